This design comes from an exercise in tuning for small area, a short achievable clock period and few clock cycles per item on the open sky130 flow, not from production work. In this exercise RTL edits were held to simulation tests only and were not proved equivalent to the original. Runs are listed by start time; runs that overlapped did not see each other's results, and the first one shown may already differ from the original design. Not every run is shown, and edits may drop behaviour that the tests do not exercise.

File: run.sh
#!/bin/bash
# synth_recipe.tcl (not shown) runs the flow's synth.tcl, then flattens the netlist and writes it again
# the make line also repeats each setting of config.mk as NAME=value (left out here)
make -C /OpenROAD-flow-scripts/flow DESIGN_CONFIG=/design/flow/config.mk WORK_HOME=/design/flow/orfs CLKGATE_MAP_FILE= SYNTH_SCRIPT=/design/flow/synth_recipe.tcl finish
File: config.mk
export PLATFORM = sky130hd
export DESIGN_NAME = mont_unit
export DESIGN_NICKNAME = mont_unit
export VERILOG_FILES = /design/flow/design.v
export SDC_FILE = /design/flow/constraint.sdc
export NUM_CORES = 4
export LEC_CHECK = 0
export CAP_MARGIN = 20
export CORE_MARGIN = 2
export CORE_UTILIZATION = 28
export PLACE_DENSITY = 0.45
export SLEW_MARGIN = 20
File: constraint.sdc
create_clock -name core_clock -period 14.0 [get_ports {clk}]
set_input_delay 2.8000 -clock core_clock [delete_from_list [all_inputs] [get_ports {clk}]]
set_output_delay 2.8000 -clock core_clock [all_outputs]
set_load 0.01 [all_outputs]
File: design.v
module mont_unit (
    input  wire         clk,
    input  wire         rst,
    input  wire         start,
    input  wire [1:0]   op,
    input  wire [255:0] a,
    input  wire [255:0] b,
    input  wire [255:0] m,
    output wire         ready,
    output reg          done,
    output wire [255:0] result
);
    localparam WR = 269;     
    localparam WT = 270;     
    localparam ST_IDLE = 3'd0;
    localparam ST_DBL  = 3'd1;
    localparam ST_MONT = 3'd2;
    localparam ST_MSB  = 3'd3;
    localparam ST_CONV = 3'd4;
    localparam ST_FSUB = 3'd5;
    reg [2:0]    state;
    reg [8:0]    cnt;
    reg          mfull;      
    reg          pw;         
    reg          msbop;      
    reg          gen;        
    reg [3:0]    minv;       
    reg [255:0]  X;          
    reg [255:0]  Y;          
    reg [255:0]  M;          
    reg [255:0]  D;          
    reg [WR-1:0] S;          
    reg [WR-1:0] C;          
    reg          cin;        
    reg          f_msb, f_dbl, f_conv;
    reg [2:0]    nstate;
    wire msb = f_msb;
    wire [256:0] yv = {pw, Y & {256{~pw}}};
    wire [3:0]   xd = X[3:0];
    wire [2:0]   dd = X[255:253];
    wire [5:0]   hsum = {1'b0, S[268:264]} + {1'b0, C[268:264]};
    wire [4:0]   h = hsum[4:0];
    wire [3:0]   t = S[3:0] + C[3:0] + {3'd0, cin}
                   + (xd[0] ? yv[3:0] : 4'd0)
                   + (xd[1] ? {yv[2:0], 1'b0} : 4'd0)
                   + (xd[2] ? {yv[1:0], 2'b0} : 4'd0)
                   + (xd[3] ? {yv[0], 3'b0} : 4'd0);
    wire [7:0]   tq = t * minv;
    wire [3:0]   q = tq[3:0];
    wire [255:0] opm = msb ? D : M;
    wire g0 = msb ? dd[0] : xd[0];
    wire g1 = msb ? dd[1] : xd[1];
    wire g2 = msb ? dd[2] : xd[2];
    wire [3:0] gm = msb ? h[3:0] : q;
    wire [WT-1:0] r_y0 = g0 ? {13'd0, yv} : {WT{1'b0}};
    wire [WT-1:0] r_y1 = g1 ? {12'd0, yv, 1'b0} : {WT{1'b0}};
    wire [WT-1:0] r_y2 = g2 ? {11'd0, yv, 2'b0} : {WT{1'b0}};
    wire [WT-1:0] r_7  = msb ? (h[4] ? {10'd0, D, 4'b0} : {WT{1'b0}})
                             : (xd[3] ? {10'd0, yv, 3'b0} : {WT{1'b0}});
    wire [WT-1:0] r_m0 = gm[0] ? {14'd0, opm} : {WT{1'b0}};
    wire [WT-1:0] r_m1 = gm[1] ? {13'd0, opm, 1'b0} : {WT{1'b0}};
    wire [WT-1:0] r_m2 = gm[2] ? {12'd0, opm, 2'b0} : {WT{1'b0}};
    wire [WT-1:0] r_m3 = gm[3] ? {11'd0, opm, 3'b0} : {WT{1'b0}};
    wire [WT-1:0] in_s = msb ? {6'd0, S[263:0]} : {1'b0, S};
    wire [WT-1:0] in_c = msb ? {6'd0, C[263:0]} : {1'b0, C};
    wire [WT-1:0] s1 = in_s ^ in_c ^ r_y0;
    wire [WT-1:0] c1 = {((in_s & in_c) | (in_s & r_y0) | (in_c & r_y0)), cin};
    wire [WT-1:0] s2 = r_y1 ^ r_y2 ^ r_7;
    wire [WT-1:0] c2 = {((r_y1 & r_y2) | (r_y1 & r_7) | (r_y2 & r_7)), 1'b0};
    wire [WT-1:0] s3 = s1 ^ c1 ^ s2;
    wire [WT-1:0] c3 = {((s1 & c1) | (s1 & s2) | (c1 & s2)), 1'b0};
    wire [WT-1:0] s4 = s3 ^ c3 ^ c2;
    wire [WT-1:0] c4 = {((s3 & c3) | (s3 & c2) | (c3 & c2)), 1'b0};
    wire [WT-1:0] s5 = s4 ^ c4 ^ r_m0;
    wire [WT-1:0] c5 = {((s4 & c4) | (s4 & r_m0) | (c4 & r_m0)), 1'b0};
    wire [WT-1:0] s6 = s5 ^ c5 ^ r_m1;
    wire [WT-1:0] c6 = {((s5 & c5) | (s5 & r_m1) | (c5 & r_m1)), 1'b0};
    wire [WT-1:0] s7 = s6 ^ c6 ^ r_m2;
    wire [WT-1:0] c7 = {((s6 & c6) | (s6 & r_m2) | (c6 & r_m2)), 1'b0};
    wire [WT-1:0] ts = s7 ^ c7 ^ r_m3;
    wire [WT-1:0] tc = {((s7 & c7) | (s7 & r_m3) | (c7 & r_m3)), 1'b0};
    wire          dbl  = f_dbl;
    wire          conv = f_conv;
    wire [263:0]  pa   = dbl ? {7'd0, D, 1'b0} : S[263:0];
    wire [263:0]  pb   = conv ? C[263:0] : {8'hff, ~M};
    wire [263:0]  res  = pa + pb + {263'd0, conv ? cin : 1'b1};
    wire          neg  = res[263];
    wire          below2m = (S[268:257] == 12'd0) && (S[256:240] < M[255:239]);
    function [3:0] neg_inv16(input [3:0] v);
        case (v[3:1])
            3'd0: neg_inv16 = 4'd15;
            3'd1: neg_inv16 = 4'd5;
            3'd2: neg_inv16 = 4'd3;
            3'd3: neg_inv16 = 4'd9;
            3'd4: neg_inv16 = 4'd7;
            3'd5: neg_inv16 = 4'd13;
            3'd6: neg_inv16 = 4'd11;
            default: neg_inv16 = 4'd1;
        endcase
    endfunction
    always @(*) begin
        nstate = state;
        case (state)
            ST_IDLE: if (start) nstate = (op[1] || !m[255]) ? ST_DBL : ST_MONT;
            ST_DBL:  if (cnt == 9'd0) nstate = msbop ? ST_MSB : ST_MONT;
            ST_MONT: if (cnt == 9'd0) nstate = ST_CONV;
            ST_MSB:  if (cnt == 9'd0) nstate = ST_MONT;
            ST_CONV: nstate = (mfull || gen) ? ST_FSUB : ST_MSB;
            ST_FSUB: if (gen || below2m) nstate = ST_IDLE;
            default: nstate = ST_IDLE;
        endcase
        if (rst) nstate = ST_IDLE;
    end
    reg f_idle, f_mont, f_fsub;
    always @(posedge clk) begin
        f_idle <= (nstate == ST_IDLE);
        f_mont <= (nstate == ST_MONT);
        f_msb  <= (nstate == ST_MSB);
        f_dbl  <= (nstate == ST_DBL);
        f_conv <= (nstate == ST_CONV);
        f_fsub <= (nstate == ST_FSUB);
    end
    assign ready  = (state == ST_IDLE);
    assign result = S[255:0];
    always @(posedge clk) begin
        state <= nstate;
        done  <= !rst && (state == ST_FSUB) && (gen || below2m);
        case (state)
            ST_IDLE: begin
                mfull <= m[255];
                pw    <= (op == 2'd1) || (op == 2'd2);
                msbop <= op[1];
                gen   <= 1'b0;
                cnt   <= (op[1] || !m[255]) ? (m[255] ? 9'd8 : 9'd263) : 9'd63;
            end
            ST_DBL:  cnt <= (cnt == 9'd0) ? (msbop ? 9'd90 : 9'd63) : cnt - 9'd1;
            ST_MONT: cnt <= cnt - 9'd1;
            ST_MSB:  cnt <= (cnt == 9'd0) ? (gen ? 9'd68 : 9'd4) : cnt - 9'd1;
            ST_CONV: begin
                cnt <= 9'd91;
                if (!(mfull || gen)) gen <= 1'b1;
            end
            default: ;
        endcase
    end
    always @(posedge clk) begin
        if (f_idle) begin
            X    <= a;
            Y    <= b;
            M    <= m;
            minv <= neg_inv16(m[3:0]);
            D    <= {m[255], 254'd0, ~m[255]};
            S    <= {13'd0, (op == 2'd1) ? b : 256'd0};
            C    <= {WR{1'b0}};
            cin  <= 1'b0;
        end
        if (f_dbl)
            D <= neg ? {D[254:0], 1'b0} : res[255:0];
        if (f_mont) begin
            S   <= {3'd0, ts[WT-1:4]};
            C   <= {3'd0, tc[WT-1:4]};
            cin <= |(ts[3:0] | tc[3:0]);
            X   <= {4'd0, X[255:4]};
        end
        if (f_msb) begin
            S   <= {ts[265:0], 3'd0};
            C   <= {tc[265:0], 3'd0};
            cin <= 1'b0;
            X   <= {X[252:0], 3'd0};
        end
        if (f_conv) begin
            S   <= {5'd0, res};
            C   <= {WR{1'b0}};
            cin <= 1'b0;
        end
        if (f_fsub && !neg)
            S <= {5'd0, res};
    end
endmodule
==> run summary, run 1 <==
After detailed routing, the number of vias per cell comes to 5.246. The hold slack came out at 0.5086 ns. TritonCTS built the clock tree. Synthesis produced a netlist whose cell count is 16890.

The floorplan die height is 762.0 um. The floorplan core area came out at 572900 um2. The global-route wire length before repair is between 1000000 and 1500000 um. The final count of pins violating max slew came out at 0. The die extent in x came out at 762.0 um. The achievable frequency is 0.1096 GHz. The sequential fraction of the synthesis area came out at 0.2787.

Walking the worst path, the cells encountered are buf_4 -> buf_4 -> mux2i_1 -> ha_1 -> a21oi_1 -> o21ai_0 -> a21oi_1 -> a31oi_1 -> o211ai_1 -> a311oi_1 -> o21ai_2 -> o21bai_2 -> xnor2_4 -> a21oi_4 -> nand2_4 -> buf_4 -> buf_4. The kind of cell with the highest combined delay along the critical path is compound AO/OA/AOI/OAI gates. The routed wirelength normalized by instance count came out at 29.89 um.

The total number of placement rows is ~280. The remaining max-slew budget at the tightest pin is 0.08898. The hold-fix buffer count after cts came out at 0. The initial antenna violation count is around 150.

Counting flops with an async set or reset pin after synthesis yields a share of 0. The critical path's slowest cell is sky130_fd_sc_hd__dfxtp_4. The maximum clock skew at final layout is 0.08268 ns.

1031 I/O pins were placed. The run finished with no timing, DRC or antenna violations. In this run the worst hold path is classified as reg2reg.

The minimum setup slack among reg-to-reg paths is 4.88 ns. The worst setup path is launched from a register. The post-CTS setup buffer count came out at 0. The area overhead of the layout relative to synthesis came out at 14.35%.

The share of post-route cells with drive strength above 1 came out at 0.06608. The detailed-routing iteration count for the pre-antenna-repair pass came out at 8. The endpoint arrival time on the critical path came out at 9.71 ns. Clock-pin slew was measured on the worst setup and hold paths at 0.06 ns. The shortest clock period the worst path allows after layout came out at 9.122 ns. The starting density of the core came out at 0.2808. The sum of net half-perimeters after detailed placement is 595300 um.

The hold violation count in the final report is 0. The number of buffer and inverter stages on the critical path came out at 4. The pin slew with the least headroom to its limit came out at 1.354 ns. Port buffering added 1030 buffers. Counting the buffers created by CTS gives 221.

The warning count from the yosys run is 1. The tree is rooted in a sky130_fd_sc_hd__clkbuf_16. The via count of the first global-routing pass came out at approximately 130k.

The count of H-tree levels built during CTS is 4. The number of endpoints failing setup at the final stage came out at 0. The most numerous cell type found on the critical path is sky130_fd_sc_hd__buf_4. The count of max-cap constraint violations is 0. The worst-skew pair later-pin latency is 1.00 ns.

The number of enable-type register cells in the synthesized netlist came out at ~1300. The total negative slack came out at 0 ns. The residual overflow from global routing is 0. The pin count of the biggest net entering global routing came out at between 150 and 200. The dominant synthesized flop cell is sky130_fd_sc_hd__edfxtp_1. Setup repair after global routing left no endpoint under its margin. For this run, the slowest stage of the critical path takes 0.88 ns. At the end of routability-driven placement, the weighted congestion stood at between 0.9 and 1. After detailed routing, the number of remaining DRC violations is 0.

The number of distinct library cells after synthesis is 100. The die footprint came out at 580700 um2. STA classifies the critical path endpoint as a register.

The total clock sinks is 1589. When the netlist entered floorplanning its net count stood at 20100. After synthesis the cells add up to roughly 160000 um2. The setup path with the least slack is of type reg2reg.

Counting along the longest clock path gives a buffer depth of 4. The maximum fanout along the worst path is 52. The average cell area after synthesis is 9.526 um2. The share of the cycle needed by the critical path after routing is 0.6516. The number of nets at the end of the flow is about 20000. For the worst setup path, the data required time is 14.59 ns. The violation count after the first detailed-route iteration is 11940. Summed over all layers, the routed wires come to 741900 um. The number of storage elements in the synthesis netlist came out at 1589. The number of nets with antenna violations after routing came out at 0. The global router's overall resource usage is 0.2492. The via count came out at 130200. The total of cells resized after clock tree synthesis came out at 0.
-- flip-flops by register name (all words and copies together) (netlist names), 3 cells and up --
name,count
minv,3
S,269
D,256
X,256
Y,256
state,3
M,256
cnt,9
C,269
-- tightest hold or removal path, cell delays in order, from the launching register on --
cell and delay, ns:
sky130_fd_sc_hd__dfxtp_1 0.32, sky130_fd_sc_hd__inv_1 0.07, sky130_fd_sc_hd__a211oi_1 0.06
-- path summary, 6_finish.rpt --
check                            start     end  depth (start not counted)
worst max-delay path            f_conv  S[149]                         17
worst min-delay path            C[107]  C[107]                          2
worst max register to register  f_conv  S[149]                         17
worst min register to register  C[107]  C[107]                          2
-- layout make-up --
cell class                 count  area [um2]
inverter                    1530        5758
clock buffer                 274        5923
antenna                       68       170.2
tap                         7560        9459
multi-input combinational  12430      104300
sequential                  1589       44850
timing repair buffer        1232       12050
fill                       59940      388900
clock inverter               138        1498
-- cell usage in the layout, fill, tap and decap left out, drive strengths merged, types with 23 or more instances in the layout --
cell type      synthesis  routed
a211oi               287     287
a21boi                33      33
a21o                  84      84
a21oi               1264    1264
a221oi                30      30
a22oi                525     525
a31oi                 43      43
and2                  29      29
buf                  444     202
bufinv                 0      25
clkbuf               899     274
clkdlybuf4s50          0    1030
clkinv                 0      87
dfxtp                288     288
diode                  0      68
edfxtp              1301    1301
fa                  2059    2059
ha                   375     375
inv                 1530    1540
mux2                 483     483
mux2i                511     511
nand2               2696    2696
nand2b                43      43
nand3                 92      92
nand4                202     202
nor2                 659     659
nor2b                981     981
nor3                 304     304
nor4                  46      46
o211ai                30      30
o21a                  31      31
o21ai                914     914
o21bai                88      88
o22ai                 87      87
o31ai                 25      25
or3                   23      23
xnor2                174     174
xor2                  97      97
-- cell usage after synthesis, drive strengths merged (23+ instances only) --
library cell  count  area, um2
nand2          2696      10120
fa             2059      41220
inv            1530       5743
edfxtp         1301      39070
a21oi          1264       6334
nor2b           981       6137
o21ai           914       4578
clkbuf          899       3376
nor2            659       2474
a22oi           525       3941
mux2i           511       5115
mux2            483       5439
buf             444       2917
ha              375       4692
nor3            304       1536
dfxtp           288       5766
a211oi          287       2175
nand4           202       1289
xnor2           174       1531
xor2             97      857.1
nand3            92      460.4
o21bai           88      664.4
o22ai            87      544.3
a21o             84      631.9
nor4             46      327.8
a31oi            43      269.0
nand2b           43      269.0
a21boi           33      247.7
o21a             31      232.7
a221oi           30      306.5
o211ai           30      225.2
and2             29      181.4
o31ai            25      201.4
or3              23      143.9
-- metal layers --
layer | routed length (um) | up-vias | part of all wire | global-route usage
met4 | 40200 | 126 | 0.054 | 0.1132
met2 | 324300 | 4734 | 0.44 | 0.3796
met1 | 326800 | 67080 | 0.44 | 0.3440
li1 | - | 57290 | - | -
met5 | 871 | - | 0.0012 | 0
met3 | 49730 | 971 | 0.067 | 0.04539
-- through the flow --
stage | cell area, um2 | util | cells | setup slack [ns]
floorplan | 160900 | - | 16890 | 2.952
global placement | 176300 | 0.3078 | 24340 | 5.105
detailed placement | 176300 | 0.3078 | 24340 | 4.943
CTS | 183800 | 0.3208 | 24750 | 4.907
global route | 183900 | 0.3209 | 24770 | 4.532
finish | 184000 | 0.3211 | 24820 | 4.878
-- kinds of logic after synthesis --
kind of cell / Yosys count / synth area share
AND/OR/NAND/NOR: 5157 / 0.1463
XOR/XNOR: 271 / 0.01485
adder cells (fa/ha/maj): 2434 / 0.2854
flip-flops: 1589 / 0.2787
AO/OA/AOI/OAI: 3572 / 0.1345
multiplexers: 994 / 0.06560
buffers and inverters: 2873 / 0.07480
Testbench counts, summed over its fixed seeds: cycles 14,668, ops 192.
Power of run 1 is not shown: default switching activity piles up to over one toggle a cycle in this logic, so the estimate is an artifact.
==> run 2: changes to the inputs <==
--- a/design.v
+++ b/design.v
@@ -24,7 +24,7 @@
     reg          pw;         
     reg          msbop;      
     reg          gen;        
-    reg [3:0]    minv;       
+    reg [2:0]    mlo;        
     reg [255:0]  X;          
     reg [255:0]  Y;          
     reg [255:0]  M;          
@@ -40,13 +40,11 @@
     wire [2:0]   dd = X[255:253];
     wire [5:0]   hsum = {1'b0, S[268:264]} + {1'b0, C[268:264]};
     wire [4:0]   h = hsum[4:0];
-    wire [3:0]   t = S[3:0] + C[3:0] + {3'd0, cin}
-                   + (xd[0] ? yv[3:0] : 4'd0)
-                   + (xd[1] ? {yv[2:0], 1'b0} : 4'd0)
-                   + (xd[2] ? {yv[1:0], 2'b0} : 4'd0)
-                   + (xd[3] ? {yv[0], 3'b0} : 4'd0);
-    wire [7:0]   tq = t * minv;
-    wire [3:0]   q = tq[3:0];
+    reg  [3:0]   pr;
+    wire [3:0]   ls = S[3:0] ^ C[3:0] ^ pr;
+    wire [3:0]   lc = {(S[2:0] & C[2:0]) | (S[2:0] & pr[2:0]) | (C[2:0] & pr[2:0]), cin};
+    wire [3:0]   t  = ls + lc;
+    wire [3:0]   q  = qtab(t, mlo);
     wire [255:0] opm = msb ? D : M;
     wire g0 = msb ? dd[0] : xd[0];
     wire g1 = msb ? dd[1] : xd[1];
@@ -73,30 +71,198 @@
     wire [WT-1:0] c4 = {((s3 & c3) | (s3 & c2) | (c3 & c2)), 1'b0};
     wire [WT-1:0] s5 = s4 ^ c4 ^ r_m0;
     wire [WT-1:0] c5 = {((s4 & c4) | (s4 & r_m0) | (c4 & r_m0)), 1'b0};
-    wire [WT-1:0] s6 = s5 ^ c5 ^ r_m1;
-    wire [WT-1:0] c6 = {((s5 & c5) | (s5 & r_m1) | (c5 & r_m1)), 1'b0};
-    wire [WT-1:0] s7 = s6 ^ c6 ^ r_m2;
-    wire [WT-1:0] c7 = {((s6 & c6) | (s6 & r_m2) | (c6 & r_m2)), 1'b0};
-    wire [WT-1:0] ts = s7 ^ c7 ^ r_m3;
-    wire [WT-1:0] tc = {((s7 & c7) | (s7 & r_m3) | (c7 & r_m3)), 1'b0};
+    wire [WT-1:0] s6 = r_m1 ^ r_m2 ^ r_m3;
+    wire [WT-1:0] c6 = {((r_m1 & r_m2) | (r_m1 & r_m3) | (r_m2 & r_m3)), 1'b0};
+    wire [WT-1:0] s7 = s5 ^ c5 ^ s6;
+    wire [WT-1:0] c7 = {((s5 & c5) | (s5 & s6) | (c5 & s6)), 1'b0};
+    wire [WT-1:0] ts = s7 ^ c7 ^ c6;
+    wire [WT-1:0] tc = {((s7 & c7) | (s7 & c6) | (c7 & c6)), 1'b0};
     wire          dbl  = f_dbl;
     wire          conv = f_conv;
     wire [263:0]  pa   = dbl ? {7'd0, D, 1'b0} : S[263:0];
     wire [263:0]  pb   = conv ? C[263:0] : {8'hff, ~M};
-    wire [263:0]  res  = pa + pb + {263'd0, conv ? cin : 1'b1};
+    wire [263:0]  res  = cpa264(pa, pb, conv ? cin : 1'b1);
     wire          neg  = res[263];
     wire          below2m = (S[268:257] == 12'd0) && (S[256:240] < M[255:239]);
-    function [3:0] neg_inv16(input [3:0] v);
-        case (v[3:1])
-            3'd0: neg_inv16 = 4'd15;
-            3'd1: neg_inv16 = 4'd5;
-            3'd2: neg_inv16 = 4'd3;
-            3'd3: neg_inv16 = 4'd9;
-            3'd4: neg_inv16 = 4'd7;
-            3'd5: neg_inv16 = 4'd13;
-            3'd6: neg_inv16 = 4'd11;
-            default: neg_inv16 = 4'd1;
+    function [263:0] cpa264(input [263:0] x, input [263:0] y, input c0);
+        reg [263:0] g, p, gl, pl, c;
+        reg [65:0]  gg, pp, gn, pn;
+        integer i, k, d;
+        begin
+            g = x & y;
+            p = x ^ y;
+            for (i = 0; i < 264; i = i + 1) begin
+                if (i % 4 == 0) begin
+                    gl[i] = g[i];
+                    pl[i] = p[i];
+                end else begin
+                    gl[i] = g[i] | (p[i] & gl[i-1]);
+                    pl[i] = p[i] & pl[i-1];
+                end
+            end
+            for (k = 0; k < 66; k = k + 1) begin
+                gg[k] = gl[4*k+3];
+                pp[k] = pl[4*k+3];
+            end
+            gg[0] = gg[0] | (pp[0] & c0);
+            for (d = 1; d < 66; d = d * 2) begin
+                for (k = 0; k < 66; k = k + 1) begin
+                    if (k >= d) begin
+                        gn[k] = gg[k] | (pp[k] & gg[k-d]);
+                        pn[k] = pp[k] & pp[k-d];
+                    end else begin
+                        gn[k] = gg[k];
+                        pn[k] = pp[k];
+                    end
+                end
+                gg = gn;
+                pp = pn;
+            end
+            for (i = 0; i < 264; i = i + 1) begin
+                if (i % 4 == 0)
+                    c[i] = (i == 0) ? c0 : gg[i/4-1];
+                else
+                    c[i] = gl[i-1] | (pl[i-1] & ((i < 4) ? c0 : gg[i/4-1]));
+            end
+            cpa264 = p ^ c;
+        end
+    endfunction
+    function [3:0] qtab(input [3:0] u, input [2:0] mh);
+        case ({mh, u})
+            7'd0: qtab = 4'd0;
+            7'd1: qtab = 4'd15;
+            7'd2: qtab = 4'd14;
+            7'd3: qtab = 4'd13;
+            7'd4: qtab = 4'd12;
+            7'd5: qtab = 4'd11;
+            7'd6: qtab = 4'd10;
+            7'd7: qtab = 4'd9;
+            7'd8: qtab = 4'd8;
+            7'd9: qtab = 4'd7;
+            7'd10: qtab = 4'd6;
+            7'd11: qtab = 4'd5;
+            7'd12: qtab = 4'd4;
+            7'd13: qtab = 4'd3;
+            7'd14: qtab = 4'd2;
+            7'd15: qtab = 4'd1;
+            7'd16: qtab = 4'd0;
+            7'd17: qtab = 4'd5;
+            7'd18: qtab = 4'd10;
+            7'd19: qtab = 4'd15;
+            7'd20: qtab = 4'd4;
+            7'd21: qtab = 4'd9;
+            7'd22: qtab = 4'd14;
+            7'd23: qtab = 4'd3;
+            7'd24: qtab = 4'd8;
+            7'd25: qtab = 4'd13;
+            7'd26: qtab = 4'd2;
+            7'd27: qtab = 4'd7;
+            7'd28: qtab = 4'd12;
+            7'd29: qtab = 4'd1;
+            7'd30: qtab = 4'd6;
+            7'd31: qtab = 4'd11;
+            7'd32: qtab = 4'd0;
+            7'd33: qtab = 4'd3;
+            7'd34: qtab = 4'd6;
+            7'd35: qtab = 4'd9;
+            7'd36: qtab = 4'd12;
+            7'd37: qtab = 4'd15;
+            7'd38: qtab = 4'd2;
+            7'd39: qtab = 4'd5;
+            7'd40: qtab = 4'd8;
+            7'd41: qtab = 4'd11;
+            7'd42: qtab = 4'd14;
+            7'd43: qtab = 4'd1;
+            7'd44: qtab = 4'd4;
+            7'd45: qtab = 4'd7;
+            7'd46: qtab = 4'd10;
+            7'd47: qtab = 4'd13;
+            7'd48: qtab = 4'd0;
+            7'd49: qtab = 4'd9;
+            7'd50: qtab = 4'd2;
+            7'd51: qtab = 4'd11;
+            7'd52: qtab = 4'd4;
+            7'd53: qtab = 4'd13;
+            7'd54: qtab = 4'd6;
+            7'd55: qtab = 4'd15;
+            7'd56: qtab = 4'd8;
+            7'd57: qtab = 4'd1;
+            7'd58: qtab = 4'd10;
+            7'd59: qtab = 4'd3;
+            7'd60: qtab = 4'd12;
+            7'd61: qtab = 4'd5;
+            7'd62: qtab = 4'd14;
+            7'd63: qtab = 4'd7;
+            7'd64: qtab = 4'd0;
+            7'd65: qtab = 4'd7;
+            7'd66: qtab = 4'd14;
+            7'd67: qtab = 4'd5;
+            7'd68: qtab = 4'd12;
+            7'd69: qtab = 4'd3;
+            7'd70: qtab = 4'd10;
+            7'd71: qtab = 4'd1;
+            7'd72: qtab = 4'd8;
+            7'd73: qtab = 4'd15;
+            7'd74: qtab = 4'd6;
+            7'd75: qtab = 4'd13;
+            7'd76: qtab = 4'd4;
+            7'd77: qtab = 4'd11;
+            7'd78: qtab = 4'd2;
+            7'd79: qtab = 4'd9;
+            7'd80: qtab = 4'd0;
+            7'd81: qtab = 4'd13;
+            7'd82: qtab = 4'd10;
+            7'd83: qtab = 4'd7;
+            7'd84: qtab = 4'd4;
+            7'd85: qtab = 4'd1;
+            7'd86: qtab = 4'd14;
+            7'd87: qtab = 4'd11;
+            7'd88: qtab = 4'd8;
+            7'd89: qtab = 4'd5;
+            7'd90: qtab = 4'd2;
+            7'd91: qtab = 4'd15;
+            7'd92: qtab = 4'd12;
+            7'd93: qtab = 4'd9;
+            7'd94: qtab = 4'd6;
+            7'd95: qtab = 4'd3;
+            7'd96: qtab = 4'd0;
+            7'd97: qtab = 4'd11;
+            7'd98: qtab = 4'd6;
+            7'd99: qtab = 4'd1;
+            7'd100: qtab = 4'd12;
+            7'd101: qtab = 4'd7;
+            7'd102: qtab = 4'd2;
+            7'd103: qtab = 4'd13;
+            7'd104: qtab = 4'd8;
+            7'd105: qtab = 4'd3;
+            7'd106: qtab = 4'd14;
+            7'd107: qtab = 4'd9;
+            7'd108: qtab = 4'd4;
+            7'd109: qtab = 4'd15;
+            7'd110: qtab = 4'd10;
+            7'd111: qtab = 4'd5;
+            7'd112: qtab = 4'd0;
+            7'd113: qtab = 4'd1;
+            7'd114: qtab = 4'd2;
+            7'd115: qtab = 4'd3;
+            7'd116: qtab = 4'd4;
+            7'd117: qtab = 4'd5;
+            7'd118: qtab = 4'd6;
+            7'd119: qtab = 4'd7;
+            7'd120: qtab = 4'd8;
+            7'd121: qtab = 4'd9;
+            7'd122: qtab = 4'd10;
+            7'd123: qtab = 4'd11;
+            7'd124: qtab = 4'd12;
+            7'd125: qtab = 4'd13;
+            7'd126: qtab = 4'd14;
+            7'd127: qtab = 4'd15;
+            default: qtab = 4'd0;
         endcase
+    endfunction
+    function [3:0] mul16(input [3:0] x, input [3:0] y);
+        mul16 = (x[0] ? y : 4'd0) + (x[1] ? {y[2:0], 1'b0} : 4'd0)
+              + (x[2] ? {y[1:0], 2'b0} : 4'd0) + (x[3] ? {y[0], 3'b0} : 4'd0);
     endfunction
     always @(*) begin
         nstate = state;
@@ -144,11 +310,15 @@
         endcase
     end
     always @(posedge clk) begin
+        if (f_idle)
+            pr <= mul16(a[3:0], ((op == 2'd1) || (op == 2'd2)) ? 4'd0 : b[3:0]);
+        else
+            pr <= mul16(f_mont ? X[7:4] : X[3:0], yv[3:0]);
         if (f_idle) begin
             X    <= a;
             Y    <= b;
             M    <= m;
-            minv <= neg_inv16(m[3:0]);
+            mlo  <= m[3:1];
             D    <= {m[255], 254'd0, ~m[255]};
             S    <= {13'd0, (op == 2'd1) ? b : 256'd0};
             C    <= {WR{1'b0}};
==> flow/run.sh (new file) <==
#!/bin/bash
set -euo pipefail
bash standard.sh SETUP_SLACK_MARGIN=8 finish > make_finish.log 2>&1
==> standard.sh (new file) <==
#!/bin/bash
# synth_recipe.tcl (not shown) runs the flow's synth.tcl, then flattens the netlist and writes it again
# the make line also repeats each setting of config.mk as NAME=value (left out here)
make -C /OpenROAD-flow-scripts/flow DESIGN_CONFIG=/design/flow/config.mk WORK_HOME=/design/flow/orfs CLKGATE_MAP_FILE= SYNTH_SCRIPT=/design/flow/synth_recipe.tcl "${@:-finish}"
--- a/config.mk
+++ b/config.mk
@@ -7,6 +7,6 @@
 export LEC_CHECK = 0
 export CAP_MARGIN = 20
 export CORE_MARGIN = 2
-export CORE_UTILIZATION = 28
-export PLACE_DENSITY = 0.45
+export CORE_UTILIZATION = 40
+export PLACE_DENSITY = 0.55
 export SLEW_MARGIN = 20
removed: run.sh
==> run summary, run 2 <==
Leaving out fill and tap cells, the most frequent cells in the layout are sky130_fd_sc_hd__nand2_1 (2932), sky130_fd_sc_hd__inv_1 (1860), sky130_fd_sc_hd__fa_1 (1740), sky130_fd_sc_hd__edfxtp_1 (1298), sky130_fd_sc_hd__clkdlybuf4s50_1 (1030). The pin slew with the least headroom to its limit came to 1.217 ns (-0.1369 ns). The final count of pins violating max slew is 0 (unchanged). The data required time at the worst endpoint came out at 14.69 ns (+0.10 ns). The via count is 130700 (+0.37%). The count of max-cap constraint violations came to 0 (unchanged). The routed wirelength normalized by instance count came out at 29.83 um (-0.20%). The total negative slack came out at 0 ns (unchanged). The run finished with no timing, DRC or antenna violations.

The sum of net half-perimeters after detailed placement is 448500 um (-25%). The initial antenna violation count is 129 (-15%). The number of nets with antenna violations after routing came out at 0 (unchanged).

The depth of the most critical reg-to-reg path is 23 (+6). The post-CTS clock slew at the launch and capture registers of the worst setup and hold paths came out at 0.06 ns (about the same). The shortest clock period the worst path allows after layout was 6.190 ns (-2.932 ns).

The count of placed standard cells in the final layout, fillers left out is 22750 (-8.3%). The die footprint came out at 394800 um2 (-32%). The cell with the most instances after synthesis is sky130_fd_sc_hd__nand2_1. The cell depth of the worst hold path came out at 2 (unchanged).

The warning count from the yosys run is 1 (unchanged). The total clock sinks came out at 1590 (+0.063%). The library cell used most frequently in the layout, excluding fill and tap cells, is sky130_fd_sc_hd__nand2_1.

The achievable frequency came to 0.1615 GHz (+47%). sky130_fd_sc_hd__fa_1 takes more of the synthesized area than any other cell. The share of post-route cells with drive strength above 1 is 0.1528 (+0.08676).

The number of distinct library cells after synthesis came out at 85 (-15%). The number of endpoints failing setup at the final stage was 0 (unchanged). The pin count of the biggest net entering global routing came out at 173 (unchanged).

The average cell area after synthesis was 9.476 um2 (-0.52%). The number of nets at the end of the flow is 20570 (+1.8%). In the final layout, the registers with the most flip-flops are C x269, S x269.

The share of synthesized flip-flops with an asynchronous set or reset is 0 (unchanged). The maximum fanout along the worst path was 8 (-85%). The post-synthesis instance area is 155900 um2 (-3.1%). The worst-skew pair later-pin latency is 0.97 ns (-0.03 ns). The via count of the first global-routing pass came out at 129700 (-2.5%). The floorplan die height is 628.3 um (-18%). The worst setup path is launched from a register.

The share of the cycle needed by the critical path after routing is 0.4422 (-0.2094). The starting density of the core came out at 0.4013 (+0.1204). The setup slack after layout is 7.810 ns (+2.932 ns). In the synthesized netlist the dominant register cell turns out to be sky130_fd_sc_hd__edfxtp_1. The total nets after synthesis came out at 19720 (-1.9%). The hold-fix buffer count after cts is 0 (unchanged). The remaining max-slew budget at the tightest pin came to 0.1886 (+0.09960). The number of instances in the synthesized netlist is 16450 (-2.6%).

The worst hold path belongs to the class reg2reg. The floorplan core area came out at 388500 um2 (-32%). The aggregate routed wire length was 678600 um (-8.5%).

The tree is rooted in a sky130_fd_sc_hd__clkbuf_16. Setup repair after global routing could not meet its margin everywhere. The minimum setup slack after placement is 5.361 ns (+0.4174 ns). TritonCTS built the clock tree.

The number of storage elements in the synthesis netlist is 1590 (+0.063%). The residual overflow from global routing came out at 0 (unchanged). The proportion of netlist area held by the largest area contributor was 0.2727 (+0.01654). The hold violation count in the final report was 0 (unchanged). The layout filler cell count came out at 36430 (-39%).

The total number of placement rows came out at 229 (-18%). Ranked by total cell area, the synthesized netlist is headed by sky130_fd_sc_hd__fa_1 (27%), sky130_fd_sc_hd__edfxtp_1 (25%), sky130_fd_sc_hd__nand2_1 (7.5%). The top-level I/O count was 1031 (unchanged). The number of enable-type register cells in the synthesized netlist was 1298 (-0.23%). The number of buffers created by CTS came out at 206 (-6.8%).

The number of input and output port buffers inserted is 1030 (unchanged). From synthesis to final layout, the design area changed by 22.13%. The worst setup path is captured at a register. The detailed-routing iteration count for the pre-antenna-repair pass is 8 (unchanged). In the synthesized netlist, the cells that appear most often are sky130_fd_sc_hd__nand2_1 (3097), sky130_fd_sc_hd__fa_1 (2124), sky130_fd_sc_hd__inv_1 (1980). The maximum clock skew at final layout was 0.06269 ns (-0.01999 ns). The sequential fraction of the synthesis area is 0.2875 (+0.008845). The placer's final routability congestion estimate is 0.9491 (-2.6%). The class of the most critical setup path is reg2reg.

The endpoint arrival time on the critical path is 6.88 ns (-2.83 ns). The count of H-tree levels built during CTS is 4 (unchanged). The remaining routing DRC violations came out at 0 (unchanged). The violation count after the first detailed-route iteration is 13720 (+15%). The global-route wire length before repair came to 928100 um (-11%). The number of vias per cell after detailed routing was 5.745 (+9.5%). The maximum buffer depth of the clock tree came to 4 (unchanged). The number of placed instances, taps included came out at 21630 (-11%). The global router's overall resource usage came to 0.3212 (+0.07195). The die extent in x came to 628.3 um (-18%).
==> run 2: cell types whose count changed in the layout (fill, tap and decap cells not counted), moves of 112 or more <==
cell                      before   now
sky130_fd_sc_hd__inv_2         0   118
sky130_fd_sc_hd__buf_12       16   128
sky130_fd_sc_hd__mux2_2      481   306
sky130_fd_sc_hd__a22oi_1     525    77
sky130_fd_sc_hd__nor2b_1     977   626
sky130_fd_sc_hd__a22oi_2       0   189
sky130_fd_sc_hd__inv_1      1528  1860
sky130_fd_sc_hd__buf_4       184   410
sky130_fd_sc_hd__nand2_1    2695  2932
sky130_fd_sc_hd__a21oi_1    1262   888
sky130_fd_sc_hd__nand4_1     198    57
sky130_fd_sc_hd__fa_2          0   384
sky130_fd_sc_hd__fa_1       2059  1740
==> run 2: cells by family after synthesis <==
| group | count (synthesis) | synth area share |
|---|---|---|
| and+or+nand+nor | 5090 | 0.1410 |
| muxes | 855 | 0.05739 |
| AOI/OAI and AO/OA | 3035 | 0.1166 |
| adders and majority gates | 2496 | 0.3026 |
| DFF | 1590 | 0.2875 |
| buffers and inverters | 3197 | 0.08406 |
| xor gates and xnor gates | 190 | 0.01086 |
==> run 2: timing repair <==
| action | CTS | global route |
|---|---|---|
| setup endpoints to repair | 1125 | 870 |
| cloned | 89 | 64 |
| resized for setup | 524 | 1169 |
| pin swaps | 188 | 1118 |
| setup buffers | 142 | 365 |
==> run 2: per-layer routing <==
metal | track usage | share of wire | up-vias
met4 | 0.1945 | 0.078 | 100
met5 | 0 | 0.00094 | -
li1 | - | - | 55880
met1 | 0.4168 | 0.38 | 65600
met3 | 0.08048 | 0.11 | 1734
met2 | 0.4836 | 0.43 | 7362
==> run 2: final timing paths <==
check	from	end	slack (ns)
min	C[151]	C[151]	0.51
max reg2reg	S[0]	S[113]	7.81
min reg2reg	C[151]	C[151]	0.51
max	S[0]	S[113]	7.81
==> run 2: area by class of cell <==
class	count	area [um2]	share of cell area
clock buffer	281	5569	0.02925
antenna	82	205.2	0.001078
tap	5197	6502	0.03415
timing repair inverter	2	17.52	0.00009199
timing repair buffer	1836	21920	0.1151
sequential	1590	44850	0.2355
clock inverter	100	1013	0.005322
inverter	1982	7483	0.03930
multi-input combinational	11680	102900	0.5402
==> run 2: worst max-delay path, stage by stage (launching register included) <==
cell and delay, ns:
sky130_fd_sc_hd__edfxtp_1 0.41, sky130_fd_sc_hd__fa_1 0.48, sky130_fd_sc_hd__ha_2 0.21, sky130_fd_sc_hd__fa_2 0.67
sky130_fd_sc_hd__ha_4 0.25, sky130_fd_sc_hd__a21oi_2 0.13, sky130_fd_sc_hd__xnor2_1 0.07, sky130_fd_sc_hd__a211oi_1 0.24
sky130_fd_sc_hd__a21oi_1 0.08, sky130_fd_sc_hd__a22oi_2 0.19, sky130_fd_sc_hd__o31a_4 0.25, sky130_fd_sc_hd__buf_16 0.22
sky130_fd_sc_hd__buf_12 0.18, sky130_fd_sc_hd__buf_16 0.19, sky130_fd_sc_hd__buf_12 0.13, sky130_fd_sc_hd__nand2_1 0.07
sky130_fd_sc_hd__fa_1 0.48, sky130_fd_sc_hd__fa_1 0.55, sky130_fd_sc_hd__inv_1 0.05, sky130_fd_sc_hd__fa_2 0.48
sky130_fd_sc_hd__a22oi_1 0.23, sky130_fd_sc_hd__nor2_1 0.10, sky130_fd_sc_hd__a21oi_2 0.14, sky130_fd_sc_hd__o21ai_0 0.09
==> run 2: per-stage QoR <==
step	utilization	hold slack, ns	cell area, um2
finish	0.4901	0.5074	190400
global placement	0.4361	0.4949	169400
floorplan	-	0.4767	157100
CTS	0.4676	0.5094	181700
global route	0.4899	0.5319	190300
detailed placement	0.4361	0.4979	169400
Testbench counts for the RTL of run 2, summed over its fixed seeds: cycles 14,668, ops 192.
Power of run 2 is left out for the same reason.
==> run 3: changes to the inputs <==
==> design.v (replaced) <==
module mont_unit (
    input  wire         clk,
    input  wire         rst,
    input  wire         start,
    input  wire [1:0]   op,
    input  wire [255:0] a,
    input  wire [255:0] b,
    input  wire [255:0] m,
    output wire         ready,
    output reg          done,
    output wire [255:0] result
);
    localparam WR = 269;     
    localparam WT = 270;     
    localparam ST_IDLE = 3'd0;
    localparam ST_DBL  = 3'd1;
    localparam ST_MONT = 3'd2;
    localparam ST_MSB  = 3'd3;
    localparam ST_CONV = 3'd4;
    localparam ST_FSUB = 3'd5;
    localparam ST_PRE  = 3'd6;
    reg [2:0]    state;
    reg [8:0]    cnt;
    reg          mfull;      
    reg          pw;         
    reg          msbop;      
    reg          gen;        
    reg [3:1]    mu;         
    reg [255:0]  X;          
    reg [255:0]  Y;          
    reg [255:0]  M;          
    reg [255:0]  D;          
    reg [WR-1:0] S;          
    reg [WR-1:0] C;          
    reg          cin;        
    reg          f_msb, f_dbl, f_conv;
    reg [2:0]    nstate;
    wire msb = f_msb;
    wire [256:0] yv = {pw, Y & {256{~pw}}};
    wire [3:0]   xd = X[3:0];
    wire [2:0]   dd = X[255:253];
    wire [5:0]   hsum = {1'b0, S[268:264]} + {1'b0, C[268:264]};
    wire [4:0]   h = hsum[4:0];
    reg  [3:0]   q;
    reg  [7:0]   e8;         
    wire [256:0] opm = msb ? {D, 1'b0} : {1'b0, M};
    reg  [3:0]   ydig;
    wire g0 = ydig[0];
    wire g1 = ydig[1];
    wire g2 = ydig[2];
    wire [3:0] gm = msb ? h[4:1] : q;
    wire [WT-1:0] r_y0 = g0 ? {13'd0, yv} : {WT{1'b0}};
    wire [WT-1:0] r_y1 = g1 ? {12'd0, yv, 1'b0} : {WT{1'b0}};
    wire [WT-1:0] r_y2 = g2 ? {11'd0, yv, 2'b0} : {WT{1'b0}};
    wire [WT-1:0] r_7  = msb ? (h[0] ? {14'd0, D} : {WT{1'b0}})
                             : (ydig[3] ? {10'd0, yv, 3'b0} : {WT{1'b0}});
    wire [WT-1:0] r_m0 = gm[0] ? {13'd0, opm} : {WT{1'b0}};
    wire [WT-1:0] r_m1 = gm[1] ? {12'd0, opm, 1'b0} : {WT{1'b0}};
    wire [WT-1:0] r_m2 = gm[2] ? {11'd0, opm, 2'b0} : {WT{1'b0}};
    wire [WT-1:0] r_m3 = gm[3] ? {10'd0, opm, 3'b0} : {WT{1'b0}};
    wire [WT-1:0] in_s = msb ? {6'd0, S[263:0]} : {1'b0, S};
    wire [WT-1:0] in_c = msb ? {6'd0, C[263:0]} : {1'b0, C};
    wire [WT-1:0] s1 = in_s ^ in_c ^ r_y0;
    wire [WT-1:0] c1 = {((in_s & in_c) | (in_s & r_y0) | (in_c & r_y0)), cin};
    wire [WT-1:0] s2 = r_y1 ^ r_y2 ^ r_7;
    wire [WT-1:0] c2 = {((r_y1 & r_y2) | (r_y1 & r_7) | (r_y2 & r_7)), 1'b0};
    wire [WT-1:0] s3 = s1 ^ c1 ^ s2;
    wire [WT-1:0] c3 = {((s1 & c1) | (s1 & s2) | (c1 & s2)), 1'b0};
    wire [WT-1:0] s4 = c2 ^ r_m0 ^ r_m1;
    wire [WT-1:0] c4 = {((c2 & r_m0) | (c2 & r_m1) | (r_m0 & r_m1)), 1'b0};
    wire [WT-1:0] s5 = s3 ^ c3 ^ s4;
    wire [WT-1:0] c5 = {((s3 & c3) | (s3 & s4) | (c3 & s4)), 1'b0};
    wire [WT-1:0] s6 = c4 ^ r_m2 ^ r_m3;
    wire [WT-1:0] c6 = {((c4 & r_m2) | (c4 & r_m3) | (r_m2 & r_m3)), 1'b0};
    wire [WT-1:0] s7 = s5 ^ c5 ^ s6;
    wire [WT-1:0] c7 = {((s5 & c5) | (s5 & s6) | (c5 & s6)), 1'b0};
    wire [WT-1:0] ts = s7 ^ c7 ^ c6;
    wire [WT-1:0] tc = {((s7 & c7) | (s7 & c6) | (c7 & c6)), 1'b0};
    wire          conv = f_conv;
    wire [263:0]  res  = cpa264(S[263:0], C[263:0], conv ? cin : 1'b1);
    wire          neg  = res[263];
    wire [256:0]  dnew = neg ? S[256:0] : res[256:0];    
    wire          dlast = f_dbl && (cnt == 9'd0);
    wire          montred = pw && !msbop;
    wire          below2m = (S[268:257] == 12'd0) && (S[256:240] < M[255:239]);
    function [263:0] cpa264(input [263:0] x, input [263:0] y, input c0);
        reg [263:0] g, p, gl, pl, c;
        reg [65:0]  gg, pp, gn, pn;
        integer i, k, d;
        begin
            g = x & y;
            p = x ^ y;
            for (i = 0; i < 264; i = i + 1) begin
                if (i % 4 == 0) begin
                    gl[i] = g[i];
                    pl[i] = p[i];
                end else begin
                    gl[i] = g[i] | (p[i] & gl[i-1]);
                    pl[i] = p[i] & pl[i-1];
                end
            end
            for (k = 0; k < 66; k = k + 1) begin
                gg[k] = gl[4*k+3];
                pp[k] = pl[4*k+3];
            end
            gg[0] = gg[0] | (pp[0] & c0);
            for (d = 1; d < 66; d = d * 2) begin
                for (k = 0; k < 66; k = k + 1) begin
                    if (k >= d) begin
                        gn[k] = gg[k] | (pp[k] & gg[k-d]);
                        pn[k] = pp[k] & pp[k-d];
                    end else begin
                        gn[k] = gg[k];
                        pn[k] = pp[k];
                    end
                end
                gg = gn;
                pp = pn;
            end
            for (i = 0; i < 264; i = i + 1) begin
                if (i % 4 == 0)
                    c[i] = (i == 0) ? c0 : gg[i/4-1];
                else
                    c[i] = gl[i-1] | (pl[i-1] & ((i < 4) ? c0 : gg[i/4-1]));
            end
            cpa264 = p ^ c;
        end
    endfunction
    function [3:1] neg_inv16(input [3:0] v);
        case (v[3:1])
            3'd0: neg_inv16 = 3'd7;      
            3'd1: neg_inv16 = 3'd2;      
            3'd2: neg_inv16 = 3'd1;      
            3'd3: neg_inv16 = 3'd4;      
            3'd4: neg_inv16 = 3'd3;      
            3'd5: neg_inv16 = 3'd6;      
            3'd6: neg_inv16 = 3'd5;      
            default: neg_inv16 = 3'd0;   
        endcase
    endfunction
    function [7:0] mul16x8(input [3:0] x, input [7:0] y);
        mul16x8 = (x[0] ? y : 8'd0) + (x[1] ? {y[6:0], 1'b0} : 8'd0)
                + (x[2] ? {y[5:0], 2'b0} : 8'd0) + (x[3] ? {y[4:0], 3'b0} : 8'd0);
    endfunction
    function [3:0] mul16(input [3:0] x, input [3:0] y);
        mul16 = (x[0] ? y : 4'd0) + (x[1] ? {y[2:0], 1'b0} : 4'd0)
              + (x[2] ? {y[1:0], 2'b0} : 4'd0) + (x[3] ? {y[0], 3'b0} : 4'd0);
    endfunction
    always @(*) begin
        nstate = state;
        case (state)
            ST_IDLE: if (start) nstate = (op[1] || !m[255]) ? ST_DBL : ST_PRE;
            ST_PRE:  nstate = ST_MONT;
            ST_DBL:  if (cnt == 9'd0) nstate = msbop ? ST_MSB : ST_MONT;
            ST_MONT: if (cnt == 9'd0) nstate = ST_CONV;
            ST_MSB:  if (cnt == 9'd0) nstate = ST_MONT;
            ST_CONV: nstate = (mfull || gen) ? ST_FSUB : ST_MSB;
            ST_FSUB: if (gen || below2m) nstate = ST_IDLE;
            default: nstate = ST_IDLE;
        endcase
        if (rst) nstate = ST_IDLE;
    end
    reg f_idle, f_mont, f_fsub, f_tree, f_pre;
    always @(posedge clk) begin
        f_idle <= (nstate == ST_IDLE);
        f_pre  <= (nstate == ST_PRE);
        f_mont <= (nstate == ST_MONT);
        f_msb  <= (nstate == ST_MSB);
        f_dbl  <= (nstate == ST_DBL);
        f_conv <= (nstate == ST_CONV);
        f_fsub <= (nstate == ST_FSUB);
        f_tree <= (nstate == ST_MONT) || (nstate == ST_MSB);
    end
    assign ready  = (state == ST_IDLE);
    assign result = S[255:0];
    always @(posedge clk) begin
        state <= nstate;
        done  <= !rst && (state == ST_FSUB) && (gen || below2m);
        case (state)
            ST_IDLE: begin
                mfull <= m[255];
                pw    <= (op == 2'd1) || (op == 2'd2);
                msbop <= op[1];
                gen   <= 1'b0;
                cnt   <= (op[1] || !m[255]) ? (m[255] ? 9'd8 : 9'd263) : 9'd63;
            end
            ST_DBL:  cnt <= (cnt == 9'd0) ? (msbop ? 9'd90 : 9'd63) : cnt - 9'd1;
            ST_MONT: cnt <= cnt - 9'd1;
            ST_MSB:  cnt <= (cnt == 9'd0) ? (gen ? 9'd68 : 9'd4) : cnt - 9'd1;
            ST_CONV: begin
                cnt <= 9'd91;
                if (!(mfull || gen)) gen <= 1'b1;
            end
            default: ;
        endcase
    end
    wire          dfirst = op[1] || !m[255];    
    wire [WR-1:0] s_tree = msb ? {ts[265:0], 3'd0} : {3'd0, ts[WT-1:4]};
    wire [WR-1:0] c_tree = msb ? {tc[265:0], 3'd0} : {3'd0, tc[WT-1:4]};
    wire [WR-1:0] s_other =
        f_idle ? (dfirst ? {12'd0, m[255], 254'd0, ~m[255], 1'b0}
                         : {13'd0, (op == 2'd1) ? b : 256'd0}) :
        f_dbl  ? (dlast ? {13'd0, montred ? Y : 256'd0} : {11'd0, dnew, 1'b0}) :
        ((f_fsub && neg) || f_pre) ? S : {5'd0, res};
    wire [WR-1:0] c_other =
        f_idle ? (dfirst ? {5'd0, 8'hff, ~m} : {WR{1'b0}}) :
        f_dbl  ? (dlast ? {WR{1'b0}} : C) :
        f_conv ? ((mfull || gen) ? {5'd0, 8'hff, ~M} : {WR{1'b0}}) : C;
    wire [255:0]  x_nxt = f_idle ? a : f_msb ? {X[252:0], 3'd0} : f_mont ? {4'd0, X[255:4]} : X;
    function [3:0] mulmu(input [3:0] t, input [3:1] u);
        mulmu = t + ({t[2:0], 1'b0} & {4{u[1]}}) + ({t[1:0], 2'b0} & {4{u[2]}})
              + ({t[0], 3'b0} & {4{u[3]}});
    endfunction
    wire [7:0]    qm8 = ({4'd0, M[7:0] & {8{q[0]}}}) + ({M[6:0] & {7{q[1]}}, 1'b0})
                      + ({M[5:0] & {6{q[2]}}, 2'b0}) + ({M[4:0] & {5{q[3]}}, 3'b0});
    wire [7:0]    a8  = S[7:0] + C[7:0] + {7'd0, cin} + e8 + qm8;
    wire [3:0]    q_side = mulmu(a8[7:4], mu);
    wire [3:0]    q_first = mulmu((f_dbl ? (montred ? Y[3:0] : 4'd0) : S[3:0])
                                  + mul16(X[3:0], yv[3:0]), mu);
    wire          t0_msb = S[0] ^ C[0] ^ cin ^ (g0 & yv[0]) ^ (h[0] & D[0]);
    wire [255:0]  x_nxt_run = f_msb ? {X[252:0], 3'd0} : f_mont ? {4'd0, X[255:4]} : X;
    always @(posedge clk) begin
        q  <= f_mont ? q_side : f_msb ? {t0_msb, 3'd0} : q_first;
        e8 <= mul16x8(x_nxt_run[3:0], yv[7:0]) + {mul16(x_nxt_run[7:4], yv[3:0]), 4'd0};
        if (f_idle) begin
            Y    <= b;
            M    <= m;
            mu   <= neg_inv16(m[3:0]);
        end
        if (f_dbl && dlast)
            D <= dnew[255:0];
        ydig <= (nstate == ST_MSB) ? {1'b0, x_nxt[255:253]} : x_nxt[3:0];
        if (f_idle)
            X <= a;
        else if (f_msb)
            X <= {X[252:0], 3'd0};
        else if (f_mont)
            X <= {4'd0, X[255:4]};
        cin <= f_mont && |(ts[3:0] | tc[3:0]);
        S <= f_tree ? s_tree : s_other;
        C <= f_tree ? c_tree : c_other;
    end
endmodule
==> flow/run.sh (replaced) <==
#!/bin/bash
set -euo pipefail
bash standard.sh SETUP_SLACK_MARGIN=9 finish > make_finish.log 2>&1
--- a/config.mk
+++ b/config.mk
@@ -7,6 +7,7 @@
 export LEC_CHECK = 0
 export CAP_MARGIN = 20
 export CORE_MARGIN = 2
-export CORE_UTILIZATION = 40
-export PLACE_DENSITY = 0.55
+export CORE_UTILIZATION = 45
+export PLACE_DENSITY = 0.6
 export SLEW_MARGIN = 20
+export TNS_END_PERCENT = 0
==> run summary, run 3 <==
The run finished with no timing, DRC or antenna violations. The data required time at the worst endpoint is 14.79 ns (+0.10 ns). The count of max-cap constraint violations is 0 (unchanged). The detailed-routing iteration count for the pre-antenna-repair pass came out at 13 (+5). The residual overflow from global routing was 0 (unchanged). The layout filler cell count is 31510 (-14%). The die footprint is 356700 um2 (-9.6%). The floorplan die height is 597.3 um (-4.9%). The startpoint type of the worst setup path is an input port. The remaining routing DRC violations was 0 (unchanged). The pin slew with the least headroom to its limit came out at 1.293 ns (+0.07627 ns). The remaining max-slew budget at the tightest pin came out at 0.1377 (-0.05084). TritonCTS built the clock tree. The initial antenna violation count came out at 136 (+5.4%).

The final count of pins violating max slew came out at 0 (unchanged). The maximum fanout along the worst path is 113 (+105). The endpoint arrival time on the critical path is 6.51 ns (-0.37 ns).

In the post-synthesis netlist, the cell with the most instances is sky130_fd_sc_hd__inv_1. The total negative slack is 0 ns (unchanged). The share of the cycle needed by the critical path after routing is 0.4083 (-0.03390). The via count came to 129400 (-1.0%). The share of synthesized flip-flops with an asynchronous set or reset was 0 (unchanged).

The number of input and output port buffers inserted was 1030 (unchanged). The hold-fix buffer count after cts came out at 0 (unchanged). In the layout the commonest cells are sky130_fd_sc_hd__inv_1 (2214), sky130_fd_sc_hd__fa_1 (2141), sky130_fd_sc_hd__edfxtp_1 (1567), sky130_fd_sc_hd__nand2_1 (1472), sky130_fd_sc_hd__clkdlybuf4s50_1 (1029). The total clock sinks is 1607 (+1.1%). The maximum buffer depth of the clock tree came out at 4 (unchanged).

The number of instances in the synthesized netlist is 15260 (-7.2%). The longest individual stage delay on the worst path came to 0.82 ns (+0.15 ns). The number of vias per cell after detailed routing is 6.272 (+9.2%).

The total nets after synthesis came out at 18570 (-5.9%). The post-synthesis instance area came to 158400 um2 (+1.6%). The post-CTS clock slew at the launch and capture registers of the worst setup and hold paths is 0.06 ns (about the same). The cell type with the highest occurrence count on the critical path is sky130_fd_sc_hd__buf_4. The count of H-tree levels built during CTS came out at 4 (unchanged). Setup repair after global routing could not meet its margin everywhere. The number of endpoints failing setup at the final stage came out at 0 (unchanged).

The average cell area after synthesis came out at 10.38 um2 (+9.5%). The starting density of the core came out at 0.4526 (+0.05128). The share of post-route cells with drive strength above 1 came to 0.08072 (-0.07212). The global-route wire length before repair is 989800 um (+6.7%). The die extent in x is 597.3 um (-4.9%). sky130_fd_sc_hd__edfxtp_1 takes more of the synthesized area than any other cell. The hold violation count in the final report is 0 (unchanged). Traced cell by cell, the critical path runs through clkdlybuf4s50_1 -> nor2b_2 -> and3_4 -> buf_12 -> a222oi_1 -> buf_4 -> buf_4 -> buf_4 -> a21oi_1. By area the synthesized netlist is led by sky130_fd_sc_hd__edfxtp_1 (30%), sky130_fd_sc_hd__fa_1 (27%), sky130_fd_sc_hd__inv_1 (5.2%).

The violation count after the first detailed-route iteration was 17710 (+29%). The top-level I/O count is 1031 (unchanged). The number of nets at the end of the flow came to 19090 (-7.2%). The routed wirelength normalized by instance count is 34.42 um (+15%). The warning count from the yosys run is 1 (unchanged). The class of the most critical setup path is in2reg. The type of element capturing the critical path is a register.

The worst-skew pair later-pin latency came to 0.95 ns (-0.02 ns). The most used flip-flop cell after synthesis is sky130_fd_sc_hd__edfxtp_1. The proportion of netlist area held by the largest area contributor came to 0.2971 (+0.02436). Clock tree synthesis selected as its root buffer the cell sky130_fd_sc_hd__clkbuf_16. On the critical path, the stage with the largest delay is an instance of sky130_fd_sc_hd__clkdlybuf4s50_1. The number of buffers created by CTS came out at 208 (+0.97%).

The number of enable-type register cells in the synthesized netlist is 1567 (+21%). The placer's final routability congestion estimate came out at 0.9753 (+2.8%). From synthesis to final layout, the design area changed by 15.59%. The sum of net half-perimeters after detailed placement is 474600 um (+5.8%). The floorplan core area came out at 350000 um2 (-9.9%). The achievable frequency is 0.1750 GHz (+8.3%). The number of nets with antenna violations after routing was 0 (unchanged). The maximum clock skew at final layout was 0.06490 ns (+0.002213 ns). The library cell used most frequently in the layout, excluding fill and tap cells, is sky130_fd_sc_hd__inv_1.

The via count of the first global-routing pass is 129100 (-0.48%). The sequential fraction of the synthesis area is 0.3021 (+0.01465). The aggregate routed wire length is 710000 um (+4.6%). The number of distinct library cells after synthesis came to 101 (+19%). The total number of placement rows is 217 (-5.2%). In the final layout, the registers with the most flip-flops are C x269, S x269. The shortest clock period the worst path allows after layout is 5.716 ns (-0.4745 ns). The minimum setup slack among reg-to-reg paths came to 8.29 ns (+0.48 ns). The global router's overall resource usage is 0.3941 (+0.07294). Sorting the synthesized cells by how often they occur yields sky130_fd_sc_hd__inv_1 (2215), sky130_fd_sc_hd__fa_1 (2174), sky130_fd_sc_hd__edfxtp_1 (1567). The path class of the tightest hold or removal check is reg2reg. The pin count of the biggest net entering global routing came out at 222 (+28%). The number of storage elements in the synthesis netlist came out at 1607 (+1.1%).
## run 3: changes by cell type after synthesis, sizes merged, moves of 344 or more
cell	delta
a211oi	-389
a21oi	-409
and2	+791
nand2	-1618
nor2b	-584
o21ai	-344
## run 3: critical path: cells and delay by family
kind | cells | cell delay [ns]
AO/OA/AOI/OAI | 2 | 0.32
buffers and inverters | 5 | 1.83
AND/OR/NAND/NOR | 2 | 1.34
## run 3: layer usage
layer  track usage  vias to the layer above  wire [um]
met3        0.1216                     2202      93550
met4        0.2838                       92      62260
li1              -                    52520          -
met5             0                        -        628
met2        0.5719                     9432     299300
met1        0.4987                    65140     254300
## run 3: kinds of logic after synthesis
| kind of cell | Yosys count | synth area share |
|---|---|---|
| xor+xnor | 244 | 0.01366 |
| mux | 957 | 0.06392 |
| buf+inv | 3305 | 0.08534 |
| fa+ha+maj | 2528 | 0.3027 |
| compound gates | 2851 | 0.1232 |
| simple gates | 3772 | 0.1090 |
| flops | 1607 | 0.3021 |
## run 3: final timing paths
| kind | from | end | cells after the start |
|---|---|---|---|
| min | X[61] | X[57] | 2 |
| max reg2reg | S[52] | S[220] | 18 |
| max | m[255] | S[104] | 9 |
| min reg2reg | X[61] | X[57] | 2 |
## run 3: what timing repair did
| action | CTS | global route |
|---|---|---|
| resized for setup | 356 | 13 |
| setup buffers | 121 | 4 |
| pin swaps | 96 | 2 |
| cloned | 83 | 0 |
| endpoints found under the setup margin | 1388 | 1051 |
## run 3: through the flow
| step | util | cells | setup WS [ns] | hold slack (ns) | cell area (um2) |
|---|---|---|---|---|---|
| finish | 0.5231 | 20630 | 8.284 | 0.6420 | 183100 |
| floorplan | - | 15260 | 2.989 | 0.5072 | 158400 |
| detailed placement | 0.4890 | 19970 | 6.223 | 0.6323 | 171100 |
| global placement | 0.4889 | 19970 | 6.277 | 0.6230 | 171100 |
| global route | 0.5229 | 20600 | 8.291 | 0.6664 | 183000 |
| CTS | 0.5223 | 20550 | 8.564 | 0.6420 | 182800 |
## run 3: cell type report
cell class / count / area (um2) / area share
Timing Repair Buffer: 1390 / 16120 / 0.08805
Clock buffer: 261 / 5622 / 0.03071
Inverter: 2217 / 8324 / 0.04547
Clock inverter: 119 / 1212 / 0.006623
Antenna cell: 72 / 180.2 / 0.0009842
Tap cell: 4599 / 5754 / 0.03143
Sequential cell: 1607 / 47880 / 0.2615
Multi-Input combinational cell: 10360 / 97980 / 0.5352
Testbench counts for the RTL of run 3, summed over its fixed seeds: cycles 14,816, ops 192.
Power of run 3 is left out for the same reason.
==> run 4: changes to the inputs <==
--- a/design.v
+++ b/design.v
@@ -36,28 +36,27 @@
     reg          f_msb, f_dbl, f_conv;
     reg [2:0]    nstate;
     wire msb = f_msb;
-    wire [256:0] yv = {pw, Y & {256{~pw}}};
+    wire [256:0] yv = {pw, Y};      
     wire [3:0]   xd = X[3:0];
     wire [2:0]   dd = X[255:253];
     wire [5:0]   hsum = {1'b0, S[268:264]} + {1'b0, C[268:264]};
     wire [4:0]   h = hsum[4:0];
     reg  [3:0]   q;
     reg  [7:0]   e8;         
-    wire [256:0] opm = msb ? {D, 1'b0} : {1'b0, M};
     reg  [3:0]   ydig;
     wire g0 = ydig[0];
     wire g1 = ydig[1];
     wire g2 = ydig[2];
-    wire [3:0] gm = msb ? h[4:1] : q;
+    wire [3:0] hd = {4{msb}} & h[4:1];
+    wire       r7d = msb & h[0];
     wire [WT-1:0] r_y0 = g0 ? {13'd0, yv} : {WT{1'b0}};
     wire [WT-1:0] r_y1 = g1 ? {12'd0, yv, 1'b0} : {WT{1'b0}};
     wire [WT-1:0] r_y2 = g2 ? {11'd0, yv, 2'b0} : {WT{1'b0}};
-    wire [WT-1:0] r_7  = msb ? (h[0] ? {14'd0, D} : {WT{1'b0}})
-                             : (ydig[3] ? {10'd0, yv, 3'b0} : {WT{1'b0}});
-    wire [WT-1:0] r_m0 = gm[0] ? {13'd0, opm} : {WT{1'b0}};
-    wire [WT-1:0] r_m1 = gm[1] ? {12'd0, opm, 1'b0} : {WT{1'b0}};
-    wire [WT-1:0] r_m2 = gm[2] ? {11'd0, opm, 2'b0} : {WT{1'b0}};
-    wire [WT-1:0] r_m3 = gm[3] ? {10'd0, opm, 3'b0} : {WT{1'b0}};
+    wire [WT-1:0] r_7  = ({WT{r7d}} & {14'd0, D}) | ({WT{ydig[3]}} & {10'd0, yv, 3'b0});
+    wire [WT-1:0] r_m0 = ({WT{q[0]}} & {14'd0, M}) | ({WT{hd[0]}} & {13'd0, D, 1'b0});
+    wire [WT-1:0] r_m1 = ({WT{q[1]}} & {13'd0, M, 1'b0}) | ({WT{hd[1]}} & {12'd0, D, 2'b0});
+    wire [WT-1:0] r_m2 = ({WT{q[2]}} & {12'd0, M, 2'b0}) | ({WT{hd[2]}} & {11'd0, D, 3'b0});
+    wire [WT-1:0] r_m3 = ({WT{q[3]}} & {11'd0, M, 3'b0}) | ({WT{hd[3]}} & {10'd0, D, 4'b0});
     wire [WT-1:0] in_s = msb ? {6'd0, S[263:0]} : {1'b0, S};
     wire [WT-1:0] in_c = msb ? {6'd0, C[263:0]} : {1'b0, C};
     wire [WT-1:0] s1 = in_s ^ in_c ^ r_y0;
@@ -200,7 +199,7 @@
     wire [WR-1:0] s_other =
         f_idle ? (dfirst ? {12'd0, m[255], 254'd0, ~m[255], 1'b0}
                          : {13'd0, (op == 2'd1) ? b : 256'd0}) :
-        f_dbl  ? (dlast ? {13'd0, montred ? Y : 256'd0} : {11'd0, dnew, 1'b0}) :
+        f_dbl  ? (dlast ? {13'd0, montred ? D : 256'd0} : {11'd0, dnew, 1'b0}) :
         ((f_fsub && neg) || f_pre) ? S : {5'd0, res};
     wire [WR-1:0] c_other =
         f_idle ? (dfirst ? {5'd0, 8'hff, ~m} : {WR{1'b0}}) :
@@ -215,19 +214,21 @@
                       + ({M[5:0] & {6{q[2]}}, 2'b0}) + ({M[4:0] & {5{q[3]}}, 3'b0});
     wire [7:0]    a8  = S[7:0] + C[7:0] + {7'd0, cin} + e8 + qm8;
     wire [3:0]    q_side = mulmu(a8[7:4], mu);
-    wire [3:0]    q_first = mulmu((f_dbl ? (montred ? Y[3:0] : 4'd0) : S[3:0])
+    wire [3:0]    q_first = mulmu((f_dbl ? (montred ? D[3:0] : 4'd0) : S[3:0])
                                   + mul16(X[3:0], yv[3:0]), mu);
     wire          t0_msb = S[0] ^ C[0] ^ cin ^ (g0 & yv[0]) ^ (h[0] & D[0]);
     wire [255:0]  x_nxt_run = f_msb ? {X[252:0], 3'd0} : f_mont ? {4'd0, X[255:4]} : X;
     always @(posedge clk) begin
-        q  <= f_mont ? q_side : f_msb ? {t0_msb, 3'd0} : q_first;
+        q  <= (nstate != ST_MONT) ? 4'd0 : f_mont ? q_side : f_msb ? {t0_msb, 3'd0} : q_first;
         e8 <= mul16x8(x_nxt_run[3:0], yv[7:0]) + {mul16(x_nxt_run[7:4], yv[3:0]), 4'd0};
         if (f_idle) begin
-            Y    <= b;
+            Y    <= ((op == 2'd1) || (op == 2'd2)) ? 256'd0 : b;
             M    <= m;
             mu   <= neg_inv16(m[3:0]);
         end
-        if (f_dbl && dlast)
+        if (f_idle)
+            D <= b;              
+        else if (f_dbl && dlast)
             D <= dnew[255:0];
         ydig <= (nstate == ST_MSB) ? {1'b0, x_nxt[255:253]} : x_nxt[3:0];
         if (f_idle)
==> run summary, run 4 <==
The flow ran to the end and the layout has no timing, DRC or antenna violations. The worst setup path is captured at a register. The cell with the most instances after synthesis is sky130_fd_sc_hd__inv_1. The worst setup path is launched from an input port. The die footprint came out at 365500 um2 (+2.5%). The remaining max-slew budget at the tightest pin is 0.1239 (-0.01380). The placer's final routability congestion estimate is 1.001 (+2.6%). The number of nets at the end of the flow came out at 19130 (+0.24%). The routed wirelength normalized by instance count is 34.91 um (+1.4%). The number of nets with antenna violations after routing came out at 0 (unchanged).

The sequential fraction of the synthesis area is 0.2949 (-0.007295). Leaving out fill and tap cells, the most frequent cells in the layout are sky130_fd_sc_hd__inv_1 (2249), sky130_fd_sc_hd__fa_1 (2170), sky130_fd_sc_hd__edfxtp_1 (1567), sky130_fd_sc_hd__nand2_1 (1065), sky130_fd_sc_hd__clkdlybuf4s50_1 (1030). The residual overflow from global routing is 0 (unchanged). The global-route wire length before repair is 1019000 um (+2.9%). The die extent in x came out at 604.6 um (+1.2%).

The critical path is of the in2reg type. The number of endpoints failing setup at the final stage is 0 (unchanged). The detailed-routing iteration count for the pre-antenna-repair pass came out at 9 (-4).

The average cell area after synthesis is 10.44 um2 (+0.65%). TritonCTS built the clock tree. The post-CTS clock slew at the launch and capture registers of the worst setup and hold paths was 0.06 ns (about the same).

The shortest clock period the worst path allows after layout came out at 5.813 ns (+0.09687 ns). The number of instances in the synthesized netlist came to 15540 (+1.8%). The number of distinct library cells after synthesis is 95 (-5.9%). The final count of pins violating max slew came out at 0 (unchanged). The maximum fanout along the worst path is 95 (-16%). The class of the most critical hold timing path is reg2reg. The violation count after the first detailed-route iteration came to 18910 (+6.8%).

The maximum buffer depth of the clock tree came out at 4 (unchanged). Among all flip-flop cells after synthesis, the most frequent one is sky130_fd_sc_hd__edfxtp_1. The commonest cells after synthesis are sky130_fd_sc_hd__inv_1 (2252), sky130_fd_sc_hd__fa_1 (2174), sky130_fd_sc_hd__edfxtp_1 (1567). The maximum clock skew at final layout came to 0.08581 ns (+0.02091 ns). The total number of placement rows came out at 220 (+1.4%). The via count is 134100 (+3.6%).

Leaving out fill and tap cells, the most frequent cell in the layout is sky130_fd_sc_hd__inv_1. The via count of the first global-routing pass is 132900 (+2.9%). The pin count of the biggest net entering global routing is 262 (+18%). The multi-input logic area came out at 100900 um2 (+3.0%). The sequential cell area is 47900 um2 (about the same). The top-level I/O count came to 1031 (unchanged). In this run the clock root is driven by a sky130_fd_sc_hd__clkbuf_16.

The total clock sinks is 1607 (unchanged). The count of H-tree levels built during CTS was 4 (unchanged). The number of input and output port buffers inserted came to 1030 (unchanged).

The share of synthesized flip-flops with an asynchronous set or reset came out at 0 (unchanged). Ranked by total cell area, the synthesized netlist is headed by sky130_fd_sc_hd__edfxtp_1 (29%), sky130_fd_sc_hd__fa_1 (27%), sky130_fd_sc_hd__inv_1 (5.2%). The data required time at the worst endpoint was 14.64 ns (-0.15 ns). The sum of net half-perimeters after detailed placement came out at 514400 um (+8.4%).

The pin slew with the least headroom to its limit came to 1.305 ns (+0.01186 ns). The number of buffers created by CTS is 215 (+3.4%). Setup repair after global routing could not meet its margin everywhere.

The warning count from the yosys run is 1 (unchanged). The total nets after synthesis came to 18840 (+1.5%). In the final layout, the registers with the most flip-flops are C x269, S x269. The number of vias per cell after detailed routing is 6.424 (+2.4%). The achievable frequency was 0.1720 GHz (-1.7%). The layout filler cell count came out at 32450 (+3.0%). The endpoint arrival time on the critical path came out at 6.46 ns (-0.05 ns). The initial antenna violation count came out at 146 (+7.4%). The aggregate routed wire length came to 728700 um (+2.6%). The total negative slack is 0 ns (unchanged).

The floorplan core area is 358900 um2 (+2.6%). From synthesis to final layout, the design area changed by 13.55%. The global router's overall resource usage is 0.3914 (-0.002740). The worst-skew pair later-pin latency came out at 0.99 ns (+0.04 ns). The proportion of netlist area held by the largest area contributor came out at 0.2899 (-0.007173). The number of storage elements in the synthesis netlist came to 1607 (unchanged).

The share of the cycle needed by the critical path after routing was 0.4152 (+0.006919). The floorplan die height is 604.6 um (+1.2%). The count of max-cap constraint violations is 0 (unchanged). The post-synthesis instance area came out at 162300 um2 (+2.5%). The starting density of the core came out at 0.4522 (about the same). The number of enable-type register cells in the synthesized netlist came out at 1567 (unchanged).

The remaining routing DRC violations is 0 (unchanged). The library cell occupying the most area in the post-synthesis netlist is sky130_fd_sc_hd__edfxtp_1. The share of post-route cells with drive strength above 1 came out at 0.05815 (-0.02257).

The hold violation count in the final report is 0 (unchanged).
run 4: cell types whose count changed after synthesis, moves of 179 or more:
cell and change:
sky130_fd_sc_hd__a21oi_1 +182, sky130_fd_sc_hd__a221oi_1 +179, sky130_fd_sc_hd__a222oi_1 -188, sky130_fd_sc_hd__a22o_1 +508
sky130_fd_sc_hd__a22oi_1 +489, sky130_fd_sc_hd__mux2_2 -202, sky130_fd_sc_hd__nand2_1 -407, sky130_fd_sc_hd__nor2_1 -443
run 4: cells by family after synthesis:
family,Yosys count,synth area share
simple gates,2834,0.08359
flops,1607,0.2949
xor+xnor,247,0.01342
fa+ha+maj,2528,0.2954
mux,778,0.04947
buf+inv,3493,0.08747
compound gates,4053,0.1758
run 4: path summary, 6_finish.rpt:
path	start	to	slack, ns	cells past startpoint
min reg2reg	X[254]	X[254]	0.62	2
max	m[255]	C[68]	8.19	8
max reg2reg	S[179]	S[104]	8.24	16
min	X[254]	X[254]	0.62	2
run 4: layer usage:
metal | vias up | track usage | wire length (um)
li1 | 54570 | - | -
met1 | 67440 | 0.4870 | 260000
met2 | 9781 | 0.5685 | 308200
met3 | 2182 | 0.1171 | 90790
met4 | 94 | 0.3079 | 69100
met5 | - | 0 | 628
run 4: worst max-delay path: stages:
cell and delay (ns):
sky130_fd_sc_hd__clkdlybuf4s50_1 0.90, sky130_fd_sc_hd__nand2_1 0.36, sky130_fd_sc_hd__nand2_8 0.45, sky130_fd_sc_hd__buf_6 0.51, sky130_fd_sc_hd__buf_16 0.45, sky130_fd_sc_hd__o22ai_1 0.33
sky130_fd_sc_hd__nor2_1 0.18, sky130_fd_sc_hd__a21oi_1 0.06
run 4: area by class of cell:
cell class | instances | area share
multi-input cells | 10450 | 0.5475
flip-flops and latches | 1607 | 0.2599
repair buffers | 1304 | 0.07506
inverters | 2254 | 0.04599
well taps | 4773 | 0.03240
clock buffers | 258 | 0.03056
clock inverters | 136 | 0.007386
diodes | 88 | 0.001195
run 4: timing repair:
action | CTS | global route
gates resized for setup | 198 | 11
cloned | 29 | 1
hold buffers | 0 | 0
setup buffers | 47 | 3
pin swaps | 28 | 14
endpoints found under the setup margin | 1403 | 1374
run 4: per-stage QoR:
step	util	setup WS, ns	hold slack [ns]	cells	instance area, um2
5_1_grt	0.5132	8.204	0.6488	20840	184200
3_5_place_dp	0.4873	6.527	0.6032	20310	174900
2_1_floorplan	-	7.387	0.5304	15540	162400
3_3_place_gp	0.4872	6.683	0.5773	20310	174900
4_1_cts	0.5126	8.454	0.6175	20780	184000
6_report	0.5135	8.187	0.6161	20870	184300
Testbench counts for the RTL of run 4, summed over its fixed seeds: cycles 14,816, ops 192.
Power of run 4 is not shown: the default activity estimate is doubtful for this run.

static timing again, ports no longer ideal:
The flow's constraints put no driver on any port. The routed layouts listed below were extracted and timed again, unchanged, in two steps. Step 1 assumes that a clkbuf_16 drives the clock port and a buf_2 every other input. Step 2 adds t to the input delays and takes it off the output delays; t is the mean of the earliest and latest rising clock arrival at the registers after step 1. Input paths then give back, and output paths get back, about the clock's delay inside the block. a / b / c = ideal / step 1 / step 2; a / b = the first two.
| run | shift t [ns] | setup WS [ns] | hold WS [ns] | worst setup path at the end | worst register clock-pin slew, ns |
|---|---|---|---|---|---|
| run 1 | 1.095 | 4.878 / 4.878 / 4.878 | 0.509 / 0.509 / 0.509 | register to register | 0.08 / 0.08 |
| run 2 | 1.054 | 7.810 / 7.810 / 7.093 | 0.507 / 0.507 / 0.507 | input to register | 0.07 / 0.07 |
| run 3 | 1.048 | 8.284 / 8.258 / 7.210 | 0.642 / 0.642 / 0.642 | input to register | 0.07 / 0.07 |
| run 4 | 1.060 | 8.187 / 8.223 / 7.163 | 0.616 / 0.616 / 0.616 | input to register | 0.07 / 0.07 |
After both steps every run listed still meets setup and hold. The setup slack of run 3, which loses most, moves by -0.026 ns with the drivers and by -1.074 ns with both steps.
